What follows belongs to an exercise in optimizing a design on an open flow for small area, a short achievable clock period and few clock cycles per item; a production flow would make more cautious choices. RTL that was checked went through simulation tests only; none was proved equivalent to the original. The runs stand in the order in which they began. Some may have run side by side, so a run need not build on the results above it, and the first need not be the original design. Some runs may be left out. An edit can pass the tests and still lose a function that they never use. No functional check of the RTL was part of run 2. No activity file was given, so power comes from the tool's default toggle rates.

==> flow/design.v <==
module pfb_unit (
    input  wire         clk,
    input  wire         rst,
    input  wire         in_valid,
    output wire         in_ready,
    input  wire [1:0]   in_op,
    input  wire [2:0]   in_q,
    input  wire [7:0]   in_start,
    input  wire [7:0]   in_end,
    input  wire [5:0]   in_len,
    input  wire [63:0]  in_value,
    input  wire [255:0] in_buf,
    output wire         out_valid,
    output wire [255:0] out_buf,
    output wire [63:0]  out_value,
    output wire [31:0]  out_crc,
    output wire [3:0]   out_status
);
    localparam OP_PACK   = 2'd0;
    localparam OP_UNPACK = 2'd1;
    localparam OP_CRC    = 2'd2;
    localparam OP_NOP    = 2'd3;
    localparam ST_OK            = 4'h0;
    localparam ST_INVALID_RANGE = 4'h1;
    localparam ST_RANGE_EXCEED  = 4'h2;
    localparam ST_BAD_LENGTH    = 4'h8;
    localparam ST_BUF_BOUNDS    = 4'h9;
    localparam S_IDLE = 2'd0;
    localparam S_BOX  = 2'd1;
    localparam S_CRC  = 2'd2;
    localparam S_DONE = 2'd3;
    localparam BUF_BYTES = 32;
    reg [1:0]   state;
    reg [1:0]   op_r;
    reg [2:0]   q_r;
    reg [7:0]   start_r;
    reg [7:0]   end_r;
    reg [5:0]   len_r;
    reg [63:0]  value_r;
    reg [255:0] buf_r;
    reg [31:0]  crc_r;
    reg [3:0]   status_r;
    reg [4:0]   box_r;      
    reg [4:0]   idx_r;      
    wire [8:0] width = {1'b0, in_start} - {1'b0, in_end} + 9'd1;
    wire       quirk_words = in_q[1] | in_q[2];
    wire [63:0] fit_limit  = 64'd1 << width[5:0];
    reg [3:0] chk_status;
    always @(*) begin
        chk_status = ST_OK;
        case (in_op)
            OP_PACK, OP_UNPACK: begin
                if (in_start < in_end)
                    chk_status = ST_INVALID_RANGE;
                else if (width > 9'd64)
                    chk_status = ST_RANGE_EXCEED;
                else if (in_op == OP_PACK && width < 9'd64 && in_value >= fit_limit)
                    chk_status = ST_RANGE_EXCEED;
                else if (quirk_words && in_len[1:0] != 2'b00)
                    chk_status = ST_BAD_LENGTH;
                else if ({1'b0, in_start} >= {in_len, 3'b000})
                    chk_status = ST_BUF_BOUNDS;
                else if (in_len > BUF_BYTES)
                    chk_status = ST_BUF_BOUNDS;
            end
            OP_CRC: begin
                if (in_len[1:0] != 2'b00)
                    chk_status = ST_BAD_LENGTH;
                else if (in_len > BUF_BYTES)
                    chk_status = ST_BUF_BOUNDS;
            end
            default: chk_status = ST_OK;
        endcase
    end
    wire [4:0] first_box = start_r[7:3];
    wire [4:0] last_box  = end_r[7:3];
    wire [2:0] bs = (box_r == first_box) ? start_r[2:0] : 3'd7;
    wire [2:0] be = (box_r == last_box)  ? end_r[2:0]   : 3'd0;
    wire [7:0] pe = (box_r == last_box) ? 8'd0 : ({box_r, 3'b000} - end_r);
    wire [5:0] a0 = len_r - {1'b0, box_r} - 6'd1;
    wire [5:0] a1 = q_r[1] ? {a0[5:2], ~a0[1:0]} : a0;
    wire [5:0] a2 = q_r[2] ? {(len_r[5:2] - a1[5:2] - 4'd1), a1[1:0]} : a1;
    wire [4:0] addr = a2[4:0];
    function [7:0] rev8;
        input [7:0] b;
        integer i;
        begin
            for (i = 0; i < 8; i = i + 1)
                rev8[i] = b[7 - i];
        end
    endfunction
    wire [7:0] mask_l = (8'hFF << be) & (8'hFF >> (3'd7 - bs));
    wire [7:0] field  = value_r >> pe;
    wire [7:0] bits_l = (field << be) & mask_l;
    wire [7:0] mask_p = q_r[0] ? rev8(mask_l) : mask_l;
    wire [7:0] bits_p = q_r[0] ? rev8(bits_l) : bits_l;
    wire [7:0] cur_byte  = buf_r[addr*8 +: 8];
    wire [7:0] new_byte  = (cur_byte & ~mask_p) | bits_p;
    wire [7:0] log_byte  = q_r[0] ? rev8(cur_byte) : cur_byte;
    wire [7:0] got_bits  = (log_byte & mask_l) >> be;
    wire [63:0] got_val  = {56'd0, got_bits} << pe;
    wire [4:0] crc_addr = {idx_r[4:2], ~idx_r[1:0]};
    wire [7:0] crc_byte = buf_r[crc_addr*8 +: 8];
    reg [31:0] crc_next;
    integer k;
    always @(*) begin
        crc_next = crc_r ^ {24'd0, crc_byte};
        for (k = 0; k < 8; k = k + 1)
            crc_next = crc_next[0] ? ((crc_next >> 1) ^ 32'hEDB88320) : (crc_next >> 1);
    end
    always @(posedge clk) begin
        if (rst) begin
            state <= S_IDLE;
        end else begin
            case (state)
                S_IDLE: begin
                    if (in_valid) begin
                        op_r     <= in_op;
                        q_r      <= in_q;
                        start_r  <= in_start;
                        end_r    <= in_end;
                        len_r    <= in_len;
                        buf_r    <= in_buf;
                        status_r <= chk_status;
                        box_r    <= in_start[7:3];
                        idx_r    <= 5'd0;
                        crc_r    <= 32'hFFFFFFFF;
                        if (chk_status == ST_OK && in_op == OP_UNPACK)
                            value_r <= 64'd0;
                        else
                            value_r <= in_value;
                        if (chk_status != ST_OK || in_op == OP_NOP)
                            state <= S_DONE;
                        else if (in_op == OP_CRC)
                            state <= (in_len == 6'd0) ? S_DONE : S_CRC;
                        else
                            state <= S_BOX;
                    end
                end
                S_BOX: begin
                    if (op_r == OP_PACK)
                        buf_r[addr*8 +: 8] <= new_byte;
                    else
                        value_r <= value_r | got_val;
                    box_r <= box_r - 5'd1;
                    if (box_r == last_box)
                        state <= S_DONE;
                end
                S_CRC: begin
                    crc_r <= crc_next;
                    idx_r <= idx_r + 5'd1;
                    if ({1'b0, idx_r} == len_r - 6'd1)
                        state <= S_DONE;
                end
                S_DONE: begin
                    state <= S_IDLE;
                end
                default: state <= S_IDLE;
            endcase
        end
    end
    assign in_ready   = (state == S_IDLE);
    assign out_valid  = (state == S_DONE);
    assign out_buf    = buf_r;
    assign out_value  = value_r;
    assign out_crc    = (op_r == OP_CRC && status_r == ST_OK) ? ~crc_r : 32'd0;
    assign out_status = status_r;
endmodule
==> flow/run.sh <==
#!/bin/bash
# synth_recipe.tcl (not shown) runs the flow's synth.tcl, then flattens the netlist and writes it again
# the make line also repeats each setting of config.mk as NAME=value (left out here)
make -C /OpenROAD-flow-scripts/flow DESIGN_CONFIG=/design/flow/config.mk WORK_HOME=/design/flow/orfs CLKGATE_MAP_FILE= SYNTH_SCRIPT=/design/flow/synth_recipe.tcl finish
==> flow/config.mk <==
export PLATFORM = sky130hd
export DESIGN_NAME = pfb_unit
export DESIGN_NICKNAME = pfb_unit
export VERILOG_FILES = /design/flow/design.v
export SDC_FILE = /design/flow/constraint.sdc
export NUM_CORES = 4
export LEC_CHECK = 0
export CAP_MARGIN = 20
export CORE_MARGIN = 2
export CORE_UTILIZATION = 40
export SLEW_MARGIN = 20
==> flow/constraint.sdc <==
create_clock -name core_clock -period 10.0 [get_ports {clk}]
set_input_delay 2.0000 -clock core_clock [delete_from_list [all_inputs] [get_ports {clk}]]
set_output_delay 2.0000 -clock core_clock [all_outputs]
set_load 0.01 [all_outputs]
==> results of run 1 <==
-- per-layer routing --
metal / wire (um) / track usage
met1: 66500 / 0.512
met2: 75300 / 0.562
met3: 23000 / 0.108
met4: 10600 / 0.191
met5: 0 / 0
-- stage by stage --
step,power [mW],std cells,setup slack (ns)
CTS,16.6,5077,2.27
global route,17.5,5085,1.77
global placement,14.6,4985,1.67
floorplan,10.3,3340,1.22
detailed placement,14.7,4987,1.61
finish,17.0,5087,2.19
-- worst register-to-register path: cells and delay by family, from the launching register on --
kind	cells	cell delay (ns)
fa+ha+maj	1	0.52
flops	1	0.48
compound gates	9	4.04
buf+inv	2	0.83
simple gates	4	1.58
-- power groups by stage --
stage	combinational, mW	sequential [mW]	clock, mW
2_1_floorplan	6.88	3.44	0
3_5_place_dp	10.9	3.72	0
3_3_place_gp	10.9	3.71	0
5_1_grt	11.8	3.78	1.98
4_1_cts	11.0	3.69	1.92
6_report	11.3	3.77	1.91
-- state kept, by name, indices dropped and copies added (netlist names), 5 cells and up --
signal   flops
start_r      8
idx_r        5
value_r     64
crc_r       32
end_r        8
box_r        5
buf_r      256
len_r        6
-- path summary, 6_finish.rpt --
kind	from	endpoint	slack (ns)
max	in_start[1]	value_r[9]	2.19
min	state[0]	state[0]	0.53
max reg2reg	box_r[0]	buf_r[117]	2.29
min reg2reg	state[0]	state[0]	0.53
-- cell families after synthesis --
logic type / after synthesis / synth area share
xor gates and xnor gates: 108 / 0.0277
muxes: 320 / 0.169
AOI/OAI and AO/OA: 1137 / 0.242
buffers and inverters: 349 / 0.0498
adders and majority gates: 114 / 0.0428
DFF: 394 / 0.344
other: 1 / 0.000109
and+or+nand+nor: 917 / 0.125
-- cell usage in the layout, fill, tap and decap left out, drive strengths merged, types with 16 or more instances in the layout --
cell and count:
a211oi 48, a21o 40, a21oi 142, a221o 113
a221oi 62, a22o 22, a22oi 177, a31oi 68
and2 25, and3 33, buf 82, clkbuf 58
clkdlybuf4s50 706, clkinv 21, edfxtp 392, ha 108
inv 66, mux2i 106, mux4 209, nand2 266
nand3 142, nand4 26, nor2 240, nor3 100
nor4 17, o211a 19, o211ai 20, o21a 31
o21ai 235, o221ai 21, o31ai 16, or3 17
xnor2 66, xor2 42
-- final cells by class --
class	count	area (um^2)	share of cell area
Clock buffer	58	1270	0.0289
Tap cell	1144	1430	0.0326
Sequential cell	394	11800	0.269
Multi-Input combinational cell	2597	21000	0.478
Timing Repair Buffer	788	7760	0.177
Clock inverter	32	414	0.00942
Antenna cell	10	25.0	0.000569
Inverter	64	248	0.00564
==> summary.md, run 1 <==
| Metric | Value |
|---|---|
| Post-cts sizing count | 0 |
| Worst setup EP type | flip-flop |
| CP Data Required Time | 10.46 ns |
| Die W | 297 um |
| Drt first pass iters | 7 |
| Area growth syn-to-layout | 27.9% |
| Dpl cell area | 0.0422 mm^2 |
| Synthesized cell area | 0.0344 mm^2 |
| CTS tree | done |
| First-pass GRT wire length | 249,000 um |
| Period minus WS final | 7.81 ns |
| Slew headroom | 0.133 |
| Post-Syn Nets | 3,804 |
| Std cell rows | 107 |
| Core area | 0.0851 mm^2 |
| WP buf/inv | 4 |
| Port Buffer Count | 706 |
| Via count | 35.5k |
| Final period util | 0.781 |
| CTS buffer count | 49 |
| Flop pwr share | 0.222 |
| Root Driver | clkbuf_16 |
| PwrDens | 387 mW/mm^2 |
| Die footprint | 0.0883 mm^2 |
| Design area | 0.0440 mm^2 |
| CTS Hold Bufs | 0 |
| Synth top area share | 0.343 |
| Initial DRC Count | 5,879 |
| Synth Flop Type | edfxtp_1 |
| H-tree levels | 2 |
| Slew Viols, Final | 0 |
| Via density | 6.98 |
| Die height | 297 um |
| Post-synth top cells | edfxtp_1 (392), nand2_1 (260), nor2_1 (238), mux4_2 (209), a22oi_1 (174) |
| Post-synthesis sequential area ratio | 0.344 |
| Max incr delay on CP | 0.74 ns |
| Register clock-pin slew on the reported worst setup and hold paths | 0.06 ns |
| Number of global-route vias before repair | 33.0k |
| CTS Sinks | 394 |
| RSZ-0062 raised after global routing | false |
| Clk latency of the worst-skew pair | 0.65 ns |
| Max cap viols | 0 |
| Worst Hold Class | reg -> reg |
| Share of layout cells above drive strength 1 | 0.112 |
| Clk_skew | 0.0549 ns |
| CTS max path bufs | 3 |
| Delay-heaviest family, CP | simple AND/OR/NAND/NOR gates |
| Fill count | 7,879 |
| Internal | 8.12 mW |
| Ys Warns | 1 |
| NetSw | 8.89 mW |
| Post-synth EDFFs | 392 |
| Critical Path Most Common Cell | ha_1 |
| Fin Hold WS | 0.535 ns |
| HPWL after detailed placement | 132,000 um |
| Residual DRC count | 0 |
| CP max FO | 14 |
| Fmax achieved | 128 MHz |
| IO Count | 708 |
| Status | timing/DRC/antenna clean |
| Post-detailed-routing wire length | 175,000 um |
| Area leader, netlist | edfxtp_1 |
| Synth cell types | 102 |
| Clock network fraction of total power | 0.112 |
| Synthesized netlist cell count | 3,340 |
| DR WL/cell | 34.5 um |
| Worst Tran Pin Value | 1.30 ns |
| Finished Core Util | 0.516 |
| Setup TNS Final | 0 ns |
| Top-count cell post-synth | edfxtp_1 |
| FFs w/ async S/R, synth | 0 |
| Postcts setup bufs | 0 |
| Slowest-stage cell, CP | nor2b_1 |
| CP Depth | 21 |
| R2R depth | 16 |
| NumNets Final | 4,358 |
| GR Overflow Total | 0 |
| Initial antenna violation count | 8 |
| P_leak | 15.1 nW |
| Crit path kind | in -> reg |
| Cell chain of the critical path | clkdlybuf4s50_1, inv_1, ha_1, inv_1, ha_1, fa_1, nor2b_1, and3_1, nand2_1, ha_1, and4_1, nand3_1, or3_1, nor4_1, nand2_1, o41a_1, o211a_1, a31oi_2, buf_4, a22oi_1, o21ai_0 |
| Initial core utilization | 0.404 |
| Combinational power share | 0.666 |
| Flops & latches, synth | 394 |
| Post-route ant nets | 0 |
| Syn avg cell area | 10.3 um^2 |
| Largest net degree at the start of global routing | 164 |
| GP Congestion | 0.992 |
| Switching part of the total | 0.523 |
| Fin. Hold Viols | 0 |
| Hold Path Depth | 2 |
| Final Setup Violations | 0 |
| CP Launch Type | input port |
| Crit path arrival time | 8.27 ns |
| Top post-synthesis cells by area | edfxtp_1 (34%), mux4_2 (14%), ha_1 (3.9%) |
| Worst vdd ir | 0.388 mV |
| Gr usage total | 0.381 |
Testbench counts, summed over its fixed seeds: cycles 24,287, items 3,200.
==> inputs of run 2 (changes only) <==
==> flow/design.v (replaced) <==
module pfb_unit (
    input  wire         clk,
    input  wire         rst,
    input  wire         in_valid,
    output wire         in_ready,
    input  wire [1:0]   in_op,
    input  wire [2:0]   in_q,
    input  wire [7:0]   in_start,
    input  wire [7:0]   in_end,
    input  wire [5:0]   in_len,
    input  wire [63:0]  in_value,
    input  wire [255:0] in_buf,
    output wire         out_valid,
    output wire [255:0] out_buf,
    output wire [63:0]  out_value,
    output wire [31:0]  out_crc,
    output wire [3:0]   out_status
);
    localparam OP_PACK   = 2'd0;
    localparam OP_UNPACK = 2'd1;
    localparam OP_CRC    = 2'd2;
    wire       i_lsw = in_q[2];
    wire       i_le  = in_q[1];
    wire       i_pu  = (in_op == OP_PACK) || (in_op == OP_UNPACK);
    wire [8:0] i_w9  = {1'b0, in_start} - {1'b0, in_end} + 9'd1;
    wire       i_inv = in_start < in_end;
    wire       i_wide = i_w9 > 9'd64;
    wire       i_blen = (i_le | i_lsw) && (in_len[1:0] != 2'b00);
    wire       i_bnd  = ({1'b0, in_start} >= {in_len, 3'b000}) || (in_len > 6'd32);
    reg [3:0]  i_st;
    always @(*) begin
        i_st = 4'h0;
        if (i_pu) begin
            if (i_inv)       i_st = 4'h1;
            else if (i_wide) i_st = 4'h2;
            else if (i_blen) i_st = 4'h8;
            else if (i_bnd)  i_st = 4'h9;
        end else if (in_op == OP_CRC) begin
            if (in_len[1:0] != 2'b00) i_st = 4'h8;
            else if (in_len > 6'd32)  i_st = 4'h9;
        end
    end
    wire       i_fitchk = (in_op == OP_PACK) && !i_inv && !i_wide && (i_w9 != 9'd64);
    wire [5:0] i_off = i_lsw ? 6'd0 : (6'd32 - in_len);
    wire [7:0] i_ue  = in_end   + {i_off[4:0], 3'b000};
    wire [7:0] i_us  = in_start + {i_off[4:0], 3'b000};
    wire [1:0] i_c   = i_ue[7:6];
    wire [1:0] i_c2  = i_us[7:6];
    wire [1:0] i_pca = i_c ^ {~i_lsw, ~i_lsw};
    wire [1:0] i_pcb = (i_c + 2'd1) ^ {~i_lsw, ~i_lsw};
    wire       i_crc_ok = (in_op == OP_CRC) && (in_len[1:0] == 2'b00) && (in_len <= 6'd32)
                          && (in_len != 6'd0);
    wire [1:0] i_extra  = i_crc_ok ? in_len[4:3] - {1'b0, ~in_len[2]} : 2'd0;
    reg         s1_v;
    reg [1:0]   s1_op;
    reg [2:0]   s1_q;
    reg [63:0]  s1_value;
    reg [255:0] s1_buf;
    reg [3:0]   s1_st;
    reg         s1_fitchk;
    reg [6:0]   s1_w;
    reg [5:0]   s1_r;
    reg [5:0]   s1_hi;
    reg [1:0]   s1_pca;
    reg [1:0]   s1_pcb;
    reg         s1_cross;
    reg         s1_crc;
    reg         s1_odd;
    reg [1:0]   s1_cnt;
    reg [1:0]   s1_step;
    reg         rdy;
    wire accept = in_valid & rdy;
    always @(posedge clk) begin
        if (rdy) begin
            s1_op     <= in_op;
            s1_q      <= in_q;
            s1_value  <= in_value;
            s1_buf    <= in_buf;
            s1_st     <= i_st;
            s1_fitchk <= i_fitchk;
            s1_w      <= i_w9[6:0];
            s1_r      <= i_ue[5:0];
            s1_hi     <= i_us[5:0];
            s1_pca    <= i_pca;
            s1_pcb    <= i_pcb;
            s1_cross  <= i_c2 != i_c;
            s1_crc    <= i_crc_ok;
            s1_odd    <= in_len[2];
        end
    end
    always @(posedge clk) begin
        if (rst) begin
            s1_v   <= 1'b0;
            rdy    <= 1'b1;
            s1_cnt <= 2'd0;
            s1_step <= 2'd0;
        end else if (accept) begin
            s1_v    <= 1'b1;
            s1_cnt  <= i_extra;
            s1_step <= 2'd0;
            rdy     <= (i_extra == 2'd0);
        end else if (s1_v && s1_cnt != 2'd0) begin
            s1_cnt  <= s1_cnt - 2'd1;
            s1_step <= s1_step + 2'd1;
            rdy     <= (s1_cnt == 2'd1);
        end else begin
            s1_v <= 1'b0;
            rdy  <= 1'b1;
        end
    end
    wire mr   = s1_q[0];
    wire le_n = ~s1_q[1];
    wire ls_n = ~s1_q[2];
    function [63:0] perm;
        input [63:0] x;
        input        a_mr, a_le_n, a_ls_n;
        reg   [63:0] t1, t2;
        integer u;
        begin
            for (u = 0; u < 64; u = u + 1) t1[u] = a_mr   ? x[u ^ 7]   : x[u];
            for (u = 0; u < 64; u = u + 1) t2[u] = a_le_n ? t1[u ^ 24] : t1[u];
            for (u = 0; u < 64; u = u + 1) perm[u] = a_ls_n ? t2[u ^ 32] : t2[u];
        end
    endfunction
    wire [2:0] m_hi = {ls_n, le_n, le_n};
    wire [2:0] m_lo = {mr, mr, mr};
    reg  [7:0] gtb, eqb, geb, ltb, eqh, leb;
    reg  [63:0] ge, le;
    integer j, p;
    always @(*) begin
        for (j = 0; j < 8; j = j + 1) begin
            gtb[j] = (j[2:0] ^ m_hi) >  s1_r[5:3];
            eqb[j] = (j[2:0] ^ m_hi) == s1_r[5:3];
            geb[j] = (j[2:0] ^ m_lo) >= s1_r[2:0];
            ltb[j] = (j[2:0] ^ m_hi) <  s1_hi[5:3];
            eqh[j] = (j[2:0] ^ m_hi) == s1_hi[5:3];
            leb[j] = (j[2:0] ^ m_lo) <= s1_hi[2:0];
        end
        for (p = 0; p < 64; p = p + 1) begin
            ge[p] = gtb[p / 8] | (eqb[p / 8] & geb[p % 8]);
            le[p] = ltb[p / 8] | (eqh[p / 8] & leb[p % 8]);
        end
    end
    wire [63:0] xa = s1_buf[s1_pca * 64 +: 64];
    wire [63:0] xb = s1_buf[s1_pcb * 64 +: 64];
    wire [63:0] wp    = (ge & xa) | (~ge & xb);
    wire [63:0] wt    = perm(wp, mr, le_n, ls_n);
    wire [127:0] wt2  = {wt, wt} >> s1_r;
    reg  [63:0] wmask;
    integer i;
    always @(*) for (i = 0; i < 64; i = i + 1) wmask[i] = (i < s1_w);
    wire [63:0] unpacked = wt2[63:0] & wmask;
    wire [127:0] rl2  = {s1_value, s1_value} << s1_r;
    wire [63:0] rv    = perm(rl2[127:64], mr, le_n, ls_n);
    wire [63:0] mska  = ge & ({64{s1_cross}} | le);
    wire [63:0] mskb  = {64{s1_cross}} & le;
    wire        misfit = s1_fitchk && ((s1_value & ~wmask) != 64'd0);
    wire [3:0]  st     = misfit ? 4'h2 : s1_st;
    wire        ok     = (st == 4'h0);
    wire        okpack = ok && (s1_op == OP_PACK);
    wire        okunp  = ok && (s1_op == OP_UNPACK);
    reg [255:0] nbuf;
    integer k;
    always @(*) begin
        for (k = 0; k < 4; k = k + 1)
            nbuf[k * 64 +: 64] =
                ((okpack && s1_pca == k) ? mska : 64'd0) |
                ((okpack && s1_pcb == k) ? mskb : 64'd0);
        nbuf = (nbuf & {rv, rv, rv, rv}) | (~nbuf & s1_buf);
    end
    wire [2:0] wlo = {s1_step, 1'b0} - {2'b00, s1_odd};
    wire [2:0] whi = {s1_step, 1'b0} + {2'b00, ~s1_odd};
    wire       zlo = s1_odd && (s1_step == 2'd0);
    wire [31:0] dlo = zlo ? 32'd0 : s1_buf[wlo * 32 +: 32];
    wire [31:0] dhi = s1_buf[whi * 32 +: 32];
    function [31:0] bswap;
        input [31:0] x;
        bswap = {x[7:0], x[15:8], x[23:16], x[31:24]};
    endfunction
    reg  [31:0] crc_r;
    wire [31:0] crc_y = (s1_step == 2'd0) ? (s1_odd ? 32'h6DD90A9D : 32'h0) : crc_r;
    wire [63:0] crc_d = {bswap(dhi), bswap(dlo)};
    wire [63:0] crc_t = {crc_d[63:32], crc_d[31:0] ^ crc_y};
    reg  [31:0] crc_c;
    always @(*) begin
        crc_c[0] = ^(crc_t & 64'h04D101DF481B4E5A) ^ 1'b1;
        crc_c[1] = ^(crc_t & 64'h09A203BE90369CB5) ^ 1'b0;
        crc_c[2] = ^(crc_t & 64'h1344077D206D396B) ^ 1'b0;
        crc_c[3] = ^(crc_t & 64'h26880EFA40DA72D7) ^ 1'b1;
        crc_c[4] = ^(crc_t & 64'h4D101DF481B4E5AF) ^ 1'b0;
        crc_c[5] = ^(crc_t & 64'h9A203BE90369CB5E) ^ 1'b1;
        crc_c[6] = ^(crc_t & 64'h3091760D4EC8D8E6) ^ 1'b1;
        crc_c[7] = ^(crc_t & 64'h6122EC1A9D91B1CD) ^ 1'b0;
        crc_c[8] = ^(crc_t & 64'hC245D8353B23639A) ^ 1'b1;
        crc_c[9] = ^(crc_t & 64'h805AB1B53E5D896E) ^ 1'b1;
        crc_c[10] = ^(crc_t & 64'h046462B534A05C86) ^ 1'b1;
        crc_c[11] = ^(crc_t & 64'h08C8C56A6940B90C) ^ 1'b1;
        crc_c[12] = ^(crc_t & 64'h11918AD4D2817218) ^ 1'b1;
        crc_c[13] = ^(crc_t & 64'h232315A9A502E430) ^ 1'b0;
        crc_c[14] = ^(crc_t & 64'h46462B534A05C860) ^ 1'b1;
        crc_c[15] = ^(crc_t & 64'h8C8C56A6940B90C0) ^ 1'b1;
        crc_c[16] = ^(crc_t & 64'h1DC9AC92600C6FDA) ^ 1'b0;
        crc_c[17] = ^(crc_t & 64'h3B935924C018DFB5) ^ 1'b1;
        crc_c[18] = ^(crc_t & 64'h7726B2498031BF6A) ^ 1'b0;
        crc_c[19] = ^(crc_t & 64'hEE4D649300637ED5) ^ 1'b0;
        crc_c[20] = ^(crc_t & 64'hD84BC8F948DDB3F0) ^ 1'b0;
        crc_c[21] = ^(crc_t & 64'hB446902DD9A029BB) ^ 1'b1;
        crc_c[22] = ^(crc_t & 64'h6C5C2184FB5B1D2C) ^ 1'b0;
        crc_c[23] = ^(crc_t & 64'hD8B84309F6B63A59) ^ 1'b0;
        crc_c[24] = ^(crc_t & 64'hB5A187CCA5773AE8) ^ 1'b1;
        crc_c[25] = ^(crc_t & 64'h6F920E4602F53B8A) ^ 1'b0;
        crc_c[26] = ^(crc_t & 64'hDF241C8C05EA7715) ^ 1'b1;
        crc_c[27] = ^(crc_t & 64'hBA9938C743CFA071) ^ 1'b0;
        crc_c[28] = ^(crc_t & 64'h71E37051CF840EB8) ^ 1'b0;
        crc_c[29] = ^(crc_t & 64'hE3C6E0A39F081D70) ^ 1'b1;
        crc_c[30] = ^(crc_t & 64'hC35CC098760B74BB) ^ 1'b1;
        crc_c[31] = ^(crc_t & 64'h826880EFA40DA72D) ^ 1'b0;
    end
    reg         ov_r;
    reg [255:0] buf_r;
    reg [63:0]  val_r;
    reg [3:0]   st_r;
    always @(posedge clk) begin
        if (rst)
            ov_r <= 1'b0;
        else
            ov_r <= s1_v && (s1_cnt == 2'd0);
        buf_r <= nbuf;
        val_r <= okunp ? unpacked : s1_value;
        st_r  <= st;
        crc_r <= s1_crc ? crc_c : 32'd0;
    end
    assign in_ready   = rdy;
    assign out_valid  = ov_r;
    assign out_buf    = buf_r;
    assign out_value  = val_r;
    assign out_crc    = crc_r;
    assign out_status = st_r;
endmodule
--- a/flow/config.mk
+++ b/flow/config.mk
@@ -6,6 +6,8 @@
 export NUM_CORES = 4
 export LEC_CHECK = 0
+export ABC_CLOCK_PERIOD_IN_PS = 3000
 export CAP_MARGIN = 20
 export CORE_MARGIN = 2
 export CORE_UTILIZATION = 40
+export SETUP_SLACK_MARGIN = 5
 export SLEW_MARGIN = 20
==> run 2 against run 1 <==
Die area grew 65%. Flip-flop and latch count grew 323. Synthesized cell count increased by 48%. Final area up 67%. Hold slack worse by 0.087 ns. Still clean on timing, DRC and antenna. Utilization grew 0.23 points. Global-route usage grew 2.4 points. Critical path type is now reg -> reg. Critical path depth decreased by 4. Power rose by 5.9%. Maximum frequency grew 52%. Synthesized area grew 66%. Sequential power decreased by 3%.
==> summary.md, run 2 <==
| Metric | Value |
|---|---|
| Status | timing/DRC/antenna clean (unchanged) |
| Fin. Hold Viols | 0 (unchanged) |
| Post-route ant nets | 0 (unchanged) |
| Setup TNS Final | 0 ns (unchanged) |
| Fin Hold WS | 0.448 ns (was 0.535 ns) |
| Top-count cell post-synth | mux4_2 (was edfxtp_1) |
| First-pass GRT wire length | 413,000 um (was 249,000 um) |
| Gr usage total | 0.406 (was 0.381) |
| Drt first pass iters | 9 (was 7) |
| CP Data Required Time | 10.58 ns (was 10.46 ns) |
| Fill count | 12.5k (was 7,879) |
| Crit path arrival time | 5.72 ns (was 8.27 ns) |
| Residual DRC count | 0 (unchanged) |
| Area growth syn-to-layout | 28.8% (was 27.9%) |
| Total power | 18.0 mW (was 17.0 mW) |
| Dpl cells | 7,309 (was 4,987) |
| FFs w/ async S/R, synth | 0 (unchanged) |
| Root Driver | clkbuf_16 (unchanged) |
| Die footprint | 0.146 mm^2 (was 0.0883 mm^2) |
| CTS max path bufs | 3 (unchanged) |
| Via density | 6.91 (was 6.98) |
| Initial core utilization | 0.403 (was 0.404) |
| IO Count | 708 (unchanged) |
| Final period util | 0.514 (was 0.781) |
| Synth top area share | 0.236 (was 0.343) |
| Area leader, netlist | mux4_2 (was edfxtp_1) |
| Worst Hold Class | reg -> reg (unchanged) |
| Die W | 382 um (was 297 um) |
| Core area | 0.142 mm^2 (was 0.0851 mm^2) |
| Register clock-pin slew on the reported worst setup and hold paths | 0.06 ns (about the same) |
| Die height | 382 um (was 297 um) |
| Worst Tran Pin Value | 1.26 ns (was 1.30 ns) |
| Max cap viols | 0 (unchanged) |
| Fin cells | 7,669 (was 5,087) |
| GP Congestion | 1.06 (was 0.992) |
| Fmax achieved | 194 MHz (was 128 MHz) |
| Clk latency of the worst-skew pair | 0.75 ns (was 0.65 ns) |
| P_leak | 26.3 nW (was 15.1 nW) |
| Post-synthesis sequential area ratio | 0.314 (was 0.344) |
| PwrDens | 245 mW/mm^2 (was 387 mW/mm^2) |
| Reg area | 0.0179 mm^2 (was 0.0118 mm^2) |
| Flops & latches, synth | 717 (was 394) |
| Share of layout cells above drive strength 1 | 0.302 (was 0.112) |
| Initial antenna violation count | 10 (was 8) |
| CP Launch Type | flip-flop (was input port) |
| NumNets Final | 6,116 (was 4,358) |
| Worst vdd ir | 0.168 mV (was 0.388 mV) |
| H-tree levels | 3 (was 2) |
| Post-detailed-routing wire length | 307,000 um (was 175,000 um) |
| Area occupied by multi-input gates | 0.0397 mm^2 (was 0.0210 mm^2) |
| Synthesized cell area | 0.0570 mm^2 (was 0.0344 mm^2) |
| Initial DRC Count | 8,800 (was 5,879) |
| Final Setup Violations | 0 (unchanged) |
| RSZ-0062 raised after global routing | true (was false) |
| CTS Hold Bufs | 0 (unchanged) |
| Period minus WS final | 5.14 ns (was 7.81 ns) |
| CTS tree | done (unchanged) |
| CTS buffer count | 83 (was 49) |
| Ys Warns | 1 (unchanged) |
| Post-synth EDFFs | 355 (was 392) |
| Number of global-route vias before repair | 49.3k (was 33.0k) |
| Regs by FF count | buf_r x256, s1_buf x256 (was buf_r x256, value_r x64, crc_r x32) |
| Synth Flop Type | dfxtp_1 (was edfxtp_1) |
| Post-synth top cells | mux4_2 (597), xnor2_1 (404), mux2i_1 (369), dfxtp_1 (362), edfxtp_1 (355) (was edfxtp_1 (392), nand2_1 (260), nor2_1 (238), mux4_2 (209), a22oi_1 (174)) |
| CP max FO | 49 (was 14) |
| DR WL/cell | 40.1 um (was 34.5 um) |
| Synth cell types | 95 (was 102) |
| Largest net degree at the start of global routing | 138 (was 164) |
| Std cell rows | 138 (was 107) |
| Post-Syn Nets | 5,371 (was 3,804) |
| HPWL after detailed placement | 236,000 um (was 132,000 um) |
| Syn avg cell area | 11.5 um^2 (was 10.3 um^2) |
| Top post-synthesis cells by area | mux4_2 (24%), edfxtp_1 (19%), dfxtp_1 (13%) (was edfxtp_1 (34%), mux4_2 (14%), ha_1 (3.9%)) |
| Most frequent cells in the layout | clkdlybuf4s50_1 (703), mux4_2 (597), xnor2_1 (386), dfxtp_1 (360), edfxtp_1 (355) (was clkdlybuf4s50_1 (706), edfxtp_1 (392), nand2_1 (260), nor2_1 (237), mux4_2 (209)) |
| Port Buffer Count | 706 (unchanged) |
| Slew headroom | 0.158 (was 0.133) |
| Crit path kind | reg -> reg (was in -> reg) |
| CTS Sinks | 717 (was 394) |
| GR Overflow Total | 0 (unchanged) |
| Via count | 53.0k (was 35.5k) |
| Slew Viols, Final | 0 (unchanged) |
| Commonest non-fill, non-tap cell in the layout | clkdlybuf4s50_1 (unchanged) |
| Clk_skew | 0.0550 ns (was 0.0549 ns) |
| Worst setup EP type | flip-flop (unchanged) |
| Synthesized netlist cell count | 4,955 (was 3,340) |
## run 2: final timing paths
path | startpoint | to | slack [ns] | cells past startpoint
setup / recovery | s1_w[4] | buf_r[177] | 4.86 | 17
hold / removal | s1_v | ov_r | 0.45 | 2
setup reg to reg | s1_w[4] | buf_r[177] | 4.86 | 17
hold reg to reg | s1_v | ov_r | 0.45 | 2
## run 2: worst max-delay path: stages, from the launching register on
cell and delay [ns]:
edfxtp_1 0.44, buf_4 0.23, and2_2 0.28, nand2_1 0.17
a22o_1 0.27, a222oi_1 0.50, nand4_1 0.28, a2111o_1 0.44
o21ai_2 0.21, nor2b_4 0.22, inv_2 0.07, nor3b_4 0.23
buf_12 0.21, nand3b_1 0.09, buf_4 0.26, buf_8 0.23
o22ai_1 0.29, mux2_2 0.38
## run 2: timing repair
| action | 4_1_cts | 5_1_grt |
|---|---|---|
| gates cloned | 11 | 4 |
| setup buffers | 82 | 99 |
| endpoints found under the hold margin | 0 | 0 |
| gates resized for setup | 318 | 192 |
| pin swaps | 37 | 55 |
| setup endpoints to repair | 352 | 292 |
## run 2: logic make-up after synthesis
kind of cell,share of synthesized area
other,0.0000658
buffers and inverters,0.0332
AO/OA/AOI/OAI,0.130
multiplexers,0.365
AND/OR/NAND/NOR,0.0602
XOR/XNOR,0.0823
flip-flops,0.314
adder cells (fa/ha/maj),0.0156
## run 2: stage by stage
stage,utilization,setup slack (ns),cell area (um^2)
4_1_cts,0.506,4.94,71600
6_report,0.519,4.86,73400
2_1_floorplan,-,4.96,57600
3_5_place_dp,0.469,2.55,66400
3_3_place_gp,0.468,2.51,66300
5_1_grt,0.518,4.96,73400
## run 2: layer usage
metal	wire [um]	global-route usage	up-vias
met5	319	0.0155	-
met3	43700	0.151	743
met4	18700	0.198	16
met1	120000	0.548	26600
li1	-	-	21000
met2	125000	0.568	4631
## run 2: where the power goes
group / internal, mW / leakage [nW] / switching, mW
clock network: 1.81 / 1.35 / 1.42
logic: 4.46 / 18.2 / 6.68
registers: 3.34 / 6.80 / 0.310
## run 2: layout make-up
| type | count | area share |
|---|---|---|
| Tap cell | 1890 | 0.0322 |
| Sequential cell | 717 | 0.244 |
| Timing Repair Buffer | 1033 | 0.138 |
| Multi-Input combinational cell | 3782 | 0.540 |
| Clock inverter | 48 | 0.00798 |
| Clock buffer | 108 | 0.0307 |
| Inverter | 78 | 0.00586 |
| Antenna cell | 8 | 0.000273 |
| Timing Repair inverter | 5 | 0.000733 |
==> inputs of run 3 (changes only) <==
--- a/flow/design.v
+++ b/flow/design.v
@@ -20,33 +20,40 @@
     localparam OP_UNPACK = 2'd1;
     localparam OP_CRC    = 2'd2;
+    wire       i_mr  = in_q[0];
+    wire       i_le  = in_q[1];
     wire       i_lsw = in_q[2];
-    wire       i_le  = in_q[1];
     wire       i_pu  = (in_op == OP_PACK) || (in_op == OP_UNPACK);
-    wire [8:0] i_w9  = {1'b0, in_start} - {1'b0, in_end} + 9'd1;
-    wire       i_inv = in_start < in_end;
-    wire       i_wide = i_w9 > 9'd64;
+    wire       i_inv  = in_start < in_end;
+    wire [7:0] i_d    = in_start - in_end;            
     wire       i_blen = (i_le | i_lsw) && (in_len[1:0] != 2'b00);
     wire       i_bnd  = ({1'b0, in_start} >= {in_len, 3'b000}) || (in_len > 6'd32);
-    reg [3:0]  i_st;
-    always @(*) begin
-        i_st = 4'h0;
+    reg  [3:0] i_stl;
+    always @(*) begin
+        i_stl = 4'h0;
         if (i_pu) begin
-            if (i_inv)       i_st = 4'h1;
-            else if (i_wide) i_st = 4'h2;
-            else if (i_blen) i_st = 4'h8;
-            else if (i_bnd)  i_st = 4'h9;
+            if (i_blen)      i_stl = 4'h8;
+            else if (i_bnd)  i_stl = 4'h9;
         end else if (in_op == OP_CRC) begin
-            if (in_len[1:0] != 2'b00) i_st = 4'h8;
-            else if (in_len > 6'd32)  i_st = 4'h9;
-        end
-    end
-    wire       i_fitchk = (in_op == OP_PACK) && !i_inv && !i_wide && (i_w9 != 9'd64);
-    wire [5:0] i_off = i_lsw ? 6'd0 : (6'd32 - in_len);
-    wire [7:0] i_ue  = in_end   + {i_off[4:0], 3'b000};
-    wire [7:0] i_us  = in_start + {i_off[4:0], 3'b000};
-    wire [1:0] i_c   = i_ue[7:6];
-    wire [1:0] i_c2  = i_us[7:6];
+            if (in_len[1:0] != 2'b00) i_stl = 4'h8;
+            else if (in_len > 6'd32)  i_stl = 4'h9;
+        end
+    end
+    wire [4:0] i_off = i_lsw ? 5'd0 : (5'd0 - in_len[4:0]);
+    wire [4:0] i_ueh = in_end[7:3]   + i_off;
+    wire [4:0] i_ush = in_start[7:3] + i_off;
+    wire [1:0] i_c   = i_ueh[4:3];
     wire [1:0] i_pca = i_c ^ {~i_lsw, ~i_lsw};
     wire [1:0] i_pcb = (i_c + 2'd1) ^ {~i_lsw, ~i_lsw};
+    wire [2:0] i_mh = {~i_lsw, ~i_le, ~i_le};
+    wire [2:0] i_ml = {i_mr, i_mr, i_mr};
+    reg  [7:0] i_gtb, i_eqb, i_geb;
+    integer j;
+    always @(*) begin
+        for (j = 0; j < 8; j = j + 1) begin
+            i_gtb[j] = (j[2:0] ^ i_mh) >  i_ueh[2:0];
+            i_eqb[j] = (j[2:0] ^ i_mh) == i_ueh[2:0];
+            i_geb[j] = (j[2:0] ^ i_ml) >= in_end[2:0];
+        end
+    end
     wire       i_crc_ok = (in_op == OP_CRC) && (in_len[1:0] == 2'b00) && (in_len <= 6'd32)
                           && (in_len != 6'd0);
@@ -57,12 +64,13 @@
     reg [63:0]  s1_value;
     reg [255:0] s1_buf;
-    reg [3:0]   s1_st;
-    reg         s1_fitchk;
-    reg [6:0]   s1_w;
-    reg [5:0]   s1_r;
+    reg         s1_inv;
+    reg [7:0]   s1_d;
+    reg [3:0]   s1_stl;
+    reg [5:0]   s1_rot;
     reg [5:0]   s1_hi;
     reg [1:0]   s1_pca;
     reg [1:0]   s1_pcb;
     reg         s1_cross;
+    reg [7:0]   s1_gtb, s1_eqb, s1_geb;
     reg         s1_crc;
     reg         s1_odd;
@@ -77,12 +85,15 @@
             s1_value  <= in_value;
             s1_buf    <= in_buf;
-            s1_st     <= i_st;
-            s1_fitchk <= i_fitchk;
-            s1_w      <= i_w9[6:0];
-            s1_r      <= i_ue[5:0];
-            s1_hi     <= i_us[5:0];
+            s1_inv    <= i_pu & i_inv;
+            s1_d      <= i_d;
+            s1_stl    <= i_stl;
+            s1_rot    <= {i_ueh[2] ^ ~i_lsw, i_ueh[1:0], in_end[2:0]};
+            s1_hi     <= {i_ush[2:0], in_start[2:0]};
             s1_pca    <= i_pca;
             s1_pcb    <= i_pcb;
-            s1_cross  <= i_c2 != i_c;
+            s1_cross  <= i_ush[4:3] != i_c;
+            s1_gtb    <= i_gtb;
+            s1_eqb    <= i_eqb;
+            s1_geb    <= i_geb;
             s1_crc    <= i_crc_ok;
             s1_odd    <= in_len[2];
@@ -91,7 +102,7 @@
     always @(posedge clk) begin
         if (rst) begin
-            s1_v   <= 1'b0;
-            rdy    <= 1'b1;
-            s1_cnt <= 2'd0;
+            s1_v    <= 1'b0;
+            rdy     <= 1'b1;
+            s1_cnt  <= 2'd0;
             s1_step <= 2'd0;
         end else if (accept) begin
@@ -114,23 +125,21 @@
     function [63:0] perm;
         input [63:0] x;
-        input        a_mr, a_le_n, a_ls_n;
-        reg   [63:0] t1, t2;
+        input        a_mr, a_le_n;
+        reg   [63:0] t1;
         integer u;
         begin
-            for (u = 0; u < 64; u = u + 1) t1[u] = a_mr   ? x[u ^ 7]   : x[u];
-            for (u = 0; u < 64; u = u + 1) t2[u] = a_le_n ? t1[u ^ 24] : t1[u];
-            for (u = 0; u < 64; u = u + 1) perm[u] = a_ls_n ? t2[u ^ 32] : t2[u];
+            for (u = 0; u < 64; u = u + 1) t1[u] = a_mr ? x[u ^ 7] : x[u];
+            for (u = 0; u < 64; u = u + 1) perm[u] = a_le_n ? t1[u ^ 24] : t1[u];
         end
     endfunction
     wire [2:0] m_hi = {ls_n, le_n, le_n};
     wire [2:0] m_lo = {mr, mr, mr};
-    reg  [7:0] gtb, eqb, geb, ltb, eqh, leb;
+    reg  [7:0]  ltb, eqh, leb;
     reg  [63:0] ge, le;
-    integer j, p;
+    reg  [1:0]  usel [0:63];
+    reg  [63:0] wp;
+    integer p;
     always @(*) begin
         for (j = 0; j < 8; j = j + 1) begin
-            gtb[j] = (j[2:0] ^ m_hi) >  s1_r[5:3];
-            eqb[j] = (j[2:0] ^ m_hi) == s1_r[5:3];
-            geb[j] = (j[2:0] ^ m_lo) >= s1_r[2:0];
             ltb[j] = (j[2:0] ^ m_hi) <  s1_hi[5:3];
             eqh[j] = (j[2:0] ^ m_hi) == s1_hi[5:3];
@@ -138,23 +147,25 @@
         end
         for (p = 0; p < 64; p = p + 1) begin
-            ge[p] = gtb[p / 8] | (eqb[p / 8] & geb[p % 8]);
+            ge[p] = s1_gtb[p / 8] | (s1_eqb[p / 8] & s1_geb[p % 8]);
             le[p] = ltb[p / 8] | (eqh[p / 8] & leb[p % 8]);
-        end
-    end
-    wire [63:0] xa = s1_buf[s1_pca * 64 +: 64];
-    wire [63:0] xb = s1_buf[s1_pcb * 64 +: 64];
-    wire [63:0] wp    = (ge & xa) | (~ge & xb);
-    wire [63:0] wt    = perm(wp, mr, le_n, ls_n);
-    wire [127:0] wt2  = {wt, wt} >> s1_r;
+            usel[p] = ge[p] ? s1_pca : s1_pcb;
+            wp[p] = s1_buf[usel[p] * 64 + p];
+        end
+    end
+    wire [63:0] wt    = perm(wp, mr, le_n);
+    wire [127:0] wt2  = {wt, wt} >> s1_rot;
     reg  [63:0] wmask;
     integer i;
-    always @(*) for (i = 0; i < 64; i = i + 1) wmask[i] = (i < s1_w);
+    always @(*) for (i = 0; i < 64; i = i + 1) wmask[i] = (i <= s1_d[5:0]);
     wire [63:0] unpacked = wt2[63:0] & wmask;
-    wire [127:0] rl2  = {s1_value, s1_value} << s1_r;
-    wire [63:0] rv    = perm(rl2[127:64], mr, le_n, ls_n);
+    wire [127:0] rl2  = {s1_value, s1_value} << s1_rot;
+    wire [63:0] rv    = perm(rl2[127:64], mr, le_n);
     wire [63:0] mska  = ge & ({64{s1_cross}} | le);
     wire [63:0] mskb  = {64{s1_cross}} & le;
-    wire        misfit = s1_fitchk && ((s1_value & ~wmask) != 64'd0);
-    wire [3:0]  st     = misfit ? 4'h2 : s1_st;
+    wire        wide   = s1_d[7:6] != 2'b00;
+    wire        misfit = (s1_op == OP_PACK) && !wide && (s1_d[5:0] != 6'd63) &&
+                         ((s1_value & ~wmask) != 64'd0);
+    wire        pu     = (s1_op == OP_PACK) || (s1_op == OP_UNPACK);
+    wire [3:0]  st     = s1_inv ? 4'h1 : ((pu && wide) || misfit) ? 4'h2 : s1_stl;
     wire        ok     = (st == 4'h0);
     wire        okpack = ok && (s1_op == OP_PACK);
--- a/flow/config.mk
+++ b/flow/config.mk
@@ -9,5 +9,5 @@
 export CAP_MARGIN = 20
 export CORE_MARGIN = 2
-export CORE_UTILIZATION = 40
+export CORE_UTILIZATION = 50
 export SETUP_SLACK_MARGIN = 5
 export SLEW_MARGIN = 20
==> run 3 against run 2 <==
Largest cell class unchanged. Still clean on timing, DRC and antenna. Synthesized cell count rose by 20%. Maximum frequency down 1.7%. Final area down 2.8%.
==> summary.md, run 3 <==
| Metric | Value |
|---|---|
| Initial core utilization | 0.503 (was 0.403) |
| Syn avg cell area | 10.0 um^2 (was 11.5 um^2) |
| PwrDens | 233 mW/mm^2 (was 245 mW/mm^2) |
| Die height | 348 um (was 382 um) |
| Period minus WS final | 5.23 ns (was 5.14 ns) |
| Fmax achieved | 191 MHz (was 194 MHz) |
| Post-Syn Nets | 6,329 (was 5,371) |
| Die W | 348 um (was 382 um) |
| Post-synth top cells | mux2i_1 (646), nand2_1 (433), xnor2_1 (409), edfxtp_1 (379), mux4_2 (373) (was mux4_2 (597), xnor2_1 (404), mux2i_1 (369), dfxtp_1 (362), edfxtp_1 (355)) |
| Max cap viols | 0 (unchanged) |
| Port Buffer Count | 706 (unchanged) |
| Regs by FF count | buf_r x256, s1_buf x256 (unchanged) |
| FFs w/ async S/R, synth | 0 (unchanged) |
| Synth Flop Type | edfxtp_1 (was dfxtp_1) |
| Area growth syn-to-layout | 20.4% (was 28.8%) |
| R2R depth | 10 (was 17) |
| Worst Hold Class | reg -> reg (unchanged) |
| RR Startpoint | s1_gtb[5] (was s1_w[4]) |
| Setup TNS Final | 0 ns (unchanged) |
| CP Data Required Time | 10.60 ns (was 10.58 ns) |
| Synthesized netlist cell count | 5,925 (was 4,955) |
| Post-detailed-routing wire length | 321,000 um (was 307,000 um) |
| CP Launch Type | flip-flop (unchanged) |
| HPWL after detailed placement | 242,000 um (was 236,000 um) |
| GR Overflow Total | 0 (unchanged) |
| Core area | 0.118 mm^2 (was 0.142 mm^2) |
| Post-route ant nets | 0 (unchanged) |
| Fin. Hold Viols | 0 (unchanged) |
| Slew headroom | 0.149 (was 0.158) |
| HP Start | s1_v (unchanged) |
| Worst vdd ir | 0.167 mV (was 0.168 mV) |
| Share of layout cells above drive strength 1 | 0.148 (was 0.302) |
| Status | timing/DRC/antenna clean (unchanged) |
| GP Congestion | 1.16 (was 1.06) |
| P_leak | 26.6 nW (was 26.3 nW) |
| Post-synth EDFFs | 379 (was 355) |
| Register clock-pin slew on the reported worst setup and hold paths | 0.06 ns (about the same) |
| Root Driver | clkbuf_16 (unchanged) |
| Via count | 59.8k (was 53.0k) |
| Die footprint | 0.121 mm^2 (was 0.146 mm^2) |
| CTS buffer count | 82 (was 83) |
| Fill count | 9,768 (was 12.5k) |
| First-pass GRT wire length | 437,000 um (was 413,000 um) |
| Number of global-route vias before repair | 56.0k (was 49.3k) |
| CTS tree | done (unchanged) |
| Gr usage total | 0.509 (was 0.406) |
| Final Setup Violations | 0 (unchanged) |
| Synth top area share | 0.192 (was 0.236) |
| Crit path kind | reg -> reg (unchanged) |
| Drt first pass iters | 10 (was 9) |
| Flops & latches, synth | 741 (was 717) |
| Initial antenna violation count | 25 (was 10) |
| IO Count | 708 (unchanged) |
| Final setup margin | 4.77 ns (was 4.86 ns) |
| Hold Path Depth | 2 (unchanged) |
| Largest net degree at the start of global routing | 146 (was 138) |
| NumNets Final | 6,861 (was 6,116) |
| Area leader, netlist | edfxtp_1 (was mux4_2) |
| Residual DRC count | 0 (unchanged) |
| Commonest non-fill, non-tap cell in the layout | clkdlybuf4s50_1 (unchanged) |
| RSZ-0062 raised after global routing | true (unchanged) |
| Crit path arrival time | 5.83 ns (was 5.72 ns) |
| Finished Core Util | 0.606 (was 0.519) |
| Internal reg-to-reg setup slack | 4.77 ns (was 4.86 ns) |
| Worst Tran Pin Value | 1.28 ns (was 1.26 ns) |
| Synth cell types | 104 (was 95) |
| Ys Warns | 2 (was 1) |
| Clk latency of the worst-skew pair | 0.75 ns (about the same) |
| Top-count cell post-synth | mux2i_1 (was mux4_2) |
| CTS Hold Bufs | 0 (unchanged) |
| Most frequent cells in the layout | clkdlybuf4s50_1 (706), mux2i_1 (621), nand2_1 (431), xnor2_1 (403), edfxtp_1 (379) (was clkdlybuf4s50_1 (703), mux4_2 (597), xnor2_1 (386), dfxtp_1 (360), edfxtp_1 (355)) |
| Synthesized cell area | 0.0593 mm^2 (was 0.0570 mm^2) |
| Final period util | 0.523 (was 0.514) |
| Worst setup EP type | flip-flop (unchanged) |
| Slew Viols, Final | 0 (unchanged) |
| Critical R2R Capture | val_r[33] (was buf_r[177]) |
| Post-synthesis sequential area ratio | 0.314 (about the same) |
| Clk_skew | 0.0511 ns (was 0.0550 ns) |
| Initial DRC Count | 10.3k (was 8,800) |
| CTS Sinks | 741 (was 717) |
| Via density | 7.41 (was 6.91) |
| Setup WS pre-CTS | 4.43 ns (was 2.55 ns) |
| CP max FO | 12 (was 49) |
| DR WL/cell | 39.8 um (was 40.1 um) |
| CTS max path bufs | 3 (unchanged) |
| H-tree levels | 3 (unchanged) |
| WHS Endpoint | ov_r (unchanged) |
| Top post-synthesis cells by area | edfxtp_1 (19%), mux4_2 (14%), dfxtp_1 (12%) (was mux4_2 (24%), edfxtp_1 (19%), dfxtp_1 (13%)) |
| Std cell rows | 126 (was 138) |
| CP Launch Point | s1_gtb[5] (was s1_w[4]) |
## run 3: changes by cell type after synthesis, moves of 39 or more
cell	delta
mux2i_1	+277
nor2_1	+146
mux2_2	-233
inv_1	+257
a211oi_1	+39
mux4_2	-224
a21o_1	+42
nand2_1	+105
nand3_1	+45
a21oi_1	+86
a22oi_1	+43
## run 3: cells by family after synthesis
| group | synth area share |
|---|---|
| AOI/OAI and AO/OA | 0.182 |
| xor gates and xnor gates | 0.0800 |
| adders and majority gates | 0.0125 |
| buffers and inverters | 0.0554 |
| DFF | 0.314 |
| muxes | 0.272 |
| other | 0.0000633 |
| and+or+nand+nor | 0.0842 |
## run 3: area by class of cell
cell class	count	area [um^2]	share of cell area
clock inverters	53	728	0.0102
clock buffers	100	2210	0.0310
inverters	334	1270	0.0177
repair buffers	881	8640	0.121
multi-input cells	4417	38000	0.532
well taps	1536	1920	0.0269
flip-flops and latches	741	18600	0.261
diodes	8	20.0	0.000280
## run 3: worst max-delay path by stage
stage               cells past startpoint        end
finish                                 10  val_r[33]
global route                           12  val_r[35]
CTS                                    12  val_r[23]
detailed placement                     11  s1_gtb[1]
global placement                       13  buf_r[11]
floorplan                               0   in_ready
## run 3: layer usage
layer	GRT usage	vias up	wire (um)
met3	0.201	1698	48000
met2	0.737	5833	132000
met1	0.598	28600	107000
met4	0.412	28	34300
li1	-	23600	-
met5	0.000400	-	203
## run 3: report_power, final
group / switching, mW / leakage, nW / internal (mW)
registers: 0.358 / 7.07 / 3.43
clock network: 1.43 / 1.43 / 1.94
logic: 6.06 / 18.1 / 3.40
total: 7.85 / 26.6 / 8.77
## run 3: metrics by stage
step	cell area (um^2)	total power, mW	instances	hold WS [ns]
floorplan	59300	9.25	5925	0.419
global placement	67500	12.5	7873	0.427
detailed placement	67500	12.5	7873	0.439
CTS	70800	15.9	8038	0.452
global route	71400	16.8	8064	0.486
finish	71400	16.6	8070	0.450
## run 3: what timing repair did
item,in CTS,in global routing
endpoints found under the setup margin,258,265
cloned,0,1
pin swaps,1,5
setup buffers,12,21
resized for setup,40,67
## run 3: worst max-delay path: stages (launching register included)
cell       delay [ns]
edfxtp_1         0.96
a21o_1           0.45
a221oi_1         0.17
a211oi_1         0.59
nor2_1           0.24
a211oi_1         0.60
o211ai_1         0.38
a32oi_1          0.40
o2111ai_1        0.50
mux2_2           0.46
o211ai_1         0.32
Testbench counts for the RTL of run 3, summed over its fixed seeds: cycles 3,681, items 3,200.
==> inputs of run 4 (changes only) <==
--- a/flow/design.v
+++ b/flow/design.v
@@ -137,6 +137,7 @@
     reg  [7:0]  ltb, eqh, leb;
     reg  [63:0] ge, le;
-    reg  [1:0]  usel [0:63];
     reg  [63:0] wp;
+    wire [63:0] xa = s1_buf[s1_pca * 64 +: 64];
+    wire [63:0] xb = s1_buf[s1_pcb * 64 +: 64];
     integer p;
     always @(*) begin
@@ -149,6 +150,5 @@
             ge[p] = s1_gtb[p / 8] | (s1_eqb[p / 8] & s1_geb[p % 8]);
             le[p] = ltb[p / 8] | (eqh[p / 8] & leb[p % 8]);
-            usel[p] = ge[p] ? s1_pca : s1_pcb;
-            wp[p] = s1_buf[usel[p] * 64 + p];
+            wp[p] = ge[p] ? xa[p] : xb[p];
         end
     end
==> flow/flow/run.sh (new file) <==
#!/bin/bash
set -euo pipefail
bash standard.sh SETUP_SLACK_MARGIN=6 'BUFFER_PORTS_ARGS=-buffer_cell sky130_fd_sc_hd__buf_1' finish \
    > standard_flow.log 2>&1
==> flow/standard.sh (new file) <==
#!/bin/bash
# synth_recipe.tcl (not shown) runs the flow's synth.tcl, then flattens the netlist and writes it again
# the make line also repeats each setting of config.mk as NAME=value (left out here)
make -C /OpenROAD-flow-scripts/flow DESIGN_CONFIG=/design/flow/config.mk WORK_HOME=/design/flow/orfs CLKGATE_MAP_FILE= SYNTH_SCRIPT=/design/flow/synth_recipe.tcl "${@:-finish}"
removed: flow/run.sh
==> run 4 against run 3 <==
Critical path type unchanged. Sequential power about the same. Largest power group unchanged. First-iteration DRC count up 14%. Maximum frequency grew 18%. Register-to-register slack improved by 0.82 ns. Critical endpoint unchanged. Critical path depth grew 4. Synthesized area is 1.3% lower. Non-clock buffer count increased by 254. Clock-buffer cell count rose by 9. Via count fell by 0.67%. Sequential share of layout area decreased by 0.67 points. Hold slack lost 0.0093 ns. Final area up 2.6%.
==> summary.md, run 4 <==
| Metric | Value |
|---|---|
| Fill count | 9,273 (was 9,768) |
| Core area | 0.116 mm^2 (was 0.118 mm^2) |
| Top post-synthesis cells by area | edfxtp_1 (19%), mux4_2 (18%), dfxtp_1 (12%) (was edfxtp_1 (19%), mux4_2 (14%), dfxtp_1 (12%)) |
| IO Count | 708 (unchanged) |
| Fin. Hold Viols | 0 (unchanged) |
| CP max FO | 6 (was 12) |
| Clk_skew | 0.0443 ns (was 0.0511 ns) |
| DR WL/cell | 42.6 um (was 39.8 um) |
| WP buf/inv | 5 (was 0) |
| Delay-heaviest family, CP | multiplexers (was compound AO/OA/AOI/OAI gates) |
| Via density | 7.51 (was 7.41) |
| Worst Hold Class | reg -> reg (unchanged) |
| Period minus WS final | 4.42 ns (was 5.23 ns) |
| Via count | 59.4k (was 59.8k) |
| Hold Path Depth | 2 (unchanged) |
| CTS buffer count | 83 (was 82) |
| Crit path kind | reg -> reg (unchanged) |
| Ys Warns | 1 (was 2) |
| Clock network fraction of total power | 0.182 (was 0.203) |
| Post-synthesis mux area share | 0.304 (was 0.272) |
| Critical Path Most Common Cell | buf_12 |
| Worst vdd ir | 0.202 mV (was 0.167 mV) |
| CTS Sinks | 741 (unchanged) |
| Syn avg cell area | 10.7 um^2 (was 10.0 um^2) |
| Fmax achieved | 226 MHz (was 191 MHz) |
| Post-synth EDFFs | 379 (unchanged) |
| Die W | 346 um (was 348 um) |
| Synth top area share | 0.195 (was 0.192) |
| NetSw | 8.54 mW (was 7.85 mW) |
| Max cap viols | 0 (unchanged) |
| Area leader, netlist | edfxtp_1 (unchanged) |
| Final Setup Violations | 0 (unchanged) |
| CP Data Required Time | 10.62 ns (was 10.60 ns) |
| Most frequent cells in the layout | buf_1 (706), nand2_1 (490), mux4_2 (479), mux2i_1 (429), edfxtp_1 (379) (was clkdlybuf4s50_1 (706), mux2i_1 (621), nand2_1 (431), xnor2_1 (403), edfxtp_1 (379)) |
| PwrDens | 247 mW/mm^2 (was 233 mW/mm^2) |
| Initial core utilization | 0.504 (was 0.503) |
| Flop pwr share | 0.209 (was 0.228) |
| Register clock-pin slew on the reported worst setup and hold paths | 0.06 ns (about the same) |
| Die footprint | 0.120 mm^2 (was 0.121 mm^2) |
| Commonest non-fill, non-tap cell in the layout | buf_1 (was clkdlybuf4s50_1) |
| NumNets Final | 6,705 (was 6,861) |
| Area growth syn-to-layout | 25.2% (was 20.4%) |
| Cell chain of the critical path | buf_12, buf_16, buf_12, buf_16, mux4_2, mux2_4, buf_12, o22ai_1, a21oi_1, mux4_2, o22ai_1, a211o_1, nand2_1, a32o_1 (was a21o_1, a221oi_1, a211oi_1, nor2_1, a211oi_1, o211ai_1, a32oi_1, o2111ai_1, mux2_2, o211ai_1) |
| Worst Tran Pin Value | 1.32 ns (was 1.28 ns) |
| Largest net degree at the start of global routing | 110 (was 146) |
| GR Overflow Total | 0 (unchanged) |
| CTS tree | done (unchanged) |
| Switching part of the total | 0.472 (about the same) |
| Main combinational cell family by area after synthesis | multiplexers (unchanged) |
| Root Driver | clkbuf_16 (unchanged) |
| Post-Syn Nets | 5,898 (was 6,329) |
| Synthesized netlist cell count | 5,494 (was 5,925) |
| Post-synthesis compound-gate area fraction | 0.148 (was 0.182) |
| Slew Viols, Final | 0 (unchanged) |
| WHS Endpoint | ov_r (unchanged) |
| HP Start | s1_v (unchanged) |
| Regs by FF count | buf_r x256, s1_buf x256 (unchanged) |
| Post-synthesis sequential area ratio | 0.318 (was 0.314) |
| Max incr delay on CP | 0.60 ns (was 0.96 ns) |
| First-pass GRT wire length | 446,000 um (was 437,000 um) |
| Slew headroom | 0.119 (was 0.149) |
| P_leak | 28.8 nW (was 26.6 nW) |
| Initial antenna violation count | 28 (was 25) |
| Crit path arrival time | 5.04 ns (was 5.83 ns) |
| Clk latency of the worst-skew pair | 0.75 ns (about the same) |
| RSZ-0062 raised after global routing | true (unchanged) |
| Synth cell types | 105 (was 104) |
| Status | timing/DRC/antenna clean (unchanged) |
| Adder-cell share of the synthesized area | 0.0123 (was 0.0125) |
| Slowest-stage cell, CP | mux4_2 (was edfxtp_1) |
| Drt first pass iters | 13 (was 10) |
| Synthesized cell area | 0.0585 mm^2 (was 0.0593 mm^2) |
| Fin cells | 7,911 (was 8,070) |
| FFs w/ async S/R, synth | 0 (unchanged) |
| Die height | 346 um (was 348 um) |
| CTS max path bufs | 3 (unchanged) |
| Final period util | 0.442 (was 0.523) |
| Port Buffer Count | 706 (unchanged) |
| RR Startpoint | s1_pca[0] (was s1_gtb[5]) |
| Post-route ant nets | 0 (unchanged) |
| Combinational power share | 0.609 (was 0.569) |
| Internal reg-to-reg setup slack | 5.58 ns (was 4.77 ns) |
| Residual DRC count | 0 (unchanged) |
| Initial DRC Count | 11.7k (was 10.3k) |
| Gr usage total | 0.535 (was 0.509) |
| Xor and xnor area share after synthesis | 0.0809 (was 0.0800) |
| Std cell rows | 125 (was 126) |
| Simple-Gate Fraction of Synth Area | 0.0830 (was 0.0842) |
| H-tree levels | 3 (unchanged) |
| Worst setup EP type | flip-flop (unchanged) |
| R2R depth | 14 (was 10) |
| Share of layout cells above drive strength 1 | 0.261 (was 0.148) |
| Dpl cells | 7,451 (was 7,873) |
| Flops & latches, synth | 741 (unchanged) |
| CP Launch Type | flip-flop (unchanged) |
| Setup TNS Final | 0 ns (unchanged) |
| HPWL after detailed placement | 239,000 um (was 242,000 um) |
| Top-count cell post-synth | mux2i_1 (unchanged) |
| Number of global-route vias before repair | 55.3k (was 56.0k) |
| Synth Flop Type | edfxtp_1 (unchanged) |
| Critical R2R Capture | val_r[33] (unchanged) |
| GP Congestion | 1.13 (was 1.16) |
| Post-detailed-routing wire length | 337,000 um (was 321,000 um) |
| Post-synth top cells | mux2i_1 (519), nand2_1 (501), mux4_2 (472), xnor2_1 (382), edfxtp_1 (379) (was mux2i_1 (646), nand2_1 (433), xnor2_1 (409), edfxtp_1 (379), mux4_2 (373)) |
| Internal | 9.55 mW (was 8.77 mW) |
## run 4: area by class of cell
cell class / count / area (um^2) / share of cell area
clock buffer: 109 / 2390 / 0.0327
clock inverter: 44 / 490 / 0.00669
sequential: 741 / 18600 / 0.254
inverter: 332 / 1290 / 0.0177
timing repair buffer: 1135 / 7780 / 0.106
tap: 1524 / 1910 / 0.0260
antenna: 18 / 45.0 / 0.000615
multi-input combinational: 4008 / 40700 / 0.556
## run 4: cells by family (layout without fill, tap and decap cells)
group / after synthesis / count (layout)
flops: 741 / 741
buf+inv: 747 / 1620
simple gates: 1066 / 1066
xor+xnor: 522 / 522
mux: 1126 / 1128
fa+ha+maj: 56 / 56
compound gates: 1235 / 1235
other cells: 1 / 19
## run 4: worst max-delay path by stage
stage / startpoint / end / slack [ns] / depth (start not counted)
floorplan: rdy / in_ready / 5.17 / 0
global placement: s1_step[0] / crc_r[2] / 4.35 / 11
detailed placement: s1_step[0] / crc_r[2] / 4.39 / 11
CTS: s1_pcb[0] / val_r[12] / 5.79 / 12
global route: s1_pca[0] / val_r[55] / 5.62 / 15
finish: s1_pca[0] / val_r[33] / 5.58 / 14
## run 4: power by group through the flow
stage	clock network, mW	logic [mW]	registers (mW)
final	3.29	11.0	3.77
after global routing	3.41	11.0	3.75
after CTS	3.29	9.67	3.74
after detailed placement	0	8.37	3.86
after global placement	0	8.35	3.86
after floorplan	0	5.29	3.64
## run 4: per-stage QoR
step                 util  setup slack [ns]  instance area (um^2)  hold slack [ns]  power [mW]
floorplan               -              5.17                 58800            0.419        8.93
global placement    0.540              4.35                 62800            0.429        12.2
detailed placement  0.540              4.39                 62800            0.436        12.2
CTS                 0.605              5.79                 70300            0.443        16.7
global route        0.630              5.62                 73200            0.474        18.1
finish              0.630              5.58                 73300            0.441        18.1
## run 4: worst min-delay path, delay by kind of cell, from the launching register on
| family | cells | cell delay, ns |
|---|---|---|
| simple gates | 2 | 0.08 |
| flops | 1 | 0.32 |
## run 4: timing repair
item | CTS | global route
gates resized for setup | 527 | 289
gates cloned | 18 | 12
pin swaps | 64 | 85
endpoints found under the setup margin | 352 | 265
setup buffers | 155 | 102
hold buffers | 0 | 0
## run 4: layer usage
layer,part of all wire,global-route usage,vias up
li1,-,-,22600
met3,0.16,0.268,2014
met2,0.40,0.754,6024
met1,0.32,0.612,28700
met5,0.0013,0.0132,-
met4,0.11,0.428,26
Testbench counts for the RTL of run 4, summed over its fixed seeds: cycles 3,681, items 3,200.
==> inputs of run 5 (changes only) <==
--- a/flow/config.mk
+++ b/flow/config.mk
@@ -9,5 +9,5 @@
 export CAP_MARGIN = 20
 export CORE_MARGIN = 2
-export CORE_UTILIZATION = 50
+export CORE_UTILIZATION = 45
 export SETUP_SLACK_MARGIN = 5
 export SLEW_MARGIN = 20
==> run 5 against run 4 <==
Critical endpoint unchanged. Largest cell class unchanged. Clock power down 2%. Via count down 0.28%. Power up 2.4%.
==> summary.md, run 5 <==
| Metric | Value |
|---|---|
| CTS tree | done (unchanged) |
| Residual DRC count | 0 (unchanged) |
| Area leader, netlist | edfxtp_1 (unchanged) |
| Clk latency of the worst-skew pair | 0.75 ns (about the same) |
| Root Driver | clkbuf_16 (unchanged) |
| Synth top area share | 0.195 (unchanged) |
| H-tree levels | 3 (unchanged) |
| Slew Viols, Final | 0 (unchanged) |
| Worst Hold Class | reg -> reg (unchanged) |
| Initial antenna violation count | 37 (was 28) |
| Crit path arrival time | 4.90 ns (was 5.04 ns) |
| RSZ-0062 raised after global routing | true (unchanged) |
| Core area | 0.129 mm^2 (was 0.116 mm^2) |
| Share of layout cells above drive strength 1 | 0.291 (was 0.261) |
| CTS max path bufs | 3 (unchanged) |
| NumNets Final | 6,823 (was 6,705) |
| Synth cell types | 105 (unchanged) |
| Period minus WS final | 4.30 ns (was 4.42 ns) |
| GP Congestion | 1.12 (was 1.13) |
| Slew headroom | 0.169 (was 0.119) |
| Drt first pass iters | 10 (was 13) |
| Via density | 7.18 (was 7.51) |
| Setup WS pre-CTS | 4.13 ns (was 4.39 ns) |
| Commonest non-fill, non-tap cell in the layout | buf_1 (unchanged) |
| Die footprint | 0.133 mm^2 (was 0.120 mm^2) |
| Std cell rows | 132 (was 125) |
| Post-route ant nets | 0 (unchanged) |
| IO Count | 708 (unchanged) |
| Final Setup Violations | 0 (unchanged) |
| Internal reg-to-reg setup slack | 5.70 ns (was 5.58 ns) |
| GR Overflow Total | 0 (unchanged) |
| Regs by FF count | buf_r x256, s1_buf x256 (unchanged) |
| Post-Syn Nets | 5,898 (unchanged) |
| Gr usage total | 0.497 (was 0.535) |
| Slowest-stage cell, CP | mux4_2 (unchanged) |
| Most frequent cells in the layout | buf_1 (705), mux4_2 (485), nand2_1 (479), mux2i_1 (432), edfxtp_1 (379) (was buf_1 (706), nand2_1 (490), mux4_2 (479), mux2i_1 (429), edfxtp_1 (379)) |
| HPWL after detailed placement | 251,000 um (was 239,000 um) |
| Fmax achieved | 233 MHz (was 226 MHz) |
| Simple-Gate Fraction of Synth Area | 0.0830 (unchanged) |
| Top post-synthesis cells by area | edfxtp_1 (19%), mux4_2 (18%), dfxtp_1 (12%) (unchanged) |
| Register clock-pin slew on the reported worst setup and hold paths | 0.07 ns (was 0.06 ns) |
| HP Start | s1_v (unchanged) |
| CTS buffer count | 84 (was 83) |
| Post-synthesis sequential area ratio | 0.318 (unchanged) |
| Final period util | 0.430 (was 0.442) |
| DR WL/cell | 41.9 um (was 42.6 um) |
| FFs w/ async S/R, synth | 0 (unchanged) |
| Synth Flop Type | edfxtp_1 (unchanged) |
| Critical R2R Capture | val_r[33] (unchanged) |
| Fin cells | 8,248 (was 7,911) |
| Setup TNS Final | 0 ns (unchanged) |
| Hold Path Depth | 2 (unchanged) |
| Largest net degree at the start of global routing | 106 (was 110) |
| Worst setup EP type | flip-flop (unchanged) |
| Dpl cell area | 0.0631 mm^2 (was 0.0628 mm^2) |
| Final setup margin | 5.70 ns (was 5.58 ns) |
| Ys Warns | 1 (unchanged) |
| Port Buffer Count | 706 (unchanged) |
| Flops & latches, synth | 741 (unchanged) |
| Post-synth top cells | mux2i_1 (519), nand2_1 (501), mux4_2 (472), xnor2_1 (382), edfxtp_1 (379) (unchanged) |
| Design area | 0.0756 mm^2 (was 0.0733 mm^2) |
| Initial core utilization | 0.452 (was 0.504) |
| Post-synth EDFFs | 379 (unchanged) |
| Worst Tran Pin Value | 1.24 ns (was 1.32 ns) |
| Max cap viols | 0 (unchanged) |
| Crit path kind | reg -> reg (unchanged) |
| Via count | 59.2k (was 59.4k) |
| Initial DRC Count | 10.7k (was 11.7k) |
| Worst vdd ir | 0.148 mV (was 0.202 mV) |
| Delay-heaviest family, CP | multiplexers (unchanged) |
| Xor and xnor area share after synthesis | 0.0809 (unchanged) |
| WHS Endpoint | ov_r (unchanged) |
| Post-synthesis compound-gate area fraction | 0.148 (unchanged) |
| Synthesized netlist cell count | 5,494 (unchanged) |
| Fin. Hold Viols | 0 (unchanged) |
| CP Launch Type | flip-flop (unchanged) |
| Finished Core Util | 0.584 (was 0.630) |
| Adder-cell share of the synthesized area | 0.0123 (unchanged) |
| Die W | 365 um (was 346 um) |
| Clk_skew | 0.0460 ns (was 0.0443 ns) |
| Cell chain of the critical path | buf_12, buf_16, mux4_2, mux2i_4, buf_6, o2bb2ai_1, or3_4, and2_4, mux4_2, o22ai_2, a211o_1, nand2_1, a32o_2 (was buf_12, buf_16, buf_12, buf_16, mux4_2, mux2_4, buf_12, o22ai_1, a21oi_1, mux4_2, o22ai_1, a211o_1, nand2_1, a32o_1) |
| Status | timing/DRC/antenna clean (unchanged) |
| CP Data Required Time | 10.61 ns (was 10.62 ns) |
| Area growth syn-to-layout | 29.1% (was 25.2%) |
| Critical Path Most Common Cell | mux4_2 (was buf_12) |
| Die height | 365 um (was 346 um) |
| CTS Sinks | 741 (unchanged) |
| Post-detailed-routing wire length | 346,000 um (was 337,000 um) |
| First-pass GRT wire length | 453,000 um (was 446,000 um) |
| P_leak | 29.9 nW (was 28.8 nW) |
| RR Startpoint | s1_pcb[0] (was s1_pca[0]) |
| Post-synthesis mux area share | 0.304 (unchanged) |
| Number of global-route vias before repair | 54.5k (was 55.3k) |
| Max incr delay on CP | 0.57 ns (was 0.60 ns) |
| Main combinational cell family by area after synthesis | multiplexers (unchanged) |
| R2R depth | 13 (was 14) |
| Syn avg cell area | 10.7 um^2 (unchanged) |
| CP max FO | 8 (was 6) |
| Dpl cells | 7,679 (was 7,451) |
| Synthesized cell area | 0.0585 mm^2 (unchanged) |
| PwrDens | 245 mW/mm^2 (was 247 mW/mm^2) |
| WP buf/inv | 3 (was 5) |
| Top-count cell post-synth | mux2i_1 (unchanged) |
-- run 5: tightest hold or removal path: stages, from the launching register on --
cell     delay [ns]
dfxtp_1        0.32
nand2_1        0.06
nor2_1         0.03
-- run 5: how the worst max path moves through the flow --
stage               from        end  slack, ns  depth (start not counted)
6_report       s1_pcb[0]  val_r[33]       5.70                         13
5_1_grt        s1_pcb[0]  val_r[52]       5.73                         14
4_1_cts        s1_pcb[0]  val_r[33]       5.82                         13
3_5_place_dp   s1_pcb[1]  val_r[39]       4.13                         12
3_3_place_gp   s1_pcb[1]  val_r[33]       3.85                         12
2_1_floorplan        rdy   in_ready       5.17                          0
-- run 5: layout make-up --
type / instances / area (um^2)
diodes: 17 / 42.5
clock buffers: 101 / 2240
clock inverters: 55 / 573
fillers: 11000 / 53800
inverters: 332 / 1280
multi-input cells: 4009 / 41600
flip-flops and latches: 741 / 18600
well taps: 1742 / 2180
repair buffers: 1251 / 8980
-- run 5: cells by family after synthesis --
family,Yosys count
buf+inv,747
mux,1126
other cells,1
flops,741
xor+xnor,522
compound gates,1235
fa+ha+maj,56
simple gates,1066
-- run 5: power by group --
part           internal [mW]  switching, mW  total [mW]
clock network           1.79           1.44        3.22
logic                   4.64           6.86        11.5
registers               3.42          0.388        3.81
total                   9.85           8.68        18.5
-- run 5: per-stage QoR --
stage / power, mW / hold slack, ns
6_report: 18.5 / 0.449
5_1_grt: 18.7 / 0.478
4_1_cts: 17.1 / 0.454
3_5_place_dp: 12.3 / 0.445
3_3_place_gp: 12.3 / 0.443
2_1_floorplan: 8.93 / 0.419
-- run 5: routing by layer --
layer	vias to the layer above	wire length, um	GRT usage
li1	22900	-	-
met1	29000	113000	0.575
met2	5616	141000	0.710
met3	1710	55000	0.226
met4	30	36200	0.393
met5	-	493	0.0113
-- run 5: timing repair --
item	4_1_cts	5_1_grt
gates cloned	25	9
resized for setup	679	312
pin swaps	95	151
endpoints found under the hold margin	0	0
setup endpoints to repair	360	348
hold buffers	0	0
setup buffers	217	145

[what the ideal ports hide]
No port has a modelled driver above. Below, the same layouts with a new extraction and two added sets of constraints.
Step 1 assumes that a clkbuf_16 drives the clock port and a buf_2 every other input.
Step 2, shift: input delay + t, output delay - t, t = (earliest + latest rising clock arrival at the registers) / 2. This alone moves slack from input paths to output paths.
Slacks: ideal ports / drivers / drivers and shift; pairs: ideal ports / drivers.
| run | t (ns) | slack for setup (ns) | hold slack, ns | worst setup path at the end | slew at the worst register clock pin (ns) |
|---|---|---|---|---|---|
| run 1 | 0.690 | 2.194 / 2.241 / 1.551 | 0.535 / 0.535 / 0.535 | input to register | 0.07 / 0.07 |
| run 2 | 0.802 | 4.855 / 4.855 / 4.583 | 0.448 / 0.448 / 0.448 | input to register | 0.07 / 0.07 |
| run 3 | 0.809 | 4.768 / 4.768 / 4.596 | 0.450 / 0.450 / 0.450 | input to register | 0.09 / 0.09 |
| run 4 | 0.813 | 5.583 / 5.583 / 5.446 | 0.441 / 0.441 / 0.441 | input to register | 0.09 / 0.09 |
| run 5 | 0.807 | 5.704 / 5.704 / 5.344 | 0.449 / 0.449 / 0.449 | input to register | 0.08 / 0.08 |
After both steps every run listed still meets setup and hold. The setup slack of run 1, which loses most, moves by +0.047 ns with the drivers and by -0.643 ns with both steps.
